Source: an optimization exercise on an open RTL-to-GDS flow (aim: small area, a short achievable clock period and few clock cycles per item). Production flows keep margins and buffers that such runs may drop.
Where RTL was checked, it was by simulation tests only, not by an equivalence proof against the original.
The runs stand in the order in which they began. Some may have run side by side, so a run need not build on the results above it, and the first need not be the original design.
Not every run is shown, and edits may drop behaviour that the tests do not exercise.
Only the layout flow was run in run 5; the RTL was not checked for function there.
Power is estimated from default activity; no workload was simulated.

==> design/flow/constraint.sdc <==
create_clock -name core_clock -period 9.0 [get_ports {clk}]
set_input_delay 1.8000 -clock core_clock [delete_from_list [all_inputs] [get_ports {clk}]]
set_output_delay 1.8000 -clock core_clock [all_outputs]
set_load 0.01 [all_outputs]
==> design/flow/design.v <==
module rt_divider #(
    parameter DW = 24,    
    parameter VW = 16     
) (
    input  wire          clk,
    input  wire          rst,
    input  wire          go,
    input  wire [DW-1:0] dividend,
    input  wire [VW-1:0] divisor,
    output reg           busy,
    output reg  [DW-1:0] quo,
    output reg  [VW-1:0] rem
);
    reg [VW-1:0] dsr;
    reg [DW-1:0] dvd;
    reg [$clog2(DW+1)-1:0] cnt;
    wire [VW:0] trial = {rem, dvd[DW-1]};
    wire        fits  = trial >= {1'b0, dsr};
    wire [VW:0] diff  = trial - {1'b0, dsr};
    always @(posedge clk) begin
        if (rst) begin
            busy <= 1'b0;
            cnt  <= 0;
        end else if (go) begin
            busy <= 1'b1;
            dvd  <= dividend;
            dsr  <= divisor;
            rem  <= {VW{1'b0}};
            quo  <= {DW{1'b0}};
            cnt  <= DW[$clog2(DW+1)-1:0];
        end else if (busy) begin
            rem  <= fits ? diff[VW-1:0] : trial[VW-1:0];
            quo  <= {quo[DW-2:0], fits};
            dvd  <= {dvd[DW-2:0], 1'b0};
            cnt  <= cnt - 1'b1;
            if (cnt == 1) busy <= 1'b0;
        end
    end
endmodule
module raw_timing (
    input  wire         clk,
    input  wire         rst,
    input  wire         start,
    input  wire [1:0]   op,
    input  wire [1:0]   fmt,
    input  wire [7:0]   acc,
    input  wire [127:0] dur,
    input  wire [15:0]  base_in,
    input  wire [15:0]  n_bits,
    input  wire [15:0]  n_ones,
    input  wire [15:0]  dl,
    output wire         ready,
    output reg          done,
    output reg  [2:0]   status,
    output reg  [15:0]  base,
    output reg  [15:0]  len,
    output reg  [127:0] ticks
);
    localparam OP_BASETIME = 2'd0;
    localparam OP_RENDER   = 2'd1;
    localparam OP_CONVERT  = 2'd2;
    localparam ST_OK          = 3'd0;
    localparam ST_BUF_SMALL   = 3'd2;
    localparam ST_TIMING_UNS  = 3'd4;
    localparam ST_ILLEGAL     = 3'd5;
    localparam BUF_BYTES = 512;
    localparam S_IDLE   = 4'd0;
    localparam S_CHECK  = 4'd1;
    localparam S_MIN    = 4'd2;
    localparam S_FLOORW = 4'd3;
    localparam S_MUL    = 4'd11;
    localparam S_FLOOR  = 4'd12;
    localparam S_LSUM   = 4'd13;
    localparam S_GLOAD  = 4'd4;
    localparam S_GSTEP  = 4'd5;
    localparam S_GWAIT  = 4'd6;
    localparam S_TICK   = 4'd7;
    localparam S_TICKW  = 4'd8;
    localparam S_LEN    = 4'd9;
    localparam S_LCMP   = 4'd10;
    reg [3:0] state;
    assign ready = (state == S_IDLE);
    reg [1:0]   op_r;
    reg [1:0]   fmt_r;
    reg [7:0]   acc_r;
    reg [127:0] dur_r;
    reg [15:0]  base_in_r;
    reg [15:0]  n_r;
    reg [15:0]  ones_r;
    reg [15:0]  dl_r;
    wire [15:0] d [0:7];
    wire [15:0] t [0:7];
    genvar gi;
    generate
        for (gi = 0; gi < 8; gi = gi + 1) begin : g_unpack
            assign d[gi] = dur_r[16*gi +: 16];
            assign t[gi] = ticks[16*gi +: 16];
        end
    endgenerate
    function [15:0] min_nz2(input [15:0] a, input [15:0] b);
        if (a == 16'd0)      min_nz2 = b;
        else if (b == 16'd0) min_nz2 = a;
        else                 min_nz2 = (a < b) ? a : b;
    endfunction
    wire [15:0] min_nz = min_nz2(min_nz2(min_nz2(d[0], d[1]), min_nz2(d[2], d[3])),
                                 min_nz2(min_nz2(d[4], d[5]), min_nz2(d[6], d[7])));
    wire all_zero   = (dur_r == 128'd0);
    wire uses_acc   = (op_r == OP_BASETIME) || (op_r == OP_CONVERT);
    wire uses_buf   = (op_r == OP_RENDER) || (op_r == OP_CONVERT);
    wire illegal    = (op_r == 2'd3)
                   || (uses_acc && acc_r > 8'd100)
                   || (uses_buf && (dl_r > BUF_BYTES || n_r > 8 * BUF_BYTES));
    wire bad_fmt    = fmt_r[1];
    reg         div_go;
    reg  [23:0] div_dividend;
    reg  [15:0] div_divisor;
    wire        div_busy;
    wire [23:0] div_quo;
    wire [15:0] div_rem;
    rt_divider #(.DW(24), .VW(16)) u_div (
        .clk(clk), .rst(rst), .go(div_go),
        .dividend(div_dividend), .divisor(div_divisor),
        .busy(div_busy), .quo(div_quo), .rem(div_rem)
    );
    reg [15:0] fl;
    reg [15:0] ga, gb;
    reg [2:0]  gk;               
    reg [15:0] gres [0:5];       
    reg [2:0]  ti;               
    reg        unrep;            
    reg [17:0] len_edges;
    reg [29:0] len_ones, len_zeros;
    reg [31:0] len_full;
    reg [15:0] load_a, load_b;
    always @(*) begin
        case (gk)
            3'd0: begin load_a = d[0];    load_b = d[1];    end
            3'd1: begin load_a = d[2];    load_b = d[3];    end
            3'd2: begin load_a = d[4];    load_b = d[5];    end
            3'd3: begin load_a = d[6];    load_b = d[7];    end
            3'd4: begin load_a = gres[0]; load_b = gres[1]; end
            3'd5: begin load_a = gres[2]; load_b = gres[3]; end
            default: begin load_a = gres[4]; load_b = gres[5]; end
        endcase
    end
    reg  [15:0] m_r;             
    reg  [22:0] floor_num;       
    always @(*) begin
        div_go       = 1'b0;
        div_dividend = 24'd0;
        div_divisor  = 16'd1;
        case (state)
            S_FLOOR: begin
                div_go       = 1'b1;
                div_dividend = {1'b0, floor_num};
                div_divisor  = 16'd100;
            end
            S_GSTEP: if (ga > fl) begin
                div_go       = 1'b1;
                div_dividend = {8'd0, gb};
                div_divisor  = ga;
            end
            S_TICK: begin
                div_go       = 1'b1;
                div_dividend = {8'd0, d[ti]} + {9'd0, base[15:1]};
                div_divisor  = base;
            end
            default: ;
        endcase
    end
    wire [16:0] sum_b0 = t[4] + t[5];
    wire [16:0] sum_b1 = t[6] + t[7];
    wire [12:0] n_zeros = n_r[12:0] - ones_r[12:0];
    always @(posedge clk) begin
        if (rst) begin
            state  <= S_IDLE;
            done   <= 1'b0;
            status <= ST_OK;
        end else begin
            done <= 1'b0;
            case (state)
                S_IDLE: if (start) begin
                    op_r      <= op;
                    fmt_r     <= fmt;
                    acc_r     <= acc;
                    dur_r     <= dur;
                    base_in_r <= base_in;
                    n_r       <= n_bits;
                    ones_r    <= n_ones;
                    dl_r      <= dl;
                    state     <= S_CHECK;
                end
                S_CHECK: begin
                    if (illegal) begin
                        status <= ST_ILLEGAL;
                        done   <= 1'b1;
                        state  <= S_IDLE;
                    end else if (bad_fmt) begin
                        status <= ST_TIMING_UNS;
                        done   <= 1'b1;
                        state  <= S_IDLE;
                    end else if (op_r == OP_RENDER) begin
                        if (base_in_r == 16'd0) begin
                            status <= ST_TIMING_UNS;
                            done   <= 1'b1;
                            state  <= S_IDLE;
                        end else begin
                            base  <= base_in_r;
                            ti    <= 3'd0;
                            unrep <= 1'b0;
                            state <= S_TICK;
                        end
                    end else if (all_zero) begin
                        status <= ST_TIMING_UNS;
                        done   <= 1'b1;
                        state  <= S_IDLE;
                    end else begin
                        state <= S_MIN;
                    end
                end
                S_MIN: begin
                    m_r   <= min_nz;
                    state <= S_MUL;
                end
                S_MUL: begin
                    floor_num <= m_r * (7'd100 - acc_r[6:0]);
                    state     <= S_FLOOR;
                end
                S_FLOOR: state <= S_FLOORW;
                S_FLOORW: if (!div_busy) begin
                    fl    <= div_quo[15:0];
                    gk    <= 3'd0;
                    state <= S_GLOAD;
                end
                S_GLOAD: begin
                    ga    <= load_a;
                    gb    <= load_b;
                    state <= S_GSTEP;
                end
                S_GSTEP: begin
                    if (ga > fl) begin
                        state <= S_GWAIT;
                    end else if (gk == 3'd6) begin
                        base <= gb;
                        if (gb == 16'd0) begin
                            status <= ST_TIMING_UNS;
                            done   <= 1'b1;
                            state  <= S_IDLE;
                        end else if (op_r == OP_BASETIME) begin
                            status <= ST_OK;
                            done   <= 1'b1;
                            state  <= S_IDLE;
                        end else begin
                            ti    <= 3'd0;
                            unrep <= 1'b0;
                            state <= S_TICK;
                        end
                    end else begin
                        gres[gk] <= gb;
                        gk       <= gk + 3'd1;
                        state    <= S_GLOAD;
                    end
                end
                S_GWAIT: if (!div_busy) begin
                    ga    <= div_rem;
                    gb    <= ga;
                    state <= S_GSTEP;
                end
                S_TICK: state <= S_TICKW;
                S_TICKW: if (!div_busy) begin
                    ticks[16*ti +: 16] <= div_quo[15:0];
                    if (d[ti] != 16'd0 && div_quo[15:0] == 16'd0)
                        unrep <= 1'b1;
                    if (ti == 3'd7)
                        state <= S_LEN;
                    else begin
                        ti    <= ti + 3'd1;
                        state <= S_TICK;
                    end
                end
                S_LEN: begin
                    if (unrep) begin
                        status <= ST_TIMING_UNS;
                        done   <= 1'b1;
                        state  <= S_IDLE;
                    end else begin
                        len_edges <= t[0] + t[1] + t[2] + t[3];
                        len_ones  <= ones_r[12:0] * sum_b1;
                        len_zeros <= n_zeros * sum_b0;
                        state     <= S_LSUM;
                    end
                end
                S_LSUM: begin
                    len_full <= len_edges + len_ones + len_zeros;
                    state    <= S_LCMP;
                end
                S_LCMP: begin
                    len  <= len_full[15:0];
                    done <= 1'b1;
                    state <= S_IDLE;
                    if (len_full > {16'd0, dl_r[12:0], 3'b000})
                        status <= ST_BUF_SMALL;
                    else
                        status <= ST_OK;
                end
                default: state <= S_IDLE;
            endcase
        end
    end
endmodule
==> design/flow/run.sh <==
#!/bin/bash
# synth_recipe.tcl (not shown) runs the flow's synth.tcl, then flattens the netlist and writes it again
# the make line also repeats each setting of config.mk as NAME=value (left out here)
make -C /OpenROAD-flow-scripts/flow DESIGN_CONFIG=/design/flow/config.mk WORK_HOME=/design/flow/orfs CLKGATE_MAP_FILE= SYNTH_SCRIPT=/design/flow/synth_recipe.tcl finish
==> design/flow/config.mk <==
export PLATFORM = sky130hd
export DESIGN_NAME = raw_timing
export DESIGN_NICKNAME = raw_timing
export VERILOG_FILES = /design/flow/design.v
export SDC_FILE = /design/flow/constraint.sdc
export NUM_CORES = 4
export LEC_CHECK = 0
export CAP_MARGIN = 20
export CORE_MARGIN = 2
export CORE_UTILIZATION = 40
export SLEW_MARGIN = 20
==> out/metrics.cfg, run 1 <==
[die]
fp.dieArea_um2=152000
die_width_um=389
chipHeight_um=389
rows=141
core-area_um2=147000
boundaryPins=372
start_util=0.403

[place]
port_buffers=367
routabilityCongestion=0.977
dpl.hpwl_mm=152
place_inst=7684
preCtsSetupSlack_ns=0.192
placed_cell_area_um2=65800

[cts]
cts_tree=done
cts.path.max_buffers=3
cts.sinks=746
h-tree-depth=3
cts_hold_buf=0
cts_root_buf=clkbuf_16
clkSlewWorstSetupHoldPaths_ns=0.06
clk_latency_ns=0.70
cts_buffers=85

[cells_and_area]
drive_gt1_frac=0.0608
fill_cells=13600
fin_cells=7843
final_area_um2=68600
utilization=0.465
layout.nets=7070
syn2layout_area_growth_pct=15.5

[critical_path]
cpMostUsedCell=fa_1
critPathKind=reg -> reg
critical_path_peak_fanout=7
crit_arrival_ns=8.94
required_ns=9.44
end_kind=flip-flop
cpMaxStageDelayCell=edfxtp_1
slowest_delay_ns=0.52
start_kind=flip-flop

[synth]
synth_comb_area_leader=adder cells
synthSimpleGateAreaFrac=0.113
synth-edff-count=732
synth.mux.area_fraction=0.0236
yosys_warnings=2
synth_compound_area_frac=0.113
yosys_most_used_dff=edfxtp_1
synthArstFlopShare=0
synth.top_cell.area_share=0.370
synth_top_cell_by_area=edfxtp_1
synth_seq_area_share=0.375
netlist_area_um2=59400
synth_xor_area_frac=0.0288
synthAdderAreaFrac=0.282
ys_types=71
synthCells=5484
synth_area_leaders=edfxtp_1 (37%), fa_1 (18%), ha_1 (10%)
synth_seq_cells=746
syn_avg_cell_area_um2=10.8

[sta]
worst_slew_pin_slew_ns=1.13
fin_setup_tns_ns=0
hold_viol=0
rsz0062_at_grt=no
post-route-min-period_ns=8.51
max_freq_mhz=118
fin_ws_ns=0.491
slew_viol_final=0
fin_skew_ns=0.0327
timing.final.crit_share=0.945
setup_viol=0
relSlewSlack=0.243

[power_and_ir_drop]
vdd_drop_max_mv=0.543
leakage_nw=28.9
powerDensity_nw_per_um2=234

[global_route]
antenna_found_initial=6
grt_max_degree=129
first_global_vias=44400
grt_use_total=0.257
grt_pass1_wl_mm=289
grt_overflow_total=0

[routing]
dr.pass1.iters=12
routed_wl_mm=195
drt-initial-drc-count=4303
ant_nets=0
drc_errors=0
vias_per_cell=5.59
num_vias=43900
drt-wirelength-per-cell_um=24.9

[flow_run]
maxCapViolCount=0

[worst_hold_path]
min_path_type=reg -> reg

[run_status]
status=finished clean

==> per-layer routing <==
metal | global-route usage | part of all wire | vias to the layer above
li1 | - | - | 19700
met1 | 0.324 | 0.39 | 21900
met2 | 0.425 | 0.47 | 1817
met3 | 0.0456 | 0.076 | 446
met4 | 0.132 | 0.061 | 0
met5 | 0 | 0 | -
==> state kept, by name, summed over array words and instances (netlist names), 8 cells and up <==
signal / count
len_edges: 18
ga: 16
dl_r: 16
m_r: 16
len_full: 32
len_ones: 30
base_in_r: 16
fl: 16
floor_num: 23
len_zeros: 30
u_div.dvd: 24
u_div.dsr: 16
len: 16
n_r: 16
ticks: 128
base: 16
u_div.rem: 16
dur_r: 128
gres: 96
ones_r: 13
gb: 16
acc_r: 8
u_div.quo: 16
==> through the flow <==
stage | total power [mW] | hold slack, ns
finish | 16.0 | 0.457
floorplan | 10.4 | 0.417
CTS | 16.1 | 0.456
detailed placement | 12.5 | 0.443
global placement | 12.4 | 0.436
global route | 17.4 | 0.481
==> area by class of cell <==
class                   count  area (um2)  share of cell area
multi-input cells        3722       33600               0.490
flip-flops and latches    746       22300               0.325
repair buffers            478        4530              0.0661
inverters                 808        3030              0.0442
well taps                1930        2410              0.0352
clock buffers             104        2220              0.0323
clock inverters            51         533             0.00777
diodes                      4        10.0            0.000146
==> where the power goes <==
part           switching (mW)  internal, mW  leakage, nW
combinational            4.56          3.55         20.8
sequential              0.123          4.27         6.76
clock                    1.53          1.97         1.32
total                    6.22          9.80         28.9
==> cells by family (layout without fill, tap and decap cells) <==
family,after synthesis,after routing
simple gates,1428,1428
xor+xnor,195,195
mux,130,130
flops,746,746
buf+inv,1016,1441
fa+ha+maj,1022,1022
compound gates,947,947
other cells,0,4
==> placed cells by master, fill, tap and decap left out, types with 18 or more instances in the layout <==
cell and n:
a211oi_1 21, a21o_1 70, a21oi_1 206, a222oi_1 71
a22o_1 148, a31oi_1 19, and2_1 202, and3_1 30
buf_4 109, clkbuf_16 85, clkdlybuf4s50_1 367, edfxtp_1 732
fa_1 530, ha_1 492, inv_1 807, mux2_2 60
mux2i_1 65, nand2_1 555, nand2b_1 48, nand3_1 74
nand4_1 44, nor2_1 270, nor2b_1 40, nor3_1 48
nor4_1 65, o211ai_1 18, o21a_1 41, o21ai_0 165
o21bai_1 27, xnor2_1 138, xor2_1 48
==> critical path, delay by kind of cell (launching register included) <==
family | cells | cell delay (ns)
muxes | 1 | 0.16
xor gates and xnor gates | 1 | 0.24
and+or+nand+nor | 5 | 0.67
DFF | 1 | 0.52
buffers and inverters | 4 | 0.44
AOI/OAI and AO/OA | 14 | 3.16
adders and majority gates | 7 | 3.03
==> what timing repair did <==
action,CTS,global route
resized for setup,0,17
endpoints found under the setup margin,0,10
setup buffers,0,0
==> cell usage after synthesis (all sizes together), types with 7 or more instances <==
library cell  number
inv              807
nor4              68
o21bai            27
a211oi            22
nand2b            48
o41ai             11
o21a              41
mux2i             65
or2                7
o31a              13
nand4             44
and2             202
xnor2            146
fa               530
a41oi              9
a221o             13
xor2              49
o21ai            169
nor2b             40
a21boi            16
and3              31
a21oi            214
clkbuf           187
a22oi             10
dfxtp             14
a21o              70
a311oi             8
o31ai              7
buf               21
nand2            555
ha               492
edfxtp           732
a31oi             19
nor3              56
nor2             277
a222oi            71
o211ai            18
a22o             148
mux2              65
a2111oi            7
a211o              7
nand3             75
a221oi            15
==> path summary, 6_finish.rpt <==
path                                  start             to  slack, ns  cells past startpoint
worst max register to register    ones_r[2]  len_zeros[29]       0.49                     32
worst max-delay path              ones_r[2]  len_zeros[29]       0.49                     32
worst min-delay path            len_full[2]         len[2]       0.46                      0
worst min register to register  len_full[2]         len[2]       0.46                      0
Testbench counts, summed over its fixed seeds: cycles 1,458,211, ops 2,400.
==> inputs of run 2 (changes only) <==
==> design/flow/design.v (replaced) <==
module rt_divider (
    input  wire [16:0] r,
    input  wire [16:0] d,
    output wire [16:0] r2,
    output wire [1:0]  q
);
    wire [18:0] t1 = {2'b00, r} - {1'b0, d, 1'b0};
    wire        qh = ~t1[18];
    wire [16:0] r1 = qh ? t1[16:0] : r;
    wire [17:0] t2 = {1'b0, r1} - {1'b0, d};
    wire        ql = ~t2[17];
    assign r2 = ql ? t2[16:0] : r1;
    assign q  = {qh, ql};
endmodule
module raw_timing (
    input  wire         clk,
    input  wire         rst,
    input  wire         start,
    input  wire [1:0]   op,
    input  wire [1:0]   fmt,
    input  wire [7:0]   acc,
    input  wire [127:0] dur,
    input  wire [15:0]  base_in,
    input  wire [15:0]  n_bits,
    input  wire [15:0]  n_ones,
    input  wire [15:0]  dl,
    output wire         ready,
    output reg          done,
    output reg  [2:0]   status,
    output reg  [15:0]  base,
    output wire [15:0]  len,
    output reg  [127:0] ticks
);
    localparam OP_BASETIME = 2'd0;
    localparam OP_RENDER   = 2'd1;
    localparam OP_CONVERT  = 2'd2;
    localparam ST_OK          = 3'd0;
    localparam ST_BUF_SMALL   = 3'd2;
    localparam ST_TIMING_UNS  = 3'd4;
    localparam ST_ILLEGAL     = 3'd5;
    localparam S_IDLE = 3'd0;    
    localparam S_MIN  = 3'd1;    
    localparam S_HORN = 3'd2;    
    localparam S_GCD  = 3'd3;    
    localparam S_TSET = 3'd4;    
    localparam S_TICK = 3'd5;    
    localparam S_FIN1 = 3'd6;    
    localparam S_FIN2 = 3'd7;    
    reg [2:0] state;
    reg       ready_r;
    assign ready = ready_r;
    reg         conv;            
    reg  [6:0]  c_r;             
    reg  [12:0] nz_r;            
    reg  [12:0] ones_r;
    reg  [9:0]  dl_r;
    wire [15:0] d [0:7];
    genvar gi;
    generate
        for (gi = 0; gi < 8; gi = gi + 1) begin : g_unpack
            assign d[gi] = ticks[16*gi +: 16];
        end
    endgenerate
    reg  [15:0] A;               
    reg  [16:0] R;               
    reg  [16:0] D;               
    reg  [3:0]  cnt;             
    reg         mid;             
    reg  [15:0] fl;              
    reg  [6:0]  xr;              
    reg  [2:0]  gk;              
    reg  [2:0]  ti;              
    reg  [15:0] Q;               
    reg         xnz;             
    reg         unrep;
    reg  [12:0] P;               
    reg         pov;
    reg  [12:0] L;               
    reg         lov;
    reg  [1:0]  q2_r;            
    reg  [1:0]  pw_r;            
    reg         pv_r, plast_r;
    assign len = {3'b000, L};
    function [4:0] bitlen16(input [15:0] x);
        integer k;
        begin
            bitlen16 = 5'd0;
            for (k = 0; k < 16; k = k + 1)
                if (x[k]) bitlen16 = k + 1;
        end
    endfunction
    function [15:0] min_nz2(input [15:0] a, input [15:0] b);
        if (a == 16'd0)      min_nz2 = b;
        else if (b == 16'd0) min_nz2 = a;
        else                 min_nz2 = (a < b) ? a : b;
    endfunction
    wire [16:0] r2;
    wire [1:0]  q2;
    rt_divider u_dig (.r(R), .d(D), .r2(r2), .q(q2));
    wire        tick_mode = (state == S_TSET) || (state == S_TICK);
    wire [2:0]  si = (state == S_TSET) ? 3'd0 : ti + 3'd1;    
    reg  [1:0]  pidx;
    always @(*) begin
        if (tick_mode)              pidx = si[2:1];
        else if (state == S_MIN)    pidx = gk[1:0];
        else if (state == S_HORN)   pidx = 2'd0;
        else case (gk)
            3'd0:    pidx = 2'd1;
            3'd2:    pidx = 2'd2;
            default: pidx = 2'd3;
        endcase
    end
    wire [15:0] pa = d[{pidx, 1'b0}];
    wire [15:0] pb = d[{pidx, 1'b1}];
    wire [15:0] xs = si[0] ? pb : pa;
    wire [15:0] nsrc = tick_mode ? xs : R[15:0];
    wire [5:0]  bn  = {1'b0, bitlen16(nsrc)} + (tick_mode ? 6'd2 : 6'd1);
    wire [5:0]  ba  = {1'b0, bitlen16(A)};
    wire [5:0]  em1 = bn - ba - 6'd1;
    wire [3:0]  cnt_n = (bn > ba) ? em1[4:1] : 4'd0;
    wire [32:0] dsh = {17'd0, A} << {cnt_n, 1'b0};
    wire [16:0] d_al = dsh[16:0];
    wire [16:0] xsum = {1'b0, xs} + {2'b00, A[15:1]};
    wire [15:0] pmin = min_nz2(pa, pb);
    wire [15:0] mnew = min_nz2(D[16:1], pmin);
    wire [8:0]  hv   = {1'b0, xr, 1'b0} + (D[16] ? {2'b00, c_r} : 9'd0);
    wire        hk2  = (hv >= 9'd200);
    wire        hk1  = !hk2 && (hv >= 9'd100);
    wire [8:0]  hr   = hv - (hk2 ? 9'd200 : hk1 ? 9'd100 : 9'd0);
    wire        hskip = (D[16:13] == 4'd0) && (xr == 7'd0) && (fl == 16'd0);
    wire [12:0] w    = (pw_r == 2'd0) ? 13'd1 : (pw_r == 2'd1) ? nz_r : ones_r;
    wire [15:0] pvv  = {1'b0, P, 2'b00} + (q2_r[1] ? {2'b00, w, 1'b0} : 16'd0)
                                        + (q2_r[0] ? {3'b000, w} : 16'd0);
    wire        pvo  = pov || (pvv[15:13] != 3'd0);
    wire [13:0] lsum = {1'b0, L} + {1'b0, pvv[12:0]};
    wire in_uses_acc = (op == OP_BASETIME) || (op == OP_CONVERT);
    wire in_uses_buf = (op == OP_RENDER) || (op == OP_CONVERT);
    wire in_illegal  = (op == 2'd3)
                    || (in_uses_acc && acc > 8'd100)
                    || (in_uses_buf && (dl > 16'd512 || n_bits > 16'd4096));
    wire in_allzero  = (dur == 128'd0);
    wire [15:0] tq = {Q[13:0], q2};
    integer j;
    always @(posedge clk) begin
        if (rst) begin
            state   <= S_IDLE;
            ready_r <= 1'b1;
            done    <= 1'b0;
            status  <= ST_OK;
        end else begin
            done <= 1'b0;
            if (pv_r) begin
                if (plast_r) begin
                    P   <= 13'd0;
                    pov <= 1'b0;
                    L   <= lsum[12:0];
                    lov <= lov || pvo || lsum[13];
                end else begin
                    P   <= pvv[12:0];
                    pov <= pvo;
                end
            end
            pv_r <= 1'b0;
            case (state)
                S_IDLE: if (start) begin
                    ticks  <= dur;
                    conv   <= (op == OP_CONVERT);
                    c_r    <= 7'd100 - acc[6:0];
                    nz_r   <= n_bits[12:0];
                    ones_r <= n_ones[12:0];
                    dl_r   <= dl[9:0];
                    A      <= base_in;
                    base   <= base_in;
                    D      <= 17'd1;
                    fl     <= 16'd0;
                    xr     <= 7'd0;
                    gk     <= 3'd0;
                    mid    <= 1'b0;
                    if (in_illegal) begin
                        status <= ST_ILLEGAL;
                        done   <= 1'b1;
                    end else if (fmt[1]) begin
                        status <= ST_TIMING_UNS;
                        done   <= 1'b1;
                    end else if (op == OP_RENDER) begin
                        if (base_in == 16'd0) begin
                            status <= ST_TIMING_UNS;
                            done   <= 1'b1;
                        end else begin
                            state   <= S_TSET;
                            ready_r <= 1'b0;
                        end
                    end else if (in_allzero) begin
                        status <= ST_TIMING_UNS;
                        done   <= 1'b1;
                    end else begin
                        state   <= S_MIN;
                        ready_r <= 1'b0;
                    end
                end
                S_MIN: begin
                    D  <= {mnew, 1'b1};
                    gk <= gk + 3'd1;
                    if (gk[1:0] == 2'd3) begin
                        gk    <= 3'd0;
                        state <= S_HORN;
                    end
                end
                S_HORN: begin
                    if (D == 17'h10000) begin
                        A <= pa; D <= {1'b0, pa}; R <= {1'b0, pb};
                        state <= S_GCD;
                    end else if (hskip) begin
                        D <= {D[12:0], 4'd0};
                    end else begin
                        xr <= hr[6:0];
                        fl <= hk2 ? {fl[14:0] + 15'd1, 1'b0} : {fl[14:0], hk1};
                        D  <= {D[15:0], 1'b0};
                        if (D[15:0] == 16'h8000) begin
                            A <= pa; D <= {1'b0, pa}; R <= {1'b0, pb};
                            state <= S_GCD;
                        end
                    end
                end
                S_GCD: begin
                    if (mid) begin
                        R   <= r2;
                        D   <= {2'b00, D[16:2]};
                        cnt <= cnt - 4'd1;
                        if (cnt == 4'd0) begin
                            A   <= r2[15:0];
                            D   <= r2;
                            R   <= {1'b0, A};
                            mid <= 1'b0;
                        end
                    end else if (A <= fl) begin
                        gk <= gk + 3'd1;
                        case (gk)
                            3'd0: begin
                                base <= R[15:0];
                                A <= pa; D <= {1'b0, pa}; R <= {1'b0, pb};
                            end
                            3'd1: begin
                                A <= base; D <= {1'b0, base};
                            end
                            3'd2: begin
                                base <= R[15:0];
                                A <= pa; D <= {1'b0, pa}; R <= {1'b0, pb};
                            end
                            3'd3: begin
                                L <= R[12:0]; P <= {R[15:13], 10'd0};
                                A <= pa; D <= {1'b0, pa}; R <= {1'b0, pb};
                            end
                            3'd4: begin
                                A <= {P[12:10], L}; D <= {1'b0, P[12:10], L};
                            end
                            3'd5: begin
                                A <= base; D <= {1'b0, base};
                            end
                            default: begin
                                base <= R[15:0];
                                A    <= R[15:0];
                                if (R[15:0] == 16'd0) begin
                                    status  <= ST_TIMING_UNS;
                                    done    <= 1'b1;
                                    ready_r <= 1'b1;
                                    state   <= S_IDLE;
                                end else if (!conv) begin
                                    status  <= ST_OK;
                                    done    <= 1'b1;
                                    ready_r <= 1'b1;
                                    state   <= S_IDLE;
                                end else begin
                                    state <= S_TSET;
                                end
                            end
                        endcase
                    end else if (R < {1'b0, A, 2'b00}) begin
                        A <= r2[15:0];
                        D <= r2;
                        R <= {1'b0, A};
                    end else begin
                        D   <= d_al;
                        cnt <= cnt_n;
                        mid <= 1'b1;
                    end
                end
                S_TSET: begin
                    R     <= xsum;
                    D     <= d_al;
                    cnt   <= cnt_n;
                    Q     <= 16'd0;
                    xnz   <= (xs != 16'd0);
                    ti    <= 3'd0;
                    unrep <= 1'b0;
                    P     <= 13'd0;
                    pov   <= 1'b0;
                    L     <= 13'd0;
                    lov   <= 1'b0;
                    nz_r  <= nz_r - ones_r;
                    state <= S_TICK;
                end
                S_TICK: begin
                    R       <= r2;
                    D       <= {2'b00, D[16:2]};
                    Q       <= tq;
                    cnt     <= cnt - 4'd1;
                    q2_r    <= q2;
                    pw_r    <= ti[2] ? (ti[1] ? 2'd2 : 2'd1) : 2'd0;
                    pv_r    <= 1'b1;
                    plast_r <= (cnt == 4'd0);
                    if (cnt == 4'd0) begin
                        for (j = 0; j < 8; j = j + 1)
                            if (ti == j) ticks[16*j +: 16] <= tq;
                        if (xnz && tq == 16'd0) unrep <= 1'b1;
                        if (ti == 3'd7) begin
                            state <= S_FIN1;
                        end else begin
                            ti  <= ti + 3'd1;
                            R   <= xsum;
                            D   <= d_al;
                            cnt <= cnt_n;
                            Q   <= 16'd0;
                            xnz <= (xs != 16'd0);
                        end
                    end
                end
                S_FIN1: state <= S_FIN2;
                S_FIN2: begin
                    if (unrep)
                        status <= ST_TIMING_UNS;
                    else if (lov || L > {dl_r, 3'b000})
                        status <= ST_BUF_SMALL;
                    else
                        status <= ST_OK;
                    done    <= 1'b1;
                    ready_r <= 1'b1;
                    state   <= S_IDLE;
                end
                default: state <= S_IDLE;
            endcase
        end
    end
endmodule
==> run 2 against run 1 <==
  * Sequential power shrank 45%
  * Critical path type unchanged
  * Die area shrank 53%
  * First-iteration DRC count shrank 16%
  * Wire length shrank 32%
  * Synthesized cell count shrank 41%
  * Non-clock buffer count shrank 26
  * Fmax grew 1.7%
  * Worst hold slack gained 0.019 ns
==> out/metrics.cfg, run 2 <==
[global_route]
first_global_vias=27000  ; -39%
grt_overflow_total=0  ; unchanged
antenna_found_initial=2  ; -4
grt_use_total=0.360  ; +0.103
grt_pass1_wl_mm=188  ; -35%
grt_max_degree=72  ; -44%

[sta]
worst_slew_pin_slew_ns=1.34  ; +0.208 ns
fin_skew_ns=0.0306  ; -0.00208 ns
post-route-min-period_ns=8.37  ; -0.141 ns
timing.final.crit_share=0.930  ; -0.0157
fin_setup_tns_ns=0  ; unchanged
hold_viol=0  ; unchanged
rsz0062_at_grt=no
max_freq_mhz=120  ; +1.7%
slew_viol_final=0  ; unchanged
relSlewSlack=0.106  ; -0.136
setup_viol=0  ; unchanged

[critical_path]
r2r_end=D[12]
reg2regPathDepth=27  ; -16%
crit_arrival_ns=8.75  ; -0.19 ns
cp-startpoint=gk[0]
start_kind=flip-flop
critical_path_peak_fanout=39  ; +32
r2r_slack_ns=0.63  ; +0.14 ns
r2r-start=gk[0]
critPathKind=reg -> reg
end_kind=flip-flop
required_ns=9.39  ; -0.05 ns

[cells_and_area]
largest_reg_flops=128
layout.nets=3975  ; -44%
final_common_cell=nand2_1
final-seq-area_um2=9830  ; -56%
final_cell_mix=nand2_1 (556), clkdlybuf4s50_1 (364), edfxtp_1 (322)
multi_input_area_um2=16600  ; -50%
drive_gt1_frac=0.0700  ; +0.00926
final_area_um2=34100  ; -50%
fill_cells=6616  ; -51%
reg_top3=ticks x128, D x17, R x17
top_register=ticks
syn2layout_area_growth_pct=22.1

[die]
chipHeight_um=268  ; -31%
boundaryPins=372  ; unchanged
core-area_um2=68800  ; -53%
rows=96  ; -32%
start_util=0.405  ; +0.00271
fp.dieArea_um2=71900  ; -53%
die_width_um=268  ; -31%

[synth]
synthAdderAreaFrac=0.102  ; -0.181
ys_types=109  ; +54%
synth.top_cell.area_share=0.347  ; -0.0236
synth_common_cells=nand2_1 (557), edfxtp_1 (322), nor2_1 (228)
synth_seq_area_share=0.352  ; -0.0225
synth_xor_area_frac=0.0267  ; -0.00208
synthSimpleGateAreaFrac=0.203  ; +0.0895
synth-edff-count=322  ; -56%
synth_compound_area_frac=0.224  ; +0.112
netlist_area_um2=27900  ; -53%
yosysMostFrequentCell=nand2_1
synth_area_leaders=edfxtp_1 (35%), ha_1 (8.7%), nand2_1 (7.5%)
synthCells=3214  ; -41%
synth.mux.area_fraction=0.0379  ; +0.0143
yosys_most_used_dff=edfxtp_1
syn_avg_cell_area_um2=8.68  ; -20%
synth_top_cell_by_area=edfxtp_1
synth_comb_area_leader=compound AO/OA/AOI/OAI gates
yosys_warnings=1  ; -1
synthArstFlopShare=0  ; unchanged
synth_seq_cells=330  ; -56%

[place]
port_buffers=364  ; -0.82%
dpl.hpwl_mm=102  ; -33%
routabilityCongestion=1.06  ; +8.5%
placed_cell_area_um2=32700  ; -50%

[cts]
clk_latency_ns=0.60  ; -0.10 ns
clkSlewWorstSetupHoldPaths_ns=0.06  ; about the same
cts_hold_buf=0  ; unchanged
cts_resized=0  ; unchanged
cts_tree=done
cts.path.max_buffers=3  ; unchanged
cts_root_buf=clkbuf_16
cts_buffers=40  ; -53%
h-tree-depth=2  ; -1
cts.sinks=330  ; -56%
cts_setup_buffers=0  ; unchanged

[worst_hold_path]
hold_end=status[1]
min_path_type=reg -> reg
whs_path_depth=2  ; +2
min_from=status[1]

[routing]
drt-initial-drc-count=3622  ; -16%
ant_nets=0  ; unchanged
routed_wl_mm=133  ; -32%
dr.pass1.iters=6  ; -6
vias_per_cell=6.35  ; +13%
num_vias=28700  ; -35%
drc_errors=0  ; unchanged
drt-wirelength-per-cell_um=29.4  ; +18%

[power_and_ir_drop]
powerDensity_nw_per_um2=352  ; +51%
vdd_drop_max_mv=0.156  ; -71%
leakage_nw=13.9  ; -52%

[run_status]
status=finished clean

[flow_run]
maxCapViolCount=0  ; unchanged

## run 2: cell types whose count changed in the layout (fill, tap and decap cells not counted), sizes merged, moves of 46 or more
cell and delta:
a222oi -67, a22o -130, and2 -168, clkbuf -54, edfxtp -410, fa -509
ha -299, inv -600, nor2 -46, xnor2 -85
## run 2: worst max-delay path by stage
stage                 end  slack, ns  depth (start not counted)
floorplan           D[13]       2.63                         29
global placement    D[12]       0.90                         27
detailed placement  D[12]       0.88                         27
CTS                 D[12]       0.86                         27
global route        D[12]       0.34                         28
finish              D[12]       0.63                         27
## run 2: worst max-delay path, cell delays in order, from the launching register on
cell and delay, ns:
edfxtp_1 0.51, inv_1 0.16, ha_1 0.34, or3b_4 0.52, o21a_1 0.43, nor2_8 0.39
buf_4 0.46, a211oi_1 0.14, a31oi_4 0.59, or3_1 0.26, nand3_1 0.09, a21boi_1 0.15
o21a_1 0.15, ha_1 0.22, a21oi_1 0.21, nor2_1 0.07, o31a_1 0.29, ha_1 0.32
a21o_1 0.19, a21oi_1 0.47, a21o_1 0.43, buf_4 0.25, mux2i_1 0.10, o21ai_0 0.53
mux2_2 0.30, a21oi_1 0.06, a311o_1 0.28, o221ai_1 0.23
## run 2: layout make-up
cell class / instances / share of cell area
Tap cell: 931 / 0.0342
Clock buffer: 50 / 0.0317
Antenna cell: 1 / 0.0000735
Multi-Input combinational cell: 2518 / 0.489
Inverter: 212 / 0.0234
Clock inverter: 23 / 0.00705
Sequential cell: 330 / 0.289
Timing Repair Buffer: 452 / 0.126
## run 2: metrics by stage
stage	power, mW	cells	hold WS (ns)	worst slack, ns	utilization
3_5_place_dp	9.91	4443	0.471	0.877	0.476
4_1_cts	11.6	4516	0.481	0.865	0.495
3_3_place_gp	9.92	4443	0.464	0.904	0.476
5_1_grt	12.5	4516	0.516	0.341	0.495
2_1_floorplan	7.15	3216	0.495	2.63	-
6_report	12.0	4517	0.477	0.633	0.495
## run 2: layer usage
| metal | part of all wire | wire, um | GRT usage |
|---|---|---|---|
| met1 | 0.38 | 50100 | 0.454 |
| met2 | 0.43 | 57700 | 0.557 |
| met3 | 0.12 | 15900 | 0.0974 |
| met4 | 0.069 | 9150 | 0.206 |
| met5 | 0.000060 | 8 | 0 |
## run 2: kinds of logic (layout without fill, tap and decap cells)
logic type / after synthesis / in the layout
other: 1 / 4
XOR/XNOR: 85 / 85
AO/OA/AOI/OAI: 894 / 894
buffers and inverters: 368 / 737
multiplexers: 97 / 97
AND/OR/NAND/NOR: 1225 / 1225
flip-flops: 330 / 330
adder cells (fa/ha/maj): 214 / 214
## run 2: power breakdown
part	leakage, nW	switching, mW	internal, mW	total, mW
logic	10.2	5.10	2.80	7.90
clock network	0.633	0.713	0.972	1.68
registers	3.09	0.382	2.03	2.41
Testbench counts for the RTL of run 2, summed over its fixed seeds: cycles 164,769, ops 2,400.
==> inputs of run 3 (changes only) <==
--- a/design/flow/design.v
+++ b/design/flow/design.v
@@ -4,13 +4,21 @@
     output wire [16:0] r2,
     output wire [1:0]  q
 );
-    wire [18:0] t1 = {2'b00, r} - {1'b0, d, 1'b0};
-    wire        qh = ~t1[18];
-    wire [16:0] r1 = qh ? t1[16:0] : r;
-    wire [17:0] t2 = {1'b0, r1} - {1'b0, d};
-    wire        ql = ~t2[17];
-    assign r2 = ql ? t2[16:0] : r1;
-    assign q  = {qh, ql};
+    wire [19:0] rr  = {3'b000, r};
+    wire [19:0] d1  = {3'b000, d};
+    wire [19:0] d2  = {2'b00, d, 1'b0};
+    wire [19:0] nd1 = ~d1;
+    wire [19:0] nd2 = ~d2;
+    wire [19:0] cs  = rr ^ nd1 ^ nd2;
+    wire [19:0] cc  = (rr & nd1) | (rr & nd2) | (nd1 & nd2);
+    wire [19:0] s3  = cs + {cc[18:0], 1'b0} + 20'd2;
+    wire [19:0] s2  = rr - d2;
+    wire [19:0] s1  = rr - d1;
+    wire        g3  = ~s3[19];
+    wire        g2  = ~s2[19];
+    wire        g1  = ~s1[19];
+    assign q  = g3 ? 2'd3 : g2 ? 2'd2 : g1 ? 2'd1 : 2'd0;
+    assign r2 = g3 ? s3[16:0] : g2 ? s2[16:0] : g1 ? s1[16:0] : r;
 endmodule
 module raw_timing (
     input  wire         clk,
@@ -50,7 +58,6 @@
     reg       ready_r;
     assign ready = ready_r;
     reg         conv;            
-    reg  [6:0]  c_r;             
     reg  [12:0] nz_r;            
     reg  [12:0] ones_r;
     reg  [9:0]  dl_r;
@@ -67,9 +74,9 @@
     reg  [3:0]  cnt;             
     reg         mid;             
     reg  [15:0] fl;              
-    reg  [6:0]  xr;              
     reg  [2:0]  gk;              
     reg  [2:0]  ti;              
+    reg  [2:0]  rd;              
     reg  [15:0] Q;               
     reg         xnz;             
     reg         unrep;
@@ -79,7 +86,7 @@
     reg         lov;
     reg  [1:0]  q2_r;            
     reg  [1:0]  pw_r;            
-    reg         pv_r, plast_r;
+    reg         pv_r, plast_r, pfresh_r, padd, first;
     assign len = {3'b000, L};
     function [4:0] bitlen16(input [15:0] x);
         integer k;
@@ -89,50 +96,49 @@
                 if (x[k]) bitlen16 = k + 1;
         end
     endfunction
-    function [15:0] min_nz2(input [15:0] a, input [15:0] b);
-        if (a == 16'd0)      min_nz2 = b;
-        else if (b == 16'd0) min_nz2 = a;
-        else                 min_nz2 = (a < b) ? a : b;
-    endfunction
     wire [16:0] r2;
     wire [1:0]  q2;
     rt_divider u_dig (.r(R), .d(D), .r2(r2), .q(q2));
     wire        tick_mode = (state == S_TSET) || (state == S_TICK);
-    wire [2:0]  si = (state == S_TSET) ? 3'd0 : ti + 3'd1;    
-    reg  [1:0]  pidx;
-    always @(*) begin
-        if (tick_mode)              pidx = si[2:1];
-        else if (state == S_MIN)    pidx = gk[1:0];
-        else if (state == S_HORN)   pidx = 2'd0;
-        else case (gk)
-            3'd0:    pidx = 2'd1;
-            3'd2:    pidx = 2'd2;
-            default: pidx = 2'd3;
-        endcase
-    end
-    wire [15:0] pa = d[{pidx, 1'b0}];
-    wire [15:0] pb = d[{pidx, 1'b1}];
-    wire [15:0] xs = si[0] ? pb : pa;
-    wire [15:0] nsrc = tick_mode ? xs : R[15:0];
-    wire [5:0]  bn  = {1'b0, bitlen16(nsrc)} + (tick_mode ? 6'd2 : 6'd1);
+    wire [15:0] pa = d[{rd[2:1], 1'b0}];
+    wire [15:0] pb = d[{rd[2:1], 1'b1}];
+    wire [15:0] xs = rd[0] ? pb : pa;
+    wire [15:0] xn = fl;          
+    wire [4:0]  blx = bitlen16(xn);
+    wire [4:0]  blr = bitlen16(R[15:0]);
+    wire [5:0]  bn  = tick_mode ? {1'b0, blx} + 6'd2 : {1'b0, blr} + 6'd1;
     wire [5:0]  ba  = {1'b0, bitlen16(A)};
     wire [5:0]  em1 = bn - ba - 6'd1;
     wire [3:0]  cnt_n = (bn > ba) ? em1[4:1] : 4'd0;
     wire [32:0] dsh = {17'd0, A} << {cnt_n, 1'b0};
     wire [16:0] d_al = dsh[16:0];
-    wire [16:0] xsum = {1'b0, xs} + {2'b00, A[15:1]};
-    wire [15:0] pmin = min_nz2(pa, pb);
-    wire [15:0] mnew = min_nz2(D[16:1], pmin);
-    wire [8:0]  hv   = {1'b0, xr, 1'b0} + (D[16] ? {2'b00, c_r} : 9'd0);
-    wire        hk2  = (hv >= 9'd200);
-    wire        hk1  = !hk2 && (hv >= 9'd100);
-    wire [8:0]  hr   = hv - (hk2 ? 9'd200 : hk1 ? 9'd100 : 9'd0);
-    wire        hskip = (D[16:13] == 4'd0) && (xr == 7'd0) && (fl == 16'd0);
+    wire [16:0] xsum = {1'b0, xn} + {2'b00, A[15:1]};
+    wire [15:0] mcur = D[16:1];
+    wire ab = (pa != 16'd0) && (pb == 16'd0 || pa < pb);
+    wire am = (pa != 16'd0) && (mcur == 16'd0 || pa < mcur);
+    wire bm = (pb != 16'd0) && (mcur == 16'd0 || pb < mcur);
+    wire [15:0] mnew = (ab && am) ? pa : (!ab && bm) ? pb : mcur;
+    wire [6:0]  hc   = Q[6:0];
+    wire [8:0]  hm   = (D[16:15] == 2'd3) ? Q[15:7] : (D[16:15] == 2'd2) ? {1'b0, hc, 1'b0} :
+                       (D[16:15] == 2'd1) ? {2'b00, hc} : 9'd0;
+    wire [9:0]  hv   = {1'b0, P[6:0], 2'b00} + {1'b0, hm};
+    wire [10:0] hv1 = {1'b0, hv} - 11'd100, hv2 = {1'b0, hv} - 11'd200,
+                hv3 = {1'b0, hv} - 11'd300, hv4 = {1'b0, hv} - 11'd400,
+                hv5 = {1'b0, hv} - 11'd500, hv6 = {1'b0, hv} - 11'd600;
+    wire        ge1 = ~hv1[10], ge2 = ~hv2[10], ge3 = ~hv3[10],
+                ge4 = ~hv4[10], ge5 = ~hv5[10], ge6 = ~hv6[10];
+    wire [2:0]  hk   = {ge4, (ge2 & ~ge4) | ge6, (ge1 & ~ge2) | (ge3 & ~ge4) | (ge5 & ~ge6)};
+    wire [6:0]  hr   = ge6 ? hv6[6:0] : ge5 ? hv5[6:0] : ge4 ? hv4[6:0] : ge3 ? hv3[6:0] :
+                       ge2 ? hv2[6:0] : ge1 ? hv1[6:0] : hv[6:0];
+    wire [13:0] fl_inc = fl[13:0] + 14'd1;
+    wire [15:0] fl4  = {hk[2] ? fl_inc : fl[13:0], hk[1:0]};
+    wire        hskip = (D[16:13] == 4'd0) && (P[6:0] == 7'd0) && (fl == 16'd0);
     wire [12:0] w    = (pw_r == 2'd0) ? 13'd1 : (pw_r == 2'd1) ? nz_r : ones_r;
-    wire [15:0] pvv  = {1'b0, P, 2'b00} + (q2_r[1] ? {2'b00, w, 1'b0} : 16'd0)
+    wire [15:0] pvv  = (pfresh_r ? 16'd0 : {1'b0, P, 2'b00}) + (q2_r[1] ? {2'b00, w, 1'b0} : 16'd0)
                                         + (q2_r[0] ? {3'b000, w} : 16'd0);
-    wire        pvo  = pov || (pvv[15:13] != 3'd0);
-    wire [13:0] lsum = {1'b0, L} + {1'b0, pvv[12:0]};
+    wire        pvo  = (pov && !pfresh_r) || (pvv[15:13] != 3'd0);
+    wire [13:0] lsum = {1'b0, L} + {1'b0, P};
+    wire [14:0] thr  = {2'b00, dl_r, 3'b000} - {2'b00, L};    
     wire in_uses_acc = (op == OP_BASETIME) || (op == OP_CONVERT);
     wire in_uses_buf = (op == OP_RENDER) || (op == OP_CONVERT);
     wire in_illegal  = (op == 2'd3)
@@ -150,32 +156,33 @@
         end else begin
             done <= 1'b0;
             if (pv_r) begin
-                if (plast_r) begin
-                    P   <= 13'd0;
-                    pov <= 1'b0;
-                    L   <= lsum[12:0];
-                    lov <= lov || pvo || lsum[13];
-                end else begin
-                    P   <= pvv[12:0];
-                    pov <= pvo;
-                end
+                P   <= pvv[12:0];
+                pov <= pvo;
+            end
+            if (padd) begin
+                L   <= lsum[12:0];
+                lov <= lov || pov || lsum[13];
             end
             pv_r <= 1'b0;
+            padd <= pv_r && plast_r;
             case (state)
                 S_IDLE: if (start) begin
                     ticks  <= dur;
                     conv   <= (op == OP_CONVERT);
-                    c_r    <= 7'd100 - acc[6:0];
+                    Q      <= {9'd0, 7'd100 - acc[6:0]};
                     nz_r   <= n_bits[12:0];
                     ones_r <= n_ones[12:0];
                     dl_r   <= dl[9:0];
                     A      <= base_in;
                     base   <= base_in;
                     D      <= 17'd1;
-                    fl     <= 16'd0;
-                    xr     <= 7'd0;
+                    fl     <= (op == OP_RENDER) ? dur[79:64] : 16'd0;
+                    P      <= 13'd0;
                     gk     <= 3'd0;
                     mid    <= 1'b0;
+                    rd     <= (op == OP_RENDER) ? 3'd5 : 3'd0;
+                    pv_r   <= 1'b0;
+                    padd   <= 1'b0;
                     if (in_illegal) begin
                         status <= ST_ILLEGAL;
                         done   <= 1'b1;
@@ -201,23 +208,28 @@
                 S_MIN: begin
                     D  <= {mnew, 1'b1};
                     gk <= gk + 3'd1;
+                    Q[15:7] <= {2'b00, Q[6:0]} + {1'b0, Q[6:0], 1'b0};
+                    rd <= {gk[1:0] + 2'd1, 1'b0};
                     if (gk[1:0] == 2'd3) begin
                         gk    <= 3'd0;
+                        rd    <= 3'd0;
                         state <= S_HORN;
                     end
                 end
                 S_HORN: begin
                     if (D == 17'h10000) begin
                         A <= pa; D <= {1'b0, pa}; R <= {1'b0, pb};
+                        rd <= 3'd2;
                         state <= S_GCD;
                     end else if (hskip) begin
                         D <= {D[12:0], 4'd0};
                     end else begin
-                        xr <= hr[6:0];
-                        fl <= hk2 ? {fl[14:0] + 15'd1, 1'b0} : {fl[14:0], hk1};
-                        D  <= {D[15:0], 1'b0};
-                        if (D[15:0] == 16'h8000) begin
+                        P[6:0] <= hr;
+                        fl     <= fl4;
+                        D      <= {D[14:0], 2'b00};
+                        if (D[14:0] == 15'h4000) begin
                             A <= pa; D <= {1'b0, pa}; R <= {1'b0, pb};
+                            rd <= 3'd2;
                             state <= S_GCD;
                         end
                     end
@@ -238,6 +250,7 @@
                         case (gk)
                             3'd0: begin
                                 base <= R[15:0];
+                                rd <= 3'd4;
                                 A <= pa; D <= {1'b0, pa}; R <= {1'b0, pb};
                             end
                             3'd1: begin
@@ -245,9 +258,11 @@
                             end
                             3'd2: begin
                                 base <= R[15:0];
+                                rd <= 3'd6;
                                 A <= pa; D <= {1'b0, pa}; R <= {1'b0, pb};
                             end
                             3'd3: begin
+                                rd <= 3'd4;
                                 L <= R[12:0]; P <= {R[15:13], 10'd0};
                                 A <= pa; D <= {1'b0, pa}; R <= {1'b0, pb};
                             end
@@ -260,6 +275,8 @@
                             default: begin
                                 base <= R[15:0];
                                 A    <= R[15:0];
+                                fl   <= pa;           
+                                rd   <= 3'd5;
                                 if (R[15:0] == 16'd0) begin
                                     status  <= ST_TIMING_UNS;
                                     done    <= 1'b1;
@@ -290,8 +307,11 @@
                     D     <= d_al;
                     cnt   <= cnt_n;
                     Q     <= 16'd0;
-                    xnz   <= (xs != 16'd0);
-                    ti    <= 3'd0;
+                    xnz   <= (xn != 16'd0);
+                    fl    <= xs;
+                    rd    <= rd + 3'd1;
+                    first <= 1'b1;
+                    ti    <= 3'd4;
                     unrep <= 1'b0;
                     P     <= 13'd0;
                     pov   <= 1'b0;
@@ -301,19 +321,21 @@
                     state <= S_TICK;
                 end
                 S_TICK: begin
-                    R       <= r2;
-                    D       <= {2'b00, D[16:2]};
-                    Q       <= tq;
-                    cnt     <= cnt - 4'd1;
-                    q2_r    <= q2;
-                    pw_r    <= ti[2] ? (ti[1] ? 2'd2 : 2'd1) : 2'd0;
-                    pv_r    <= 1'b1;
-                    plast_r <= (cnt == 4'd0);
+                    R        <= r2;
+                    D        <= {2'b00, D[16:2]};
+                    Q        <= tq;
+                    cnt      <= cnt - 4'd1;
+                    q2_r     <= q2;
+                    pw_r     <= ti[2] ? (ti[1] ? 2'd2 : 2'd1) : 2'd0;
+                    pv_r     <= 1'b1;
+                    plast_r  <= (cnt == 4'd0);
+                    pfresh_r <= first;
+                    first    <= (cnt == 4'd0);
                     if (cnt == 4'd0) begin
                         for (j = 0; j < 8; j = j + 1)
                             if (ti == j) ticks[16*j +: 16] <= tq;
                         if (xnz && tq == 16'd0) unrep <= 1'b1;
-                        if (ti == 3'd7) begin
+                        if (ti == 3'd3) begin
                             state <= S_FIN1;
                         end else begin
                             ti  <= ti + 3'd1;
@@ -321,7 +343,9 @@
                             D   <= d_al;
                             cnt <= cnt_n;
                             Q   <= 16'd0;
-                            xnz <= (xs != 16'd0);
+                            xnz <= (xn != 16'd0);
+                            fl  <= xs;
+                            rd  <= rd + 3'd1;
                         end
                     end
                 end
@@ -329,7 +353,7 @@
                 S_FIN2: begin
                     if (unrep)
                         status <= ST_TIMING_UNS;
-                    else if (lov || L > {dl_r, 3'b000})
+                    else if (lov || pov || thr[14] || {1'b0, P} > thr[13:0])
                         status <= ST_BUF_SMALL;
                     else
                         status <= ST_OK;
==> run 3 against run 2 <==
  * Critical path depth down 7
  * Global-route usage fell by 2.1 points
  * Sequential share of layout area down 1.5 points
  * Critical path type unchanged
==> out/metrics.cfg, run 3 <==
[critical_path]
end_kind=flip-flop
start_kind=flip-flop
cpMostUsedCell=a21oi_1
slowest_delay_ns=0.63  ; +0.04 ns
crit_chain=o21bai_1, a21oi_1, o21ai_0, a21oi_1, o21ai_0, a21oi_1, ha_1, xnor2_1, a21oi_1, ha_1, and3_1, and3_1, a311oi_2, buf_4, mux2i_1, o32ai_1, a21oi_1, a221oi_1, nand3_1, o211ai_1
critPathKind=reg -> reg
required_ns=9.36  ; -0.03 ns
critical_path_peak_fanout=20  ; -49%
crit_arrival_ns=6.31  ; -2.44 ns
cpMaxStageDelayCell=edfxtp_1

[synth]
synth_area_leaders=edfxtp_1 (33%), ha_1 (12%), nand2_1 (6.7%)
yosysMostFrequentCell=nand2_1
synth_seq_cells=324  ; -1.8%
synthSimpleGateAreaFrac=0.180  ; -0.0228
yosys_most_used_dff=edfxtp_1
synth_compound_area_frac=0.211  ; -0.0134
synth.mux.area_fraction=0.0517  ; +0.0138
ys_types=95  ; -13%
synthArstFlopShare=0  ; unchanged
synth_comb_area_leader=compound AO/OA/AOI/OAI gates
yosys_warnings=1  ; unchanged
synth_common_cells=nand2_1 (522), edfxtp_1 (316), ha_1 (280)
netlist_area_um2=29100  ; +4.4%
synth_top_cell_by_area=edfxtp_1
synth_seq_area_share=0.331  ; -0.0212
synth.top_cell.area_share=0.326  ; -0.0209
synth_xor_area_frac=0.0328  ; +0.00608
synthAdderAreaFrac=0.146  ; +0.0440
syn_avg_cell_area_um2=8.86  ; +2.0%
synth-edff-count=316  ; -1.9%
synthCells=3290  ; +2.4%

[sta]
relSlewSlack=0.137  ; +0.0311
rsz0062_at_grt=no
hold_viol=0  ; unchanged
post-route-min-period_ns=5.95  ; -2.41 ns
slew_viol_final=0  ; unchanged
fin_ws_ns=3.05  ; +2.41 ns
fin_setup_tns_ns=0  ; unchanged
fin_skew_ns=0.0416  ; +0.0110 ns
max_freq_mhz=168  ; +41%
setup_viol=0  ; unchanged
timing.final.crit_share=0.662  ; -0.268
worst_slew_pin_slew_ns=1.28  ; -0.0577 ns

[cts]
cts.path.max_buffers=3  ; unchanged
clk_latency_ns=0.61  ; about the same
cts_tree=done
clkSlewWorstSetupHoldPaths_ns=0.06  ; about the same
cts.sinks=324  ; -1.8%
cts_setup_buffers=0  ; unchanged
cts_root_buf=clkbuf_16
h-tree-depth=2  ; unchanged
cts_hold_buf=0  ; unchanged
cts_resized=0  ; unchanged
cts_buffers=42  ; +5.0%

[place]
port_buffers=364  ; unchanged
routabilityCongestion=1.04  ; -1.4%
dpl.hpwl_mm=102  ; about the same
place_inst=4533  ; +2.0%
preCtsSetupSlack_ns=3.30  ; +2.42 ns

[power_and_ir_drop]
sw_frac_of_total=0.481  ; -0.0359
p_total_mw=9.56  ; -20%
power.share.combinational=0.578  ; -0.081
leakage_nw=14.4  ; +3.2%
vdd_drop_max_mv=0.143  ; -8.1%
p_seq_frac=0.244  ; +0.043
p_clk_frac=0.178  ; +0.038
powerDensity_nw_per_um2=271  ; -23%
p_sw_mw=4.60  ; -26%
internal-power_mw=4.96  ; -14%

[routing]
drc_errors=0  ; unchanged
drt-wirelength-per-cell_um=28.5  ; -3.2%
ant_nets=0  ; unchanged
routed_wl_mm=131  ; -1.1%
vias_per_cell=6.33  ; -0.28%
num_vias=29200  ; +1.8%
drt-initial-drc-count=3648  ; +0.72%
dr.pass1.iters=9  ; +3

[global_route]
antenna_found_initial=4  ; +2
grt_overflow_total=0  ; unchanged
grt_pass1_wl_mm=187  ; -0.39%
grt_use_total=0.339  ; -0.0214
grt_max_degree=87  ; +21%
first_global_vias=27700  ; +2.7%

[cells_and_area]
final_cell_mix=nand2_1 (521), clkdlybuf4s50_1 (364), edfxtp_1 (316)
drive_gt1_frac=0.0590  ; -0.0110
fill_cells=7010  ; +6.0%
reg_top3=ticks x128, D x17, R x17
largest_reg_flops=128  ; unchanged
utilization=0.491  ; -0.00398
final_common_cell=nand2_1
layout.nets=4151  ; +4.4%
fin_cells=4612  ; +2.1%
top_register=ticks
syn2layout_area_growth_pct=21.1

[run_status]
status=finished clean

[die]
start_util=0.406  ; about the same
rows=98  ; +2.1%
boundaryPins=372  ; unchanged
chipHeight_um=274  ; +2.2%
fp.dieArea_um2=75000  ; +4.4%
core-area_um2=71900  ; +4.4%
die_width_um=274  ; +2.2%

[worst_hold_path]
min_path_type=reg -> reg

[flow_run]
maxCapViolCount=0  ; unchanged

-- run 3: changes by cell type after synthesis, moves of 19 or more --
cell | before | now
a21oi_1 | 179 | 215
mux4_2 | 3 | 33
nand2b_1 | 14 | 35
nand2_1 | 557 | 522
xnor2_1 | 61 | 80
ha_1 | 193 | 280
o211ai_1 | 59 | 31
o21ai_0 | 155 | 230
and3_1 | 50 | 20
-- run 3: layout make-up --
class                      count  area, um2  area share
clock buffer                  47       1070      0.0303
antenna                        3       7.51    0.000213
sequential                   324       9650       0.274
tap                          950       1190      0.0337
timing repair buffer         427       4120       0.117
clock inverter                29        285     0.00809
multi-input combinational   2622      18200       0.515
inverter                     210        788      0.0223
-- run 3: kinds of logic (layout without fill, tap and decap cells) --
kind of cell | after synthesis | after routing
AO/OA/AOI/OAI | 937 | 937
AND/OR/NAND/NOR | 1148 | 1148
buffers and inverters | 346 | 713
flip-flops | 324 | 324
adder cells (fa/ha/maj) | 317 | 317
other | 1 | 6
multiplexers | 108 | 108
XOR/XNOR | 109 | 109
-- run 3: power by group through the flow --
stage	clock [mW]	combinational (mW)	sequential, mW
after global routing	1.76	5.89	2.35
after detailed placement	0	5.30	2.35
after floorplan	0	3.34	2.23
after global placement	0	5.28	2.35
after CTS	1.71	5.34	2.32
final	1.70	5.53	2.34
-- run 3: worst max-delay path, delay by kind of cell, from the launching register on --
kind / cells / cell delay, ns
AO/OA/AOI/OAI: 12 / 2.93
adder cells (fa/ha/maj): 2 / 0.64
AND/OR/NAND/NOR: 3 / 0.61
flip-flops: 1 / 0.63
XOR/XNOR: 1 / 0.19
buffers and inverters: 1 / 0.35
multiplexers: 1 / 0.36
-- run 3: final timing paths --
kind / cells after the start / slack (ns) / start / to
max: 20 / 3.05 / R[3] / D[15]
min: 0 / 0.43 / first / pfresh_r
max reg2reg: 20 / 3.05 / R[3] / D[15]
min reg2reg: 0 / 0.43 / first / pfresh_r
-- run 3: per-layer routing --
layer	share of wire	routed length (um)	GRT usage
met1	0.39	51900	0.441
met2	0.44	57200	0.522
met3	0.11	14600	0.0870
met4	0.058	7650	0.169
met5	0.00023	30	0
-- run 3: stage by stage --
stage	hold WS (ns)	instance area [um2]
final	0.435	35300
after CTS	0.428	35300
after global routing	0.452	35300
after floorplan	0.400	29100
after detailed placement	0.415	33900
after global placement	0.410	33900
Testbench counts for the RTL of run 3, summed over its fixed seeds: cycles 154,635, ops 2,400.
==> inputs of run 4 (changes only) <==
--- a/design/flow/design.v
+++ b/design/flow/design.v
@@ -73,7 +73,8 @@
     reg  [16:0] D;               
     reg  [3:0]  cnt;             
     reg         mid;             
-    reg  [15:0] fl;              
+    reg  [16:0] fl;              
+    reg         xnz_n;           
     reg  [2:0]  gk;              
     reg  [2:0]  ti;              
     reg  [2:0]  rd;              
@@ -88,12 +89,19 @@
     reg  [1:0]  pw_r;            
     reg         pv_r, plast_r, pfresh_r, padd, first;
     assign len = {3'b000, L};
-    function [4:0] bitlen16(input [15:0] x);
-        integer k;
+    function [3:0] msb16(input [15:0] x);
+        reg [7:0] y8;
+        reg [3:0] y4;
+        reg [1:0] y2;
+        reg a3, a2, a1;
         begin
-            bitlen16 = 5'd0;
-            for (k = 0; k < 16; k = k + 1)
-                if (x[k]) bitlen16 = k + 1;
+            a3 = |x[15:8];
+            y8 = a3 ? x[15:8] : x[7:0];
+            a2 = |y8[7:4];
+            y4 = a2 ? y8[7:4] : y8[3:0];
+            a1 = |y4[3:2];
+            y2 = a1 ? y4[3:2] : y4[1:0];
+            msb16 = {a3, a2, a1, y2[1]};
         end
     endfunction
     wire [16:0] r2;
@@ -103,16 +111,15 @@
     wire [15:0] pa = d[{rd[2:1], 1'b0}];
     wire [15:0] pb = d[{rd[2:1], 1'b1}];
     wire [15:0] xs = rd[0] ? pb : pa;
-    wire [15:0] xn = fl;          
-    wire [4:0]  blx = bitlen16(xn);
-    wire [4:0]  blr = bitlen16(R[15:0]);
-    wire [5:0]  bn  = tick_mode ? {1'b0, blx} + 6'd2 : {1'b0, blr} + 6'd1;
-    wire [5:0]  ba  = {1'b0, bitlen16(A)};
-    wire [5:0]  em1 = bn - ba - 6'd1;
-    wire [3:0]  cnt_n = (bn > ba) ? em1[4:1] : 4'd0;
+    wire [16:0] xn = fl;          
+    wire [4:0]  mx  = xn[16] ? 5'd16 : {1'b0, msb16(xn[15:0])};
+    wire [4:0]  mr  = {1'b0, msb16(R[15:0])};
+    wire [5:0]  df  = {1'b0, tick_mode ? mx : mr} - {2'b00, msb16(A)};
+    wire [3:0]  cnt_n = df[5] ? 4'd0 : df[4:1];
     wire [32:0] dsh = {17'd0, A} << {cnt_n, 1'b0};
     wire [16:0] d_al = dsh[16:0];
-    wire [16:0] xsum = {1'b0, xn} + {2'b00, A[15:1]};
+    wire [15:0] hb   = (state == S_GCD) ? R[15:0] : A;
+    wire [16:0] xpf  = {1'b0, xs} + {2'b00, hb[15:1]};
     wire [15:0] mcur = D[16:1];
     wire ab = (pa != 16'd0) && (pb == 16'd0 || pa < pb);
     wire am = (pa != 16'd0) && (mcur == 16'd0 || pa < mcur);
@@ -131,8 +138,8 @@
     wire [6:0]  hr   = ge6 ? hv6[6:0] : ge5 ? hv5[6:0] : ge4 ? hv4[6:0] : ge3 ? hv3[6:0] :
                        ge2 ? hv2[6:0] : ge1 ? hv1[6:0] : hv[6:0];
     wire [13:0] fl_inc = fl[13:0] + 14'd1;
-    wire [15:0] fl4  = {hk[2] ? fl_inc : fl[13:0], hk[1:0]};
-    wire        hskip = (D[16:13] == 4'd0) && (P[6:0] == 7'd0) && (fl == 16'd0);
+    wire [16:0] fl4  = {1'b0, hk[2] ? fl_inc : fl[13:0], hk[1:0]};
+    wire        hskip = (D[16:13] == 4'd0) && (P[6:0] == 7'd0) && (fl[15:0] == 16'd0);
     wire [12:0] w    = (pw_r == 2'd0) ? 13'd1 : (pw_r == 2'd1) ? nz_r : ones_r;
     wire [15:0] pvv  = (pfresh_r ? 16'd0 : {1'b0, P, 2'b00}) + (q2_r[1] ? {2'b00, w, 1'b0} : 16'd0)
                                         + (q2_r[0] ? {3'b000, w} : 16'd0);
@@ -145,6 +152,8 @@
                     || (in_uses_acc && acc > 8'd100)
                     || (in_uses_buf && (dl > 16'd512 || n_bits > 16'd4096));
     wire in_allzero  = (dur == 128'd0);
+    wire in_01       = (dur[15:0] != 16'd0) && (dur[31:16] == 16'd0 || dur[15:0] < dur[31:16]);
+    wire [15:0] in_min01 = in_01 ? dur[15:0] : dur[31:16];
     wire [15:0] tq = {Q[13:0], q2};
     integer j;
     always @(posedge clk) begin
@@ -168,19 +177,19 @@
             case (state)
                 S_IDLE: if (start) begin
                     ticks  <= dur;
-                    conv   <= (op == OP_CONVERT);
+                    conv   <= (op != OP_BASETIME);
                     Q      <= {9'd0, 7'd100 - acc[6:0]};
                     nz_r   <= n_bits[12:0];
                     ones_r <= n_ones[12:0];
                     dl_r   <= dl[9:0];
-                    A      <= base_in;
-                    base   <= base_in;
+                    A      <= 16'd0;
+                    R      <= {1'b0, base_in};
                     D      <= 17'd1;
-                    fl     <= (op == OP_RENDER) ? dur[79:64] : 16'd0;
+                    fl     <= 17'd0;
                     P      <= 13'd0;
-                    gk     <= 3'd0;
+                    gk     <= (op == OP_RENDER) ? 3'd6 : 3'd0;
                     mid    <= 1'b0;
-                    rd     <= (op == OP_RENDER) ? 3'd5 : 3'd0;
+                    rd     <= (op == OP_RENDER) ? 3'd4 : 3'd0;
                     pv_r   <= 1'b0;
                     padd   <= 1'b0;
                     if (in_illegal) begin
@@ -194,7 +203,7 @@
                             status <= ST_TIMING_UNS;
                             done   <= 1'b1;
                         end else begin
-                            state   <= S_TSET;
+                            state   <= S_GCD;
                             ready_r <= 1'b0;
                         end
                     end else if (in_allzero) begin
@@ -245,7 +254,7 @@
                             R   <= {1'b0, A};
                             mid <= 1'b0;
                         end
-                    end else if (A <= fl) begin
+                    end else if (A <= fl[15:0]) begin
                         gk <= gk + 3'd1;
                         case (gk)
                             3'd0: begin
@@ -275,8 +284,9 @@
                             default: begin
                                 base <= R[15:0];
                                 A    <= R[15:0];
-                                fl   <= pa;           
-                                rd   <= 3'd5;
+                                fl    <= xpf;          
+                                xnz_n <= (xs != 16'd0);
+                                rd    <= 3'd5;
                                 if (R[15:0] == 16'd0) begin
                                     status  <= ST_TIMING_UNS;
                                     done    <= 1'b1;
@@ -303,12 +313,13 @@
                     end
                 end
                 S_TSET: begin
-                    R     <= xsum;
+                    R     <= xn;
                     D     <= d_al;
                     cnt   <= cnt_n;
                     Q     <= 16'd0;
-                    xnz   <= (xn != 16'd0);
-                    fl    <= xs;
+                    xnz   <= xnz_n;
+                    fl    <= xpf;
+                    xnz_n <= (xs != 16'd0);
                     rd    <= rd + 3'd1;
                     first <= 1'b1;
                     ti    <= 3'd4;
@@ -339,12 +350,13 @@
                             state <= S_FIN1;
                         end else begin
                             ti  <= ti + 3'd1;
-                            R   <= xsum;
-                            D   <= d_al;
-                            cnt <= cnt_n;
-                            Q   <= 16'd0;
-                            xnz <= (xn != 16'd0);
-                            fl  <= xs;
+                            R     <= xn;
+                            D     <= d_al;
+                            cnt   <= cnt_n;
+                            Q     <= 16'd0;
+                            xnz   <= xnz_n;
+                            fl    <= xpf;
+                            xnz_n <= (xs != 16'd0);
                             rd  <= rd + 3'd1;
                         end
                     end
==> run 4 against run 3 <==
  * Still clean
  * Final cell count shrank 1.3%
  * Synthesized cell count shrank 1.4%
  * Wire length shrank 1.6%
  * Via count shrank 3.2%
  * Core utilization shrank 0.089 points
  * Clock power is essentially flat
  * Worst hold slack gained 0.021 ns
  * Register-to-register slack lost 0.23 ns
  * Power grew 23%
  * Sequential power grew 7%
==> out/metrics.cfg, run 4 <==
[synth]
synthArstFlopShare=0  ; unchanged
synth_seq_area_share=0.336  ; +0.00479
synth_xor_area_frac=0.0348  ; +0.00204
synth_area_leaders=edfxtp_1 (33%), ha_1 (12%), nand2_1 (6.7%)
netlist_area_um2=28900  ; -0.81%
yosys_warnings=1  ; unchanged
synth_compound_area_frac=0.205  ; -0.00615
synthCells=3245  ; -1.4%
synth_comb_area_leader=compound AO/OA/AOI/OAI gates
synthSimpleGateAreaFrac=0.182  ; +0.00251
syn_avg_cell_area_um2=8.91  ; +0.56%
synth_seq_cells=326  ; +0.62%
ys_types=98  ; +3.2%
synth-edff-count=318  ; +0.63%
synth.top_cell.area_share=0.330  ; +0.00474
synthAdderAreaFrac=0.144  ; -0.00141
yosysMostFrequentCell=nand2_1
yosys_most_used_dff=edfxtp_1
synth_common_cells=nand2_1 (514), edfxtp_1 (318), ha_1 (274)
synth_top_cell_by_area=edfxtp_1
synth.mux.area_fraction=0.0490  ; -0.00265

[flow_run]
maxCapViolCount=0  ; unchanged

[critical_path]
start_kind=flip-flop
end_kind=flip-flop
cp_top_family=compound AO/OA/AOI/OAI gates
reg2regPathDepth=15  ; -25%
r2r-start=D[1]
cp-endpoint=A[12]
crit_chain=inv_1, fa_1, ha_1, ha_1, a211oi_1, o211ai_1, a41o_1, o311ai_0, a31oi_1, o21ai_0, and2_1, o21ai_0, o22ai_1, o211ai_1, a21oi_1
r2r_slack_ns=2.81  ; -0.23 ns
slowest_delay_ns=0.97  ; +0.34 ns
critPathKind=reg -> reg
cp-startpoint=D[1]
required_ns=9.37  ; about the same
cpMaxStageDelayCell=o22ai_1
cp_num_cells=15  ; -25%
crit_arrival_ns=6.55  ; +0.24 ns
critical_path_peak_fanout=19  ; -5.0%
critPathBufInv=1  ; unchanged
r2r_end=A[12]

[run_status]
status=finished clean

[cts]
cts.path.max_buffers=3  ; unchanged
clkSlewWorstSetupHoldPaths_ns=0.06  ; about the same
cts_buffers=38  ; -9.5%
cts.sinks=326  ; +0.62%
cts_tree=done
h-tree-depth=2  ; unchanged
clk_latency_ns=0.60  ; about the same
cts_root_buf=clkbuf_16
cts_resized=0  ; unchanged
cts_setup_buffers=0  ; unchanged
cts_hold_buf=0  ; unchanged

[sta]
fin_skew_ns=0.0289  ; -0.0127 ns
max_freq_mhz=162  ; -3.8%
worst_slew_pin_slew_ns=1.27  ; -0.0107 ns
setup_viol=0  ; unchanged
slew_viol_final=0  ; unchanged
hold_ws_ns=0.456  ; +0.0215 ns
post-route-min-period_ns=6.19  ; +0.234 ns
fin_setup_tns_ns=0  ; unchanged
rsz0062_at_grt=no
timing.final.crit_share=0.687  ; +0.0260
relSlewSlack=0.144  ; +0.00665
hold_viol=0  ; unchanged

[place]
port_buffers=364  ; unchanged
place_inst=4482  ; -1.1%
dpl.hpwl_mm=99.7  ; -2.1%
routabilityCongestion=1.03  ; -1.4%

[routing]
ant_nets=0  ; unchanged
num_vias=28200  ; -3.2%
routed_wl_mm=129  ; -1.6%
drc_errors=0  ; unchanged
drt-wirelength-per-cell_um=28.4  ; -0.28%
drt-initial-drc-count=3246  ; -11%
vias_per_cell=6.20  ; -2.0%
dr.pass1.iters=6  ; -3

[cells_and_area]
layout.nets=4090  ; -1.5%
largest_reg_flops=128  ; unchanged
final_common_cell=nand2_1
final-seq-area_um2=9710  ; +0.62%
fin_cells=4553  ; -1.3%
utilization=0.490  ; -0.000887
drive_gt1_frac=0.0630  ; +0.00401
final_cell_mix=nand2_1 (513), clkdlybuf4s50_1 (364), edfxtp_1 (318)
top_register=ticks
fill_cells=6913  ; -1.4%
syn2layout_area_growth_pct=21.2
multi_input_area_um2=17900  ; -1.6%

[power_and_ir_drop]
vdd_drop_max_mv=0.314  ; +120%
powerDensity_nw_per_um2=337  ; +24%
p_clk_frac=0.146  ; -0.032
p_sw_mw=5.97  ; +30%
power.share.combinational=0.641  ; +0.063
sw_frac_of_total=0.506  ; +0.0252
internal-power_mw=5.83  ; +17%
leakage_nw=14.3  ; -0.70%
p_seq_frac=0.212  ; -0.032
p_total_mw=11.8  ; +23%

[global_route]
grt_pass1_wl_mm=186  ; -0.83%
grt_max_degree=78  ; -10%
antenna_found_initial=7  ; +3
grt_overflow_total=0  ; unchanged
first_global_vias=27100  ; -2.4%
grt_use_total=0.340  ; +0.00127

[die]
chipHeight_um=273  ; -0.40%
fp.dieArea_um2=74400  ; -0.80%
core-area_um2=71500  ; -0.51%
start_util=0.404  ; -0.00122
die_width_um=273  ; -0.40%
rows=98  ; unchanged
boundaryPins=372  ; unchanged

[worst_hold_path]
min_path_type=reg -> reg

[run 4: final cells by class]
class	instances	share of cell area
Antenna cell	2	0.000143
Multi-Input combinational cell	2566	0.510
Tap cell	950	0.0339
Clock buffer	44	0.0281
Timing Repair Buffer	424	0.117
Inverter	216	0.0231
Clock inverter	25	0.0104
Sequential cell	326	0.277
[run 4: logic make-up (layout without fill, tap and decap cells)]
family | count (synthesis) | count (layout)
XOR/XNOR | 114 | 114
buffers and inverters | 355 | 709
multiplexers | 100 | 100
AND/OR/NAND/NOR | 1143 | 1143
other | 1 | 5
flip-flops | 326 | 326
adder cells (fa/ha/maj) | 311 | 311
AO/OA/AOI/OAI | 895 | 895
[run 4: worst min-delay path by stage]
stage               cells past startpoint  start        to
floorplan                               0  first  pfresh_r
global placement                        0  xnz_n       xnz
detailed placement                      0  xnz_n       xnz
CTS                                     0  first  pfresh_r
global route                            0  first  pfresh_r
finish                                  0  first  pfresh_r
[run 4: through the flow]
step / setup WS, ns / instance area [um2]
finish: 2.81 / 35000
global route: 2.53 / 35000
CTS: 2.94 / 35000
detailed placement: 3.02 / 33700
global placement: 3.01 / 33700
floorplan: 2.66 / 28900
[run 4: power groups by stage]
stage	clock network [mW]	registers, mW	logic [mW]
floorplan	0	2.37	4.74
global placement	0	2.52	7.28
detailed placement	0	2.52	7.30
CTS	1.74	2.49	7.35
global route	1.78	2.52	8.14
finish	1.73	2.50	7.57
[run 4: layer usage]
layer | up-vias | GRT usage | share of wire
li1 | 12700 | - | -
met1 | 13500 | 0.412 | 0.37
met2 | 1610 | 0.543 | 0.45
met3 | 389 | 0.0927 | 0.10
met4 | 4 | 0.198 | 0.068
met5 | - | 0 | 0.00018
Testbench counts for the RTL of run 4, summed over its fixed seeds: cycles 148,597, ops 2,400.
==> inputs of run 5 (changes only) <==
--- a/design/flow/design.v
+++ b/design/flow/design.v
@@ -35,7 +35,7 @@
     output wire         ready,
     output reg          done,
     output reg  [2:0]   status,
-    output reg  [15:0]  base,
+    output wire [15:0]  base,
     output wire [15:0]  len,
     output reg  [127:0] ticks
 );
@@ -88,7 +88,8 @@
     reg  [1:0]  q2_r;            
     reg  [1:0]  pw_r;            
     reg         pv_r, plast_r, pfresh_r, padd, first;
-    assign len = {3'b000, L};
+    assign len  = {3'b000, L};
+    assign base = A;             
     function [3:0] msb16(input [15:0] x);
         reg [7:0] y8;
         reg [3:0] y4;
@@ -157,12 +158,7 @@
     wire [15:0] tq = {Q[13:0], q2};
     integer j;
     always @(posedge clk) begin
-        if (rst) begin
-            state   <= S_IDLE;
-            ready_r <= 1'b1;
-            done    <= 1'b0;
-            status  <= ST_OK;
-        end else begin
+        begin
             done <= 1'b0;
             if (pv_r) begin
                 P   <= pvv[12:0];
@@ -258,15 +254,15 @@
                         gk <= gk + 3'd1;
                         case (gk)
                             3'd0: begin
-                                base <= R[15:0];
+                                Q <= R[15:0];
                                 rd <= 3'd4;
                                 A <= pa; D <= {1'b0, pa}; R <= {1'b0, pb};
                             end
                             3'd1: begin
-                                A <= base; D <= {1'b0, base};
+                                A <= Q; D <= {1'b0, Q};
                             end
                             3'd2: begin
-                                base <= R[15:0];
+                                Q <= R[15:0];
                                 rd <= 3'd6;
                                 A <= pa; D <= {1'b0, pa}; R <= {1'b0, pb};
                             end
@@ -279,10 +275,9 @@
                                 A <= {P[12:10], L}; D <= {1'b0, P[12:10], L};
                             end
                             3'd5: begin
-                                A <= base; D <= {1'b0, base};
+                                A <= Q; D <= {1'b0, Q};
                             end
                             default: begin
-                                base <= R[15:0];
                                 A    <= R[15:0];
                                 fl    <= xpf;          
                                 xnz_n <= (xs != 16'd0);
@@ -376,5 +371,11 @@
                 default: state <= S_IDLE;
             endcase
         end
+        if (rst) begin
+            state   <= S_IDLE;
+            ready_r <= 1'b1;
+            done    <= 1'b0;
+            status  <= ST_OK;
+        end
     end
 endmodule
--- a/design/flow/config.mk
+++ b/design/flow/config.mk
@@ -8,4 +8,5 @@
 export CAP_MARGIN = 20
 export CORE_MARGIN = 2
 export CORE_UTILIZATION = 40
+export SETUP_SLACK_MARGIN = 5.0
 export SLEW_MARGIN = 20
==> run 5 against run 4 <==
  * Worst setup slack better by 1.6 ns
  * Flip-flop and latch count down 16
  * Global-route usage up 2.6 points
  * Worst hold slack worse by 0.025 ns
  * Sequential share of layout area down 5.3 points
  * Final area up 14%
  * Largest cell class unchanged
  * Highest routed layer unchanged
==> out/metrics.cfg, run 5 <==
[run_status]
status=finished clean

[place]
port_buffers=364  ; unchanged
dpl.hpwl_mm=103  ; +3.0%
placed_cell_area_um2=33600  ; -0.26%
routabilityCongestion=1.07  ; +3.6%
place_inst=4502  ; +0.45%

[global_route]
grt_overflow_total=0  ; unchanged
grt_use_total=0.366  ; +0.0259
grt_max_degree=88  ; +13%
grt_pass1_wl_mm=199  ; +7.3%
antenna_found_initial=10  ; +3
first_global_vias=29100  ; +7.5%

[die]
die_width_um=272  ; -0.30%
core-area_um2=71200  ; -0.34%
fp.dieArea_um2=74000  ; -0.59%
chipHeight_um=272  ; -0.30%
rows=98  ; unchanged
start_util=0.403  ; -0.00105
boundaryPins=372  ; unchanged

[cells_and_area]
fin_cells=4903  ; +7.7%
top_register=ticks
final-seq-area_um2=8940  ; -7.9%
layout.nets=4438  ; +8.5%
largest_reg_flops=128  ; unchanged
multi_input_area_um2=20500  ; +15%
final_common_cell=nand2_1
final_area_um2=39800  ; +14%
utilization=0.559  ; +0.0692
final_cell_mix=nand2_1 (475), clkdlybuf4s50_1 (359), buf_4 (300)
drive_gt1_frac=0.214  ; +0.151
syn2layout_area_growth_pct=38.7
fill_cells=6452  ; -6.7%

[critical_path]
critical_path_peak_fanout=4  ; -15
required_ns=9.29  ; -0.08 ns
cp_top_family=compound AO/OA/AOI/OAI gates
cpMaxStageDelayCell=fa_1
end_kind=flip-flop
start_kind=flip-flop
critPathKind=reg -> reg
crit_chain=clkinvlp_4, fa_1, ha_4, ha_4, a211oi_4, o21ai_2, and4_4, nor3_4, nor3_2, a21o_1, buf_12, nor2_4, buf_6, clkinvlp_4, o221a_4, o211ai_1
crit_arrival_ns=4.92  ; -1.63 ns
critPathBufInv=4  ; +3
slowest_delay_ns=0.55  ; -0.42 ns

[sta]
relSlewSlack=0.251  ; +0.107
setup_viol=0  ; unchanged
fin_skew_ns=0.0478  ; +0.0189 ns
hold_viol=0  ; unchanged
slew_viol_final=0  ; unchanged
worst_slew_pin_slew_ns=1.12  ; -0.150 ns
max_freq_mhz=216  ; +34%
timing.final.crit_share=0.514  ; -0.174
fin_setup_tns_ns=0  ; unchanged
rsz0062_at_grt=yes
post-route-min-period_ns=4.62  ; -1.56 ns

[routing]
ant_nets=0  ; unchanged
drt-initial-drc-count=3736  ; +15%
vias_per_cell=6.33  ; +2.1%
routed_wl_mm=142  ; +9.6%
num_vias=31000  ; +9.9%
drc_errors=0  ; unchanged
dr.pass1.iters=9  ; +3
drt-wirelength-per-cell_um=28.9  ; +1.7%

[synth]
yosys_warnings=1  ; unchanged
ys_types=103  ; +5.1%
synthCells=3283  ; +1.2%
yosysMostFrequentCell=nand2_1
synth_area_leaders=edfxtp_1 (28%), ha_1 (12%), nand2_1 (6.5%)
yosys_most_used_dff=edfxtp_1
netlist_area_um2=28700  ; -0.60%
synth.top_cell.area_share=0.284  ; -0.0461
synth_seq_area_share=0.311  ; -0.0251
synth_top_cell_by_area=edfxtp_1
synth_seq_cells=310  ; -4.9%
synth_common_cells=nand2_1 (495), ha_1 (275), edfxtp_1 (272)
synthArstFlopShare=0  ; unchanged
syn_avg_cell_area_um2=8.75  ; -1.8%
synth-edff-count=272  ; -14%

[cts]
cts_hold_buf=0  ; unchanged
cts.sinks=310  ; -4.9%
cts_root_buf=clkbuf_16
cts.path.max_buffers=3  ; unchanged
h-tree-depth=2  ; unchanged
cts_tree=done
cts_buffers=39  ; +2.6%
clk_latency_ns=0.61  ; about the same
clkSlewWorstSetupHoldPaths_ns=0.06  ; about the same

[flow_run]
maxCapViolCount=0  ; unchanged

[worst_hold_path]
min_path_type=reg -> reg

-- run 5: cell types whose count changed after synthesis, sizes merged, moves of 11 or more --
cell,before,now
nor2,221,195
o211ai,24,39
nand2,515,496
xnor2,93,80
xor2,21,33
nand3,55,71
a21o,45,64
mux2i,55,39
dfxtp,8,38
a211oi,21,32
o221ai,13,29
and2,16,27
edfxtp,318,272
-- run 5: final timing paths --
| check | from | to | slack, ns | depth (start not counted) |
|---|---|---|---|---|
| setup / recovery | D[2] | A[13] | 4.38 | 16 |
| hold / removal | first | pfresh_r | 0.43 | 0 |
| setup reg to reg | D[2] | A[13] | 4.38 | 16 |
| hold reg to reg | first | pfresh_r | 0.43 | 0 |
-- run 5: logic make-up (layout without fill, tap and decap cells) --
kind of cell / after synthesis / count (layout) / synth area share
AO/OA/AOI/OAI: 968 / 969 / 0.227
XOR/XNOR: 113 / 113 / 0.0344
adder cells (fa/ha/maj): 312 / 312 / 0.146
buffers and inverters: 360 / 1021 / 0.0490
flip-flops: 310 / 310 / 0.311
multiplexers: 93 / 93 / 0.0479
other: 1 / 8 / 0.000131
AND/OR/NAND/NOR: 1126 / 1127 / 0.186
-- run 5: repair_timing --
action                                  in CTS  in global routing
endpoints found under the hold margin        0                  0
gates cloned                                 5                  1
resized for setup                          299                191
endpoints found under the setup margin     173                159
pin swaps                                  126                112
setup buffers                              237                 83
-- run 5: through the flow --
step	hold WS [ns]	setup WS (ns)
final	0.431	4.38
after global routing	0.443	4.45
after CTS	0.428	4.58
after detailed placement	0.417	3.20
after global placement	0.405	3.23
after floorplan	0.400	4.63
-- run 5: routing by layer --
metal	up-vias	part of all wire	GRT usage
met1	14900	0.38	0.458
met3	482	0.12	0.116
met4	8	0.064	0.200
li1	13600	-	-
met5	-	0.00076	0
met2	2087	0.43	0.562
-- run 5: layout make-up --
cell class / instances / share of cell area
sequential: 310 / 0.224
clock buffer: 47 / 0.0268
timing repair buffer: 738 / 0.175
antenna: 5 / 0.000314
tap: 950 / 0.0298
inverter: 213 / 0.0220
multi-input combinational: 2617 / 0.514
clock inverter: 23 / 0.00729
Power of run 5 is not shown: the default activity estimate is doubtful for this run.
==> inputs of run 6 (changes only) <==
--- a/design/flow/design.v
+++ b/design/flow/design.v
@@ -108,7 +108,7 @@
     wire [16:0] r2;
     wire [1:0]  q2;
     rt_divider u_dig (.r(R), .d(D), .r2(r2), .q(q2));
-    wire        tick_mode = (state == S_TSET) || (state == S_TICK);
+    reg         tick_mode;       
     wire [15:0] pa = d[{rd[2:1], 1'b0}];
     wire [15:0] pb = d[{rd[2:1], 1'b1}];
     wire [15:0] xs = rd[0] ? pb : pa;
@@ -184,6 +184,7 @@
                     fl     <= 17'd0;
                     P      <= 13'd0;
                     gk     <= (op == OP_RENDER) ? 3'd6 : 3'd0;
+                    tick_mode <= 1'b0;
                     mid    <= 1'b0;
                     rd     <= (op == OP_RENDER) ? 3'd4 : 3'd0;
                     pv_r   <= 1'b0;
@@ -293,7 +294,8 @@
                                     ready_r <= 1'b1;
                                     state   <= S_IDLE;
                                 end else begin
-                                    state <= S_TSET;
+                                    state     <= S_TSET;
+                                    tick_mode <= 1'b1;
                                 end
                             end
                         endcase
@@ -342,7 +344,8 @@
                             if (ti == j) ticks[16*j +: 16] <= tq;
                         if (xnz && tq == 16'd0) unrep <= 1'b1;
                         if (ti == 3'd3) begin
-                            state <= S_FIN1;
+                            state     <= S_FIN1;
+                            tick_mode <= 1'b0;
                         end else begin
                             ti  <= ti + 3'd1;
                             R     <= xn;
==> run 6 against run 5 <==
  * Still clean on timing, DRC and antenna
  * Die area down 0.33%
  * Clock skew down 0.0084 ns
  * Worst setup slack better by 0.12 ns
  * Worst hold slack better by 0.0058 ns
  * Synthesized cell count down 0.55%
  * Final area about the same
  * Final cell count down 0.33%
  * Wire length up 3.3%
  * First-iteration DRC count up 14%
  * Sequential share of layout area up 0.054 points
  * Largest cell class unchanged
==> out/metrics.cfg, run 6 <==
[critical_path]
cpMaxStageDelayCell=edfxtp_1
required_ns=9.33  ; +0.04 ns
crit_arrival_ns=4.84  ; -0.08 ns
start_kind=flip-flop
critical_path_peak_fanout=6  ; +2
critPathKind=reg -> reg
slowest_delay_ns=0.64  ; +0.09 ns
crit_chain=nor4b_1, o2111ai_1, o2111ai_1, a32oi_2, o21ai_4, inv_2, fa_2, nor2b_1, o21ai_1, nand2b_1, nor3_2, a22oi_2, buf_12, buf_6, buf_6, buf_4, nand3_4, o21ai_1, a311o_1
end_kind=flip-flop

[cells_and_area]
top_register=ticks
fill_cells=6489  ; +0.57%
syn2layout_area_growth_pct=39.3
final_cell_mix=nand2_1 (470), clkdlybuf4s50_1 (345), buf_4 (295)
final_common_cell=nand2_1
layout.nets=4423  ; -0.34%
largest_reg_flops=128  ; unchanged
drive_gt1_frac=0.212  ; -0.00269

[synth]
synth_top_cell_by_area=edfxtp_1
yosysMostFrequentCell=nand2_1
netlist_area_um2=28600  ; -0.33%
yosys_warnings=1  ; unchanged
yosys_most_used_dff=edfxtp_1
synth-edff-count=273  ; +0.37%
synth_common_cells=nand2_1 (480), ha_1 (275), edfxtp_1 (273)
ys_types=100  ; -2.9%
synth_seq_area_share=0.313  ; +0.00208
synth_seq_cells=311  ; +0.32%
synthArstFlopShare=0  ; unchanged
synth.top_cell.area_share=0.286  ; +0.00199
synth_area_leaders=edfxtp_1 (29%), ha_1 (12%), nand2_1 (6.3%)
synthCells=3265  ; -0.55%
syn_avg_cell_area_um2=8.77  ; +0.22%

[global_route]
grt_overflow_total=0  ; unchanged
grt_max_degree=80  ; -9.1%
first_global_vias=29500  ; +1.4%
antenna_found_initial=7  ; -3
grt_pass1_wl_mm=204  ; +2.4%
grt_use_total=0.378  ; +0.0113

[die]
rows=98  ; unchanged
chipHeight_um=272  ; -0.16%
fp.dieArea_um2=73700  ; -0.33%
core-area_um2=71100  ; -0.17%
start_util=0.403  ; -0.000642
die_width_um=272  ; -0.16%
boundaryPins=372  ; unchanged

[cts]
cts_tree=done
cts_buffers=37  ; -5.1%
cts.path.max_buffers=3  ; unchanged
h-tree-depth=2  ; unchanged
clkSlewWorstSetupHoldPaths_ns=0.07  ; about the same
cts_root_buf=clkbuf_16
cts_hold_buf=0  ; unchanged
clk_latency_ns=0.60  ; about the same
cts.sinks=311  ; +0.32%

[sta]
setup_viol=0  ; unchanged
timing.final.crit_share=0.501  ; -0.0129
rsz0062_at_grt=yes
worst_slew_pin_slew_ns=1.31  ; +0.187 ns
slew_viol_final=0  ; unchanged
relSlewSlack=0.127  ; -0.124
fin_skew_ns=0.0394  ; -0.00836 ns
hold_ws_ns=0.437  ; +0.00584 ns
max_freq_mhz=222  ; +2.6%
fin_setup_tns_ns=0  ; unchanged
post-route-min-period_ns=4.51  ; -0.116 ns
hold_viol=0  ; unchanged

[routing]
drt-wirelength-per-cell_um=29.9  ; +3.6%
routed_wl_mm=146  ; +3.3%
num_vias=31200  ; +0.53%
ant_nets=0  ; unchanged
drc_errors=0  ; unchanged
dr.pass1.iters=8  ; -1
vias_per_cell=6.38  ; +0.86%
drt-initial-drc-count=4267  ; +14%

[place]
dpl.hpwl_mm=103  ; +0.58%
port_buffers=364  ; unchanged
routabilityCongestion=1.05  ; -1.5%

[worst_hold_path]
min_path_type=reg -> reg

[run_status]
status=finished clean

[flow_run]
maxCapViolCount=0  ; unchanged

run 6: through the flow:
stage	util	cells	worst slack (ns)	area, um2
5_1_grt	0.561	4883	4.45	39900
3_3_place_gp	0.470	4488	3.37	33400
6_report	0.561	4887	4.49	39900
2_1_floorplan	-	3267	5.00	28800
4_1_cts	0.535	4783	4.65	38100
3_5_place_dp	0.470	4488	3.45	33400
run 6: repair_timing:
item | CTS | global route
pin swaps | 114 | 117
setup buffers | 219 | 95
setup endpoints to repair | 339 | 216
gates cloned | 9 | 4
gates resized for setup | 335 | 205
run 6: cell type report:
cell class	instances	area (um2)	area share
clock buffers	45	977	0.0245
clock inverters	22	219	0.00549
inverters	207	856	0.0215
repair buffers	736	7120	0.178
well taps	950	1190	0.0298
diodes	5	12.5	0.000314
flip-flops and latches	311	8970	0.225
multi-input cells	2611	20500	0.515
run 6: critical path: cells and delay by family (launching register included):
family	cells	cell delay, ns
adders and majority gates	1	0.31
DFF	1	0.64
AOI/OAI and AO/OA	8	1.84
buffers and inverters	5	0.65
and+or+nand+nor	5	0.81
run 6: per-layer routing:
layer	routed length (um)	global-route usage
met5	39	0
met4	10100	0.213
met3	18500	0.122
met2	63300	0.583
met1	54300	0.464
run 6: cell families (layout without fill, tap and decap cells):
logic type,Yosys count,in the layout,synth area share
xor+xnor,110,110,0.0336
simple gates,1116,1117,0.179
other cells,1,8,0.000131
mux,97,97,0.0487
flops,311,311,0.313
compound gates,969,972,0.232
buf+inv,349,1010,0.0475
fa+ha+maj,312,312,0.146
run 6: final timing paths:
| kind | slack, ns | endpoint | cells past startpoint | start |
|---|---|---|---|---|
| hold reg to reg | 0.44 | xnz | 0 | xnz_n |
| setup reg to reg | 4.49 | D[0] | 19 | fl[3] |
| setup / recovery | 4.49 | D[0] | 19 | fl[3] |
| hold / removal | 0.44 | xnz | 0 | xnz_n |
Testbench counts for the RTL of run 6, summed over its fixed seeds: cycles 148,597, ops 2,400.
Power of run 6 is left out: the tool's default activity adds up to more than one toggle a clock period on the data nets, which glitch-free logic cannot reach.
==> inputs of run 7 (changes only) <==
--- a/design/flow/config.mk
+++ b/design/flow/config.mk
@@ -5,6 +5,7 @@
 export SDC_FILE = /design/flow/constraint.sdc
 export NUM_CORES = 4
 export LEC_CHECK = 0
+export ABC_AREA = 1
 export CAP_MARGIN = 20
 export CORE_MARGIN = 2
 export CORE_UTILIZATION = 40
==> run 7 against run 6 <==
  * Fmax is 7.0% higher
  * Register-to-register slack better by 0.29 ns
  * Clock skew hardly changed
  * Global-route usage is 0.92 points lower
  * Worst setup slack better by 0.29 ns
==> out/metrics.cfg, run 7 <==
[place]
dpl.hpwl_mm=107  ; +3.6%
placed_cell_area_um2=33500  ; +0.20%
port_buffers=364  ; unchanged
routabilityCongestion=1.03  ; -2.5%
preCtsSetupSlack_ns=3.34  ; -0.112 ns

[cells_and_area]
fill_cells=6768  ; +4.3%
final_area_um2=39200  ; -1.8%
drive_gt1_frac=0.184  ; -0.0278
largest_reg_flops=128  ; unchanged
final_common_cell=nand2_1
syn2layout_area_growth_pct=36.0
top_register=ticks
layout.nets=4957  ; +12%
final_cell_mix=nand2_1 (840), inv_1 (372), clkdlybuf4s50_1 (364)

[synth]
synthArstFlopShare=0  ; unchanged
synth_seq_area_share=0.311  ; -0.00163
synth-edff-count=273  ; unchanged
synth_top_cell_by_area=edfxtp_1
synth_common_cells=nand2_1 (931), inv_1 (420), a21oi_1 (303)
synthCells=3851  ; +18%
ys_types=70  ; -30%
synth.top_cell.area_share=0.285  ; -0.00149
synth_area_leaders=edfxtp_1 (28%), nand2_1 (12%), ha_1 (12%)
yosysMostFrequentCell=nand2_1
yosys_most_used_dff=edfxtp_1
syn_avg_cell_area_um2=7.47  ; -15%
yosys_warnings=1  ; unchanged
synth_seq_cells=311  ; unchanged
netlist_area_um2=28800  ; +0.52%

[sta]
relSlewSlack=0.101  ; -0.0262
worst_slew_pin_slew_ns=1.35  ; +0.0378 ns
setup_viol=0  ; unchanged
fin_skew_ns=0.0393  ; -0.000165 ns
post-route-min-period_ns=4.22  ; -0.293 ns
rsz0062_at_grt=yes
timing.final.crit_share=0.468  ; -0.0326
hold_viol=0  ; unchanged
fin_setup_tns_ns=0  ; unchanged
slew_viol_final=0  ; unchanged
fin_ws_ns=4.78  ; +0.293 ns
max_freq_mhz=237  ; +7.0%

[cts]
cts_tree=done
cts_root_buf=clkbuf_16
clk_latency_ns=0.60  ; about the same
cts_buffers=39  ; +5.4%
h-tree-depth=2  ; unchanged
clkSlewWorstSetupHoldPaths_ns=0.07  ; about the same
cts.sinks=311  ; unchanged
cts.path.max_buffers=3  ; unchanged

[global_route]
first_global_vias=29900  ; +1.2%
antenna_found_initial=5  ; -2
grt_pass1_wl_mm=201  ; -1.7%
grt_overflow_total=0  ; unchanged
grt_max_degree=117  ; +46%
grt_use_total=0.368  ; -0.00924

[critical_path]
required_ns=9.32  ; about the same
start_kind=flip-flop
critical_path_peak_fanout=8  ; +2
critPathKind=reg -> reg
crit_arrival_ns=4.54  ; -0.30 ns
end_kind=flip-flop
reg2regPathDepth=23  ; +4

[routing]
num_vias=32600  ; +4.5%
drt-initial-drc-count=4706  ; +10%
dr.pass1.iters=9  ; +1
drc_errors=0  ; unchanged
vias_per_cell=6.02  ; -5.7%
routed_wl_mm=145  ; -1.1%
drt-wirelength-per-cell_um=26.7  ; -11%
ant_nets=0  ; unchanged

[die]
rows=98  ; unchanged
die_width_um=272  ; +0.26%
chipHeight_um=272  ; +0.26%
core-area_um2=71400  ; +0.34%
start_util=0.403  ; +0.000720
boundaryPins=372  ; unchanged
fp.dieArea_um2=74100  ; +0.52%

[worst_hold_path]
whs_path_depth=0  ; unchanged
min_path_type=reg -> reg

[flow_run]
maxCapViolCount=0  ; unchanged

[run_status]
status=finished clean

[run 7: changes by cell type in the layout (fill, tap and decap cells not counted), sizes merged, moves of 67 or more]
cell	previous run	this run
nand3	50	221
nor2	247	314
nand2	481	947
inv	193	431
a21oi	210	306
buf	366	289
[run 7: per-stage QoR]
step                      hold slack [ns]  utilization  cells
final                               0.416        0.549   5417
after global routing                0.434        0.549   5416
after CTS                           0.419        0.518   5300
after detailed placement            0.413        0.469   5096
after global placement              0.413        0.469   5096
after floorplan                     0.400            -   3853
[run 7: what timing repair did]
action                                  4_1_cts  5_1_grt
hold buffers                                  0        0
hold endpoints to repair                      0        0
resized for setup                           285      309
cloned                                        4        9
setup buffers                               131      107
endpoints found under the setup margin      193      169
pin swaps                                    82      153
[run 7: worst max-delay path, stage by stage (launching register included)]
cell and delay (ns):
edfxtp_1 0.40, clkinvlp_4 0.24, buf_6 0.20, fa_2 0.59, ha_4 0.16, ha_4 0.20
nand2_2 0.09, nor2_2 0.05, nand3_2 0.09, o2111ai_4 0.13, nand2_1 0.10, nand2_2 0.07
nand2_2 0.08, a21oi_2 0.06, or2_4 0.26, a21boi_4 0.18, buf_8 0.15, clkinvlp_4 0.11
buf_6 0.13, buf_6 0.12, nor2_4 0.25, nor2_4 0.09, clkinv_4 0.12, o21ai_1 0.08
[run 7: worst paths after layout]
kind               from   endpoint  slack, ns
setup / recovery   D[2]  ticks[97]       4.78
hold / removal    first   pfresh_r       0.42
setup reg to reg   D[2]  ticks[97]       4.78
hold reg to reg   first   pfresh_r       0.42
[run 7: final cells by class]
cell class	count	area [um2]	area share
Sequential cell	311	8960	0.229
Clock inverter	22	208	0.00530
Tap cell	950	1190	0.0304
Antenna cell	1	2.50	0.0000639
Clock buffer	47	1030	0.0262
Timing Repair inverter	5	43.8	0.00112
Inverter	463	1930	0.0493
Multi-Input combinational cell	2963	19700	0.502
Timing Repair Buffer	655	6150	0.157
[run 7: routing by layer]
metal,wire (um),global-route usage,up-vias
met1,54800,0.475,15200
li1,-,-,14600
met3,19200,0.113,518
met5,122,0,-
met4,9290,0.185,10
met2,61300,0.557,2280
[run 7: kinds of logic (layout without fill, tap and decap cells)]
kind of cell / count (synthesis) / in the layout / synth area share
adders and majority gates: 312 / 312 / 0.145
and+or+nand+nor: 1667 / 1672 / 0.252
buffers and inverters: 584 / 1192 / 0.0806
xor gates and xnor gates: 81 / 81 / 0.0246
DFF: 311 / 311 / 0.311
muxes: 2 / 2 / 0.000696
AOI/OAI and AO/OA: 893 / 893 / 0.186
other: 1 / 4 / 0.000130
Power of run 7 is not shown: the default activity estimate is doubtful for this run.
==> inputs of run 8 (changes only) <==
--- a/design/flow/config.mk
+++ b/design/flow/config.mk
@@ -8,6 +8,6 @@
 export ABC_AREA = 1
 export CAP_MARGIN = 20
 export CORE_MARGIN = 2
-export CORE_UTILIZATION = 40
+export CORE_UTILIZATION = 50
 export SETUP_SLACK_MARGIN = 5.0
 export SLEW_MARGIN = 20
==> run 8 against run 7 <==
  * First-iteration DRC count shrank 0.59%
  * Final area is 0.71% lower
  * Global-route usage increased by 8.1 points
  * Fmax increased by 0.25%
  * Via count rose by 1.8%
  * Critical path type unchanged
==> out/metrics.cfg, run 8 <==
[flow_run]
maxCapViolCount=0  ; unchanged

[die]
chipHeight_um=244  ; -10%
core-area_um2=56600  ; -21%
die_width_um=244  ; -10%
boundaryPins=372  ; unchanged
fp.dieArea_um2=59500  ; -20%
start_util=0.509  ; +0.105
rows=87  ; -11%

[global_route]
grt_use_total=0.449  ; +0.0810
grt_pass1_wl_mm=198  ; -1.3%
antenna_found_initial=4  ; -1
grt_overflow_total=0  ; unchanged
grt_max_degree=83  ; -29%
first_global_vias=30200  ; +0.99%

[cells_and_area]
fin_cells=5245  ; -3.2%
top_register=ticks
final_area_um2=38900  ; -0.71%
largest_reg_flops=128  ; unchanged
final-seq-area_um2=8960  ; about the same
layout.nets=4974  ; +0.34%
multi_input_area_um2=19400  ; -1.3%
drive_gt1_frac=0.180  ; -0.00416
fill_cells=4864  ; -28%
final_common_cell=nand2_1
final_cell_mix=nand2_1 (854), inv_1 (370), clkdlybuf4s50_1 (363)
syn2layout_area_growth_pct=35.1

[critical_path]
cp-startpoint=D[3]
r2r_end=D[9]
required_ns=9.32  ; about the same
cp-endpoint=D[9]
start_kind=flip-flop
critPathKind=reg -> reg
crit_arrival_ns=4.53  ; about the same
r2r-start=D[3]
r2r_slack_ns=4.79  ; about the same
reg2regPathDepth=24  ; +4.3%
end_kind=flip-flop
critical_path_peak_fanout=4  ; -4

[synth]
netlist_area_um2=28800  ; unchanged
syn_avg_cell_area_um2=7.47  ; unchanged
yosysMostFrequentCell=nand2_1
synth_seq_cells=311  ; unchanged
synth_area_leaders=edfxtp_1 (28%), nand2_1 (12%), ha_1 (12%)
synth_top_cell_by_area=edfxtp_1
ys_types=70  ; unchanged
synth_seq_area_share=0.311  ; unchanged
yosys_warnings=1  ; unchanged
synthCells=3851  ; unchanged
synth.top_cell.area_share=0.285  ; unchanged
yosys_most_used_dff=edfxtp_1
synth_common_cells=nand2_1 (931), inv_1 (420), a21oi_1 (303)
synthArstFlopShare=0  ; unchanged
synth-edff-count=273  ; unchanged

[routing]
drt-wirelength-per-cell_um=27.2  ; +1.8%
num_vias=33200  ; +1.8%
routed_wl_mm=143  ; -1.5%
drt-initial-drc-count=4678  ; -0.59%
ant_nets=0  ; unchanged
drc_errors=0  ; unchanged
dr.pass1.iters=9  ; unchanged
vias_per_cell=6.33  ; +5.2%

[place]
placed_cell_area_um2=33200  ; -0.93%
port_buffers=364  ; unchanged
dpl.hpwl_mm=102  ; -4.9%
place_inst=4895  ; -3.9%
routabilityCongestion=1.10  ; +7.1%

[cts]
clkSlewWorstSetupHoldPaths_ns=0.07  ; about the same
cts_hold_buf=0  ; unchanged
clk_latency_ns=0.60  ; about the same
cts_tree=done
cts_buffers=39  ; unchanged
cts_root_buf=clkbuf_16
h-tree-depth=2  ; unchanged
cts.sinks=311  ; unchanged
cts.path.max_buffers=3  ; unchanged

[sta]
relSlewSlack=0.317  ; +0.217
hold_viol=0  ; unchanged
post-route-min-period_ns=4.21  ; -0.0106 ns
worst_slew_pin_slew_ns=1.02  ; -0.324 ns
fin_setup_tns_ns=0  ; unchanged
rsz0062_at_grt=yes
slew_viol_final=0  ; unchanged
max_freq_mhz=238  ; +0.25%
timing.final.crit_share=0.467  ; -0.00117
setup_viol=0  ; unchanged
fin_skew_ns=0.0322  ; -0.00709 ns

[run_status]
status=finished clean

[worst_hold_path]
min_path_type=reg -> reg

[run 8: repair_timing]
action | in CTS | in global routing
setup buffers | 116 | 142
pin swaps | 41 | 110
gates cloned | 10 | 7
endpoints found under the setup margin | 160 | 147
resized for setup | 242 | 311
[run 8: layer usage]
layer  wire length, um  vias up  global-route usage
met3             20500      668               0.155
met2             60200     2508               0.671
met4             10800        4               0.255
li1                  -    14600                   -
met5                55        -             0.00572
met1             51100    15400               0.565
[run 8: worst max-delay path, cell delays in order (launching register included)]
cell and delay, ns:
edfxtp_1 0.39, clkinvlp_4 0.24, fa_1 0.65, ha_4 0.22, ha_4 0.23, nand2_2 0.07, nand2_2 0.06, nand3_2 0.07
nand2_1 0.06, nand2_1 0.08, o2111ai_2 0.12, nand2_1 0.11, nand2_2 0.07, nand2_2 0.08, a21oi_2 0.05, or2_4 0.24
a21boi_4 0.15, buf_6 0.14, buf_12 0.11, buf_6 0.09, o211ai_1 0.21, nand2_4 0.22, nor2_1 0.06, nor2_1 0.12
nand2_1 0.08
[run 8: kinds of logic after synthesis]
kind of cell             count (synthesis)  synth area share
adder cells (fa/ha/maj)                312             0.145
multiplexers                             2          0.000696
AND/OR/NAND/NOR                       1667             0.252
flip-flops                             311             0.311
other                                    1          0.000130
XOR/XNOR                                81            0.0246
buffers and inverters                  584            0.0806
AO/OA/AOI/OAI                          893             0.186
[run 8: area by class of cell]
cell class | instances | area share
clock buffers | 48 | 0.0268
inverters | 463 | 0.0500
diodes | 3 | 0.000193
flip-flops and latches | 311 | 0.230
clock inverters | 24 | 0.00801
repair buffers | 669 | 0.160
multi-input cells | 2965 | 0.499
repair inverters | 6 | 0.00103
well taps | 756 | 0.0243
[run 8: how the worst min path moves through the flow]
| stage | from | to | slack (ns) | cells after the start |
|---|---|---|---|---|
| 6_report | xnz_n | xnz | 0.42 | 0 |
| 5_1_grt | first | pfresh_r | 0.44 | 0 |
| 4_1_cts | xnz_n | xnz | 0.42 | 0 |
| 3_5_place_dp | xnz_n | xnz | 0.41 | 0 |
| 3_3_place_gp | xnz_n | xnz | 0.40 | 0 |
| 2_1_floorplan | first | pfresh_r | 0.40 | 0 |
[run 8: through the flow]
stage,worst slack [ns],hold slack (ns),utilization
finish,4.79,0.423,0.687
global route,4.64,0.436,0.687
CTS,4.86,0.421,0.644
detailed placement,3.53,0.406,0.586
global placement,3.59,0.402,0.586
floorplan,5.16,0.400,-
Power of run 8 is not shown: the default activity estimate is doubtful for this run.
==> inputs of run 9 (changes only) <==
--- a/design/flow/config.mk
+++ b/design/flow/config.mk
@@ -9,5 +9,5 @@
 export CAP_MARGIN = 20
 export CORE_MARGIN = 2
 export CORE_UTILIZATION = 50
-export SETUP_SLACK_MARGIN = 5.0
+export SETUP_SLACK_MARGIN = 4.5
 export SLEW_MARGIN = 20
==> run 9 against run 8 <==
  * Via count decreased by 4.6%
  * First-iteration DRC count shrank 9.7%
  * Register-to-register slack got worse by 0.22 ns
  * Worst setup slack lost 0.22 ns
  * Wire length is 6.1% lower
  * Critical path type unchanged
  * Highest routed layer unchanged
==> out/metrics.cfg, run 9 <==
[global_route]
grt_overflow_total=0  ; unchanged
grt_max_degree=83  ; unchanged
grt_use_total=0.435  ; -0.0139
first_global_vias=29300  ; -3.0%
grt_pass1_wl_mm=192  ; -3.2%
antenna_found_initial=4  ; unchanged

[sta]
max_freq_mhz=226  ; -5.0%
fin_skew_ns=0.0355  ; +0.00326 ns
post-route-min-period_ns=4.43  ; +0.223 ns
relSlewSlack=0.256  ; -0.0611
hold_viol=0  ; unchanged
worst_slew_pin_slew_ns=1.12  ; +0.0928 ns
timing.final.crit_share=0.492  ; +0.0248
slew_viol_final=0  ; unchanged
fin_setup_tns_ns=0  ; unchanged
rsz0062_at_grt=yes
setup_viol=0  ; unchanged

[run_status]
status=finished clean

[critical_path]
slowest_delay_ns=0.64  ; about the same
crit_chain=inv_2, nand4_1, nor2_4, nand2_1, nand2_1, nor2_1, nand3_1, inv_1, ha_1, a21oi_4, nor2_1, nor3_4, nand2_4, nand2_8, inv_4, nor2_2, nor2_1, nor2_1, nand3_2, nand2_1, nor2_1, nand2_1
start_kind=flip-flop
crit_arrival_ns=4.86  ; +0.33 ns
end_kind=flip-flop
cpMaxStageDelayCell=edfxtp_1
critPathKind=reg -> reg
reg2regPathDepth=22  ; -8.3%
cp_top_family=simple AND/OR/NAND/NOR gates
cpMostUsedCell=nor2_1
r2r_end=D[8]
critical_path_peak_fanout=18  ; +14
required_ns=9.43  ; +0.11 ns
r2r_slack_ns=4.57  ; -0.22 ns
critPathBufInv=3  ; -1
r2r-start=A[9]

[cells_and_area]
top_register=ticks
fill_cells=5210  ; +7.1%
largest_reg_flops=128  ; unchanged
layout.nets=4786  ; -3.8%
final_common_cell=nand2_1
syn2layout_area_growth_pct=24.3
drive_gt1_frac=0.0963  ; -0.0833
final_cell_mix=nand2_1 (915), inv_1 (388), clkdlybuf4s50_1 (364)

[cts]
clkSlewWorstSetupHoldPaths_ns=0.07  ; about the same
cts_buffers=39  ; unchanged
clk_latency_ns=0.60  ; about the same
cts.path.max_buffers=3  ; unchanged
cts_tree=done
h-tree-depth=2  ; unchanged
cts_root_buf=clkbuf_16
cts.sinks=311  ; unchanged
cts_hold_buf=0  ; unchanged

[routing]
routed_wl_mm=134  ; -6.1%
ant_nets=0  ; unchanged
drc_errors=0  ; unchanged
dr.pass1.iters=7  ; -2
num_vias=31700  ; -4.6%
vias_per_cell=6.26  ; -1.0%
drt-wirelength-per-cell_um=26.5  ; -2.6%
drt-initial-drc-count=4224  ; -9.7%

[die]
fp.dieArea_um2=59500  ; unchanged
core-area_um2=56600  ; unchanged
chipHeight_um=244  ; unchanged
die_width_um=244  ; unchanged
boundaryPins=372  ; unchanged
rows=87  ; unchanged
start_util=0.509  ; unchanged

[synth]
yosys_most_used_dff=edfxtp_1
synth_common_cells=nand2_1 (931), inv_1 (420), a21oi_1 (303)
netlist_area_um2=28800  ; unchanged
synth_seq_area_share=0.311  ; unchanged
synth_area_leaders=edfxtp_1 (28%), nand2_1 (12%), ha_1 (12%)
yosysMostFrequentCell=nand2_1
ys_types=70  ; unchanged
synthCells=3851  ; unchanged
yosys_warnings=1  ; unchanged
syn_avg_cell_area_um2=7.47  ; unchanged
synth.top_cell.area_share=0.285  ; unchanged
synth_seq_cells=311  ; unchanged
synth_top_cell_by_area=edfxtp_1
synthArstFlopShare=0  ; unchanged
synth-edff-count=273  ; unchanged

[place]
port_buffers=364  ; unchanged
routabilityCongestion=1.10  ; unchanged
dpl.hpwl_mm=102  ; unchanged

[worst_hold_path]
hold_end=xnz
min_path_type=reg -> reg
whs_path_depth=0  ; unchanged
min_from=xnz_n

[flow_run]
maxCapViolCount=0  ; unchanged

## run 9: through the flow
| stage | hold slack (ns) | worst slack (ns) | util | instances | area [um2] |
|---|---|---|---|---|---|
| finish | 0.428 | 4.57 | 0.632 | 5058 | 35800 |
| global route | 0.436 | 4.34 | 0.632 | 5057 | 35800 |
| CTS | 0.421 | 4.50 | 0.618 | 5004 | 35000 |
| detailed placement | 0.406 | 3.53 | 0.586 | 4895 | 33200 |
| global placement | 0.402 | 3.59 | 0.586 | 4895 | 33200 |
| floorplan | 0.400 | 5.16 | - | 3853 | 28800 |
## run 9: worst max path at each step
stage	from	cells after the start	to
6_report	A[9]	22	D[8]
5_1_grt	rd[2]	26	fl[14]
4_1_cts	state[1]	26	fl[14]
3_5_place_dp	rd[2]	18	D[5]
3_3_place_gp	rd[2]	18	D[5]
2_1_floorplan	D[15]	21	fl[12]
## run 9: cell type report
cell class / instances / area, um2 / area share
timing repair buffer: 492 / 4660 / 0.130
timing repair inverter: 1 / 5.00 / 0.000140
clock buffer: 48 / 1040 / 0.0291
sequential: 311 / 8960 / 0.250
inverter: 463 / 1860 / 0.0521
multi-input combinational: 2959 / 18000 / 0.502
antenna: 4 / 10.0 / 0.000280
tap: 756 / 946 / 0.0264
clock inverter: 24 / 312 / 0.00871
## run 9: what timing repair did
item	4_1_cts	5_1_grt
endpoints found under the setup margin	113	114
gates resized for setup	70	88
setup buffers	36	47
pin swaps	2	17
cloned	1	2
## run 9: cells by family (layout without fill, tap and decap cells)
logic type	after synthesis	after routing	synth area share
multiplexers	2	2	0.000696
other	1	7	0.000130
AO/OA/AOI/OAI	893	893	0.186
adder cells (fa/ha/maj)	312	312	0.145
AND/OR/NAND/NOR	1667	1668	0.252
XOR/XNOR	81	81	0.0246
buffers and inverters	584	1028	0.0806
flip-flops	311	311	0.311
## run 9: worst reg2reg max path: stages, from the launching register on
cell and delay [ns]:
edfxtp_1 0.64, inv_2 0.24, nand4_1 0.16, nor2_4 0.25, nand2_1 0.08, nand2_1 0.09, nor2_1 0.06, nand3_1 0.12
inv_1 0.07, ha_1 0.39, a21oi_4 0.27, nor2_1 0.10, nor3_4 0.31, nand2_4 0.24, nand2_8 0.22, inv_4 0.13
nor2_2 0.20, nor2_1 0.06, nor2_1 0.15, nand3_2 0.23, nand2_1 0.14, nor2_1 0.04, nand2_1 0.06
## run 9: layer usage
metal / vias up / wire length (um) / GRT usage / share of wire
met2: 2199 / 56800 / 0.663 / 0.42
met4: 2 / 8680 / 0.218 / 0.065
met3: 486 / 17900 / 0.139 / 0.13
met1: 14700 / 50500 / 0.556 / 0.38
li1: 14300 / - / - / -
met5: - / 16 / 0 / 0.00012
Power of run 9 is not shown: the default activity estimate is doubtful for this run.
==> inputs of run 10 (changes only) <==
--- a/design/flow/config.mk
+++ b/design/flow/config.mk
@@ -9,5 +9,5 @@
 export CAP_MARGIN = 20
 export CORE_MARGIN = 2
 export CORE_UTILIZATION = 50
-export SETUP_SLACK_MARGIN = 4.5
+export SETUP_SLACK_MARGIN = 4.75
 export SLEW_MARGIN = 20
==> run 10 against run 9 <==
  * Still clean on timing, DRC and antenna
  * Die area did not move
  * Final cell count rose by 2.1%
  * First-iteration DRC count rose by 3.9%
  * Clock skew rose by 0.0035 ns
  * Fmax rose by 5.5%
  * Non-clock buffer count rose by 102
  * Flip-flop and latch count did not move
  * Via count rose by 1.7%
  * Synthesized cell count did not move
  * Core utilization rose by 2.4 points
  * Critical path type unchanged
  * Critical endpoint is now A[10]
  * Largest cell class unchanged
==> out/metrics.cfg, run 10 <==
[synth]
syn_avg_cell_area_um2=7.47  ; unchanged
yosys_warnings=1  ; unchanged
netlist_area_um2=28800  ; unchanged
synth_seq_area_share=0.311  ; unchanged
synth_top_cell_by_area=edfxtp_1
synth_seq_cells=311  ; unchanged
synth_common_cells=nand2_1 (931), inv_1 (420), a21oi_1 (303)
ys_types=70  ; unchanged
synth_area_leaders=edfxtp_1 (28%), nand2_1 (12%), ha_1 (12%)
yosysMostFrequentCell=nand2_1
synthArstFlopShare=0  ; unchanged
yosys_most_used_dff=edfxtp_1
synthCells=3851  ; unchanged
synth-edff-count=273  ; unchanged
synth.top_cell.area_share=0.285  ; unchanged

[critical_path]
slowest_delay_ns=0.64  ; about the same
required_ns=9.32  ; -0.11 ns
crit_chain=clkinvlp_4, fa_1, ha_4, ha_4, nand2_2, nand2_2, nand3_2, nand2_1, nand2_1, o2111ai_2, nand2_1, nand2_2, nand2_2, a21oi_2, or2_4, a21boi_4, buf_6, clkinvlp_4, buf_12, nand2_4, nand2_1, o21ai_0
r2r-start=D[3]
reg2regPathDepth=22  ; unchanged
critical_path_peak_fanout=8  ; -10
cpMaxStageDelayCell=fa_1
end_kind=flip-flop
start_kind=flip-flop
critPathKind=reg -> reg
r2r_slack_ns=4.80  ; +0.23 ns
cp-endpoint=A[10]
cp-startpoint=D[3]
crit_arrival_ns=4.51  ; -0.35 ns
r2r_end=A[10]

[sta]
max_freq_mhz=238  ; +5.5%
hold_viol=0  ; unchanged
setup_viol=0  ; unchanged
post-route-min-period_ns=4.20  ; -0.233 ns
fin_setup_tns_ns=0  ; unchanged
worst_slew_pin_slew_ns=1.11  ; -0.00699 ns
fin_skew_ns=0.0390  ; +0.00355 ns
slew_viol_final=0  ; unchanged
relSlewSlack=0.261  ; +0.00466
timing.final.crit_share=0.466  ; -0.0258
rsz0062_at_grt=yes

[cells_and_area]
top_register=ticks
syn2layout_area_growth_pct=28.9
layout.nets=4893  ; +2.2%
largest_reg_flops=128  ; unchanged
drive_gt1_frac=0.133  ; +0.0363
final_common_cell=nand2_1
final_cell_mix=nand2_1 (899), inv_1 (380), clkdlybuf4s50_1 (364)

[die]
rows=87  ; unchanged
core-area_um2=56600  ; unchanged
fp.dieArea_um2=59500  ; unchanged
boundaryPins=372  ; unchanged
die_width_um=244  ; unchanged
chipHeight_um=244  ; unchanged
start_util=0.509  ; unchanged

[cts]
cts_buffers=39  ; unchanged
cts.path.max_buffers=3  ; unchanged
clkSlewWorstSetupHoldPaths_ns=0.07  ; about the same
h-tree-depth=2  ; unchanged
cts_tree=done
cts_root_buf=clkbuf_16
cts.sinks=311  ; unchanged
clk_latency_ns=0.60  ; about the same
cts_hold_buf=0  ; unchanged

[global_route]
first_global_vias=29600  ; +1.2%
grt_overflow_total=0  ; unchanged
antenna_found_initial=2  ; -2
grt_pass1_wl_mm=194  ; +1.1%
grt_use_total=0.441  ; +0.00512
grt_max_degree=83  ; unchanged

[routing]
drc_errors=0  ; unchanged
drt-initial-drc-count=4389  ; +3.9%
ant_nets=0  ; unchanged
drt-wirelength-per-cell_um=26.7  ; +0.66%
num_vias=32200  ; +1.7%
routed_wl_mm=138  ; +2.7%
dr.pass1.iters=8  ; +1
vias_per_cell=6.24  ; -0.33%

[place]
routabilityCongestion=1.10  ; unchanged
port_buffers=364  ; unchanged
dpl.hpwl_mm=102  ; unchanged

[flow_run]
maxCapViolCount=0  ; unchanged

[worst_hold_path]
whs_path_depth=0  ; unchanged
min_path_type=reg -> reg

[run_status]
status=finished clean

run 10: timing repair:
item                       4_1_cts  5_1_grt
pin swaps                       10       50
hold endpoints to repair         0        0
resized for setup              120      159
gates cloned                     2        7
setup endpoints to repair      125      144
setup buffers                   67      118
run 10: cell type report:
cell class,count,area [um2]
flip-flops and latches,311,8960
multi-input cells,2960,18400
repair buffers,594,5480
repair inverters,5,36.3
inverters,463,1900
diodes,2,5.00
fillers,5099,19500
well taps,756,946
clock inverters,24,312
clock buffers,48,1040
run 10: worst max-delay path, delay by kind of cell (launching register included):
kind                     cells  cell delay [ns]
flip-flops                   1             0.39
adder cells (fa/ha/maj)      3             1.09
buffers and inverters        4             0.73
AND/OR/NAND/NOR             11             1.02
AO/OA/AOI/OAI                4             0.69
run 10: worst min-delay path by stage:
stage                from  endpoint  slack (ns)
floorplan           first  pfresh_r        0.40
global placement    xnz_n       xnz        0.40
detailed placement  xnz_n       xnz        0.41
CTS                 xnz_n       xnz        0.42
global route        first  pfresh_r        0.44
finish              xnz_n       xnz        0.43
run 10: metal layers:
metal,track usage,vias up,share of wire
met4,0.231,0,0.070
met2,0.668,2309,0.42
met3,0.148,551,0.14
met5,0,-,0
met1,0.556,14900,0.37
li1,-,14500,-
run 10: kinds of logic after synthesis:
kind of cell               Yosys count  synth area share
and+or+nand+nor                   1667             0.252
xor gates and xnor gates            81            0.0246
muxes                                2          0.000696
DFF                                311             0.311
buffers and inverters              584            0.0806
other                                1          0.000130
AOI/OAI and AO/OA                  893             0.186
adders and majority gates          312             0.145
run 10: stage by stage:
stage	util	setup slack, ns	cell area [um2]	std cells	hold slack [ns]
2_1_floorplan	-	5.16	28800	3853	0.400
3_3_place_gp	0.586	3.59	33200	4895	0.402
3_5_place_dp	0.586	3.53	33200	4895	0.406
4_1_cts	0.626	4.59	35400	5036	0.421
5_1_grt	0.656	4.64	37100	5163	0.436
6_report	0.656	4.80	37100	5163	0.426
Power of run 10 is not shown: the default activity estimate is doubtful for this run.

[separate check: timing with driven ports]
Ports are ideal in the flow. The routed layouts listed here were re-timed in OpenROAD. Step 1 assumes that a clkbuf_16 drives the clock port and a buf_2 every other input. Step 2 times the ports against the registers' clock, not the clock port: input delays grow and output delays shrink by t, the midpoint of the rising clock arrivals with the driver on. Slacks: no drivers / after step 1 / after step 2; pairs: no drivers / after step 1.
run	shift t [ns]	setup WS [ns]	clock arrival spread, ns
run 1	0.758	0.491 / 0.491 / 0.491	0.034 / 0.034
run 2	0.635	0.633 / 0.633 / 0.633	0.031 / 0.031
run 3	0.653	3.047 / 3.047 / 3.047	0.042 / 0.041
run 4	0.651	2.813 / 2.813 / 2.813	0.032 / 0.033
run 5	0.647	4.375 / 4.375 / 4.325	0.050 / 0.049
run 6	0.643	4.491 / 4.491 / 4.415	0.040 / 0.040
run 7	0.641	4.784 / 4.784 / 4.417	0.040 / 0.040
run 8	0.646	4.795 / 4.795 / 4.442	0.035 / 0.034
run 9	0.641	4.572 / 4.572 / 4.178	0.035 / 0.036
run 10	0.647	4.804 / 4.804 / 4.342	0.039 / 0.040
After both steps setup and hold are still met in every run listed. For run 10, which loses most, drivers alone change the setup slack by 0.000 ns; drivers and shift together by -0.462 ns.
